This is an optimization exercise on Yosys and OpenROAD, whose aim is small area, a short achievable clock period and few clock cycles per item, not a production implementation. Function was checked by simulation only, so behaviour that the tests miss may differ from the original. The runs stand in the order in which they began. Some may have run side by side, so a run need not build on the results above it, and the first need not be the original design. Some runs may be left out. An edit can pass the tests and still lose a function that they never use. Power figures rest on the tool's default switching activity, not on a simulated workload.

$ cat run.sh
#!/bin/bash
# synth_recipe.tcl (not shown) runs the flow's synth.tcl, then flattens the netlist and writes it again
# the make line also repeats each setting of config.mk as NAME=value (left out here)
make -C /OpenROAD-flow-scripts/flow DESIGN_CONFIG=/design/flow/config.mk WORK_HOME=/design/flow/orfs CLKGATE_MAP_FILE= SYNTH_SCRIPT=/design/flow/synth_recipe.tcl finish
$ cat design.v
module mac_unit (
    input  wire        clk,
    input  wire        rst,          
    input  wire        cmd_valid,
    output wire        cmd_ready,
    input  wire [2:0]  cmd_op,
    input  wire [31:0] cmd_data,
    input  wire [1:0]  cmd_len,      
    input  wire [79:0] cmd_tag,      
    output reg         rsp_valid,
    output reg         rsp_ok,
    output reg  [79:0] rsp_tag,
    output reg  [1:0]  mac_st,
    output reg  [3:0]  err
);
    localparam OP_KEY    = 3'd0;
    localparam OP_NEW    = 3'd1;
    localparam OP_UPDATE = 3'd2;
    localparam OP_FINAL  = 3'd3;
    localparam OP_VERIFY = 3'd4;
    localparam OP_ABORT  = 3'd5;
    localparam ST_NONE   = 2'd0;
    localparam ST_ACTIVE = 2'd1;
    localparam ST_FINAL  = 2'd2;
    localparam E_MISMATCH = 4'd4;
    localparam E_AFTERFIN = 4'd7;
    localparam E_ILLEGAL  = 4'd8;
    localparam E_SEQUENCE = 4'd9;
    localparam S_IDLE  = 2'd0;
    localparam S_LOAD  = 2'd1;
    localparam S_ROUND = 2'd2;
    localparam S_ADD   = 2'd3;
    localparam PH_IPAD = 3'd0;    
    localparam PH_MSG  = 3'd1;    
    localparam PH_FIN1 = 3'd2;    
    localparam PH_FIN2 = 3'd3;    
    localparam PH_OPAD = 3'd4;    
    localparam PH_OUT  = 3'd5;    
    localparam SRC_BLK  = 2'd0;
    localparam SRC_IPAD = 2'd1;
    localparam SRC_OPAD = 2'd2;
    localparam SRC_OUT  = 2'd3;
    localparam [255:0] H_INIT = {
        32'h6a09e667, 32'hbb67ae85, 32'h3c6ef372, 32'ha54ff53a,
        32'h510e527f, 32'h9b05688c, 32'h1f83d9ab, 32'h5be0cd19};
    reg [383:0] keys;           
    reg [3:0]   key_cnt;        
    wire        keys_valid = (key_cnt == 4'd12);
    wire [127:0] iv = keys[383:256];
    wire [255:0] mk = keys[255:0];
    reg [1:0]   state;
    reg [2:0]   phase;
    reg [1:0]   src;
    reg         is_verify;      
    reg [79:0]  exp_tag;
    reg [511:0] blk;            
    reg [6:0]   bcnt;           
    reg [23:0]  carry;          
    reg [1:0]   carry_n;
    reg [31:0]  msglen;         
    reg [255:0] hs;             
    reg [255:0] inner;          
    reg [31:0]  a, b, c, d, e, f, g, h;
    reg [31:0]  w [0:15];
    reg [5:0]   t;
    reg [31:0] kt;
    always @(*) begin
        case (t)
            6'd0:  kt = 32'h428a2f98; 6'd1:  kt = 32'h71374491;
            6'd2:  kt = 32'hb5c0fbcf; 6'd3:  kt = 32'he9b5dba5;
            6'd4:  kt = 32'h3956c25b; 6'd5:  kt = 32'h59f111f1;
            6'd6:  kt = 32'h923f82a4; 6'd7:  kt = 32'hab1c5ed5;
            6'd8:  kt = 32'hd807aa98; 6'd9:  kt = 32'h12835b01;
            6'd10: kt = 32'h243185be; 6'd11: kt = 32'h550c7dc3;
            6'd12: kt = 32'h72be5d74; 6'd13: kt = 32'h80deb1fe;
            6'd14: kt = 32'h9bdc06a7; 6'd15: kt = 32'hc19bf174;
            6'd16: kt = 32'he49b69c1; 6'd17: kt = 32'hefbe4786;
            6'd18: kt = 32'h0fc19dc6; 6'd19: kt = 32'h240ca1cc;
            6'd20: kt = 32'h2de92c6f; 6'd21: kt = 32'h4a7484aa;
            6'd22: kt = 32'h5cb0a9dc; 6'd23: kt = 32'h76f988da;
            6'd24: kt = 32'h983e5152; 6'd25: kt = 32'ha831c66d;
            6'd26: kt = 32'hb00327c8; 6'd27: kt = 32'hbf597fc7;
            6'd28: kt = 32'hc6e00bf3; 6'd29: kt = 32'hd5a79147;
            6'd30: kt = 32'h06ca6351; 6'd31: kt = 32'h14292967;
            6'd32: kt = 32'h27b70a85; 6'd33: kt = 32'h2e1b2138;
            6'd34: kt = 32'h4d2c6dfc; 6'd35: kt = 32'h53380d13;
            6'd36: kt = 32'h650a7354; 6'd37: kt = 32'h766a0abb;
            6'd38: kt = 32'h81c2c92e; 6'd39: kt = 32'h92722c85;
            6'd40: kt = 32'ha2bfe8a1; 6'd41: kt = 32'ha81a664b;
            6'd42: kt = 32'hc24b8b70; 6'd43: kt = 32'hc76c51a3;
            6'd44: kt = 32'hd192e819; 6'd45: kt = 32'hd6990624;
            6'd46: kt = 32'hf40e3585; 6'd47: kt = 32'h106aa070;
            6'd48: kt = 32'h19a4c116; 6'd49: kt = 32'h1e376c08;
            6'd50: kt = 32'h2748774c; 6'd51: kt = 32'h34b0bcb5;
            6'd52: kt = 32'h391c0cb3; 6'd53: kt = 32'h4ed8aa4a;
            6'd54: kt = 32'h5b9cca4f; 6'd55: kt = 32'h682e6ff3;
            6'd56: kt = 32'h748f82ee; 6'd57: kt = 32'h78a5636f;
            6'd58: kt = 32'h84c87814; 6'd59: kt = 32'h8cc70208;
            6'd60: kt = 32'h90befffa; 6'd61: kt = 32'ha4506ceb;
            6'd62: kt = 32'hbef9a3f7; default: kt = 32'hc67178f2;
        endcase
    end
    integer i;
    assign cmd_ready = (state == S_IDLE);
    wire accept = cmd_valid && cmd_ready;
    wire [63:0] bitlen = ({32'd0, msglen} + 64'd64) << 3;
    reg [511:0] src_blk;
    always @(*) begin
        case (src)
            SRC_BLK:  src_blk = blk;
            SRC_IPAD: src_blk = {mk ^ {32{8'h36}}, {32{8'h36}}};
            SRC_OPAD: src_blk = {mk ^ {32{8'h5c}}, {32{8'h5c}}};
            default:  src_blk = {inner, 8'h80, 184'd0, 64'd768};
        endcase
    end
    wire [31:0] s1  = {e[5:0], e[31:6]} ^ {e[10:0], e[31:11]} ^ {e[24:0], e[31:25]};
    wire [31:0] ch  = (e & f) ^ (~e & g);
    wire [31:0] t1  = h + s1 + ch + kt + w[0];
    wire [31:0] s0  = {a[1:0], a[31:2]} ^ {a[12:0], a[31:13]} ^ {a[21:0], a[31:22]};
    wire [31:0] maj = (a & b) ^ (a & c) ^ (b & c);
    wire [31:0] t2  = s0 + maj;
    wire [31:0] ws0 = {w[1][6:0], w[1][31:7]} ^ {w[1][17:0], w[1][31:18]} ^ (w[1] >> 3);
    wire [31:0] ws1 = {w[14][16:0], w[14][31:17]} ^ {w[14][18:0], w[14][31:19]} ^ (w[14] >> 10);
    wire [31:0] w_next = w[0] + ws0 + w[9] + ws1;
    wire [255:0] h_sum = {hs[255:224] + a, hs[223:192] + b, hs[191:160] + c, hs[159:128] + d,
                          hs[127:96]  + e, hs[95:64]    + f, hs[63:32]    + g, hs[31:0]     + h};
    wire [2:0]  upd_n   = {1'b0, cmd_len} + 3'd1;
    wire [7:0]  upd_end = {1'b0, bcnt} + {5'd0, upd_n};
    reg [511:0] blk_upd;
    reg [23:0]  carry_upd;
    integer     pos;
    always @(*) begin
        blk_upd   = blk;
        carry_upd = 24'd0;
        for (i = 0; i < 4; i = i + 1) begin
            pos = bcnt + i;
            if (i < upd_n) begin
                if (pos < 64)
                    blk_upd[511 - 8*pos -: 8] = cmd_data[31 - 8*i -: 8];
                else
                    carry_upd[23 - 8*(pos - 64) -: 8] = cmd_data[31 - 8*i -: 8];
            end
        end
    end
    reg [511:0] blk_pad;
    always @(*) begin
        blk_pad = blk;
        blk_pad[511 - 8*bcnt -: 8] = 8'h80;
        if (bcnt <= 7'd55)
            blk_pad[63:0] = bitlen;
    end
    always @(posedge clk) begin
        if (rst) begin
            state     <= S_IDLE;
            key_cnt   <= 4'd0;
            mac_st    <= ST_NONE;
            err       <= 4'd0;
            rsp_valid <= 1'b0;
            rsp_ok    <= 1'b0;
            rsp_tag   <= 80'd0;
        end else begin
            rsp_valid <= 1'b0;
            rsp_ok    <= 1'b0;
            rsp_tag   <= 80'd0;
            case (state)
            S_IDLE: if (accept) begin
                if (cmd_op == OP_ABORT) begin
                    err     <= 4'd0;
                    mac_st  <= ST_NONE;
                    key_cnt <= 4'd0;
                end else if (err != 4'd0) begin
                    if (cmd_op == OP_FINAL || cmd_op == OP_VERIFY)
                        rsp_valid <= 1'b1;
                end else begin
                    case (cmd_op)
                    OP_KEY: begin
                        keys    <= {keys[351:0], cmd_data};
                        if (key_cnt != 4'd12)
                            key_cnt <= key_cnt + 4'd1;
                        mac_st  <= ST_NONE;
                    end
                    OP_NEW: begin
                        if (!keys_valid) begin
                            err <= E_SEQUENCE;
                        end else begin
                            mac_st <= ST_ACTIVE;
                            blk    <= {iv, 384'd0};
                            bcnt   <= 7'd16;
                            msglen <= 32'd16;
                            hs     <= H_INIT;
                            src    <= SRC_IPAD;
                            phase  <= PH_IPAD;
                            state  <= S_LOAD;
                        end
                    end
                    OP_UPDATE: begin
                        if (mac_st == ST_NONE) begin
                            err <= E_SEQUENCE;
                        end else if (mac_st == ST_FINAL) begin
                            err <= E_AFTERFIN;
                        end else begin
                            blk     <= blk_upd;
                            msglen  <= msglen + {29'd0, upd_n};
                            if (upd_end >= 8'd64) begin
                                bcnt    <= 7'd64;
                                carry   <= carry_upd;
                                carry_n <= upd_end[1:0];
                                src     <= SRC_BLK;
                                phase   <= PH_MSG;
                                state   <= S_LOAD;
                            end else begin
                                bcnt <= upd_end[6:0];
                            end
                        end
                    end
                    OP_FINAL, OP_VERIFY: begin
                        if (mac_st == ST_NONE) begin
                            err       <= E_SEQUENCE;
                            rsp_valid <= 1'b1;
                        end else if (mac_st == ST_FINAL) begin
                            err       <= E_AFTERFIN;
                            rsp_valid <= 1'b1;
                        end else begin
                            is_verify <= (cmd_op == OP_VERIFY);
                            exp_tag   <= cmd_tag;
                            blk       <= blk_pad;
                            src       <= SRC_BLK;
                            phase     <= (bcnt <= 7'd55) ? PH_FIN2 : PH_FIN1;
                            state     <= S_LOAD;
                        end
                    end
                    default: err <= E_ILLEGAL;
                    endcase
                end
            end
            S_LOAD: begin
                {a, b, c, d, e, f, g, h} <= hs;
                for (i = 0; i < 16; i = i + 1)
                    w[i] <= src_blk[511 - 32*i -: 32];
                t     <= 6'd0;
                state <= S_ROUND;
            end
            S_ROUND: begin
                h <= g;
                g <= f;
                f <= e;
                e <= d + t1;
                d <= c;
                c <= b;
                b <= a;
                a <= t1 + t2;
                for (i = 0; i < 15; i = i + 1)
                    w[i] <= w[i+1];
                w[15] <= w_next;
                t <= t + 6'd1;
                if (t == 6'd63)
                    state <= S_ADD;
            end
            S_ADD: begin
                hs <= h_sum;
                case (phase)
                PH_IPAD: state <= S_IDLE;
                PH_MSG: begin
                    blk   <= {carry, 488'd0};
                    bcnt  <= {5'd0, carry_n};
                    state <= S_IDLE;
                end
                PH_FIN1: begin
                    blk   <= {448'd0, bitlen};
                    phase <= PH_FIN2;
                    state <= S_LOAD;
                end
                PH_FIN2: begin
                    inner <= h_sum;
                    hs    <= H_INIT;
                    src   <= SRC_OPAD;
                    phase <= PH_OPAD;
                    state <= S_LOAD;
                end
                PH_OPAD: begin
                    src   <= SRC_OUT;
                    phase <= PH_OUT;
                    state <= S_LOAD;
                end
                default: begin
                    rsp_valid <= 1'b1;
                    state     <= S_IDLE;
                    if (is_verify) begin
                        if (h_sum[255:176] == exp_tag) begin
                            rsp_ok <= 1'b1;
                            mac_st <= ST_FINAL;
                        end else begin
                            err <= E_MISMATCH;
                        end
                    end else begin
                        rsp_ok  <= 1'b1;
                        rsp_tag <= h_sum[255:176];
                        mac_st  <= ST_FINAL;
                    end
                end
                endcase
            end
            endcase
        end
    end
endmodule
$ cat config.mk
export PLATFORM = sky130hd
export DESIGN_NAME = mac_unit
export DESIGN_NICKNAME = mac_unit
export VERILOG_FILES = /design/flow/design.v
export SDC_FILE = /design/flow/constraint.sdc
export NUM_CORES = 4
export LEC_CHECK = 0
export CAP_MARGIN = 20
export CORE_MARGIN = 2
export CORE_UTILIZATION = 25
export PLACE_DENSITY = 0.4
export SLEW_MARGIN = 20
$ cat constraint.sdc
create_clock -name core_clock -period 10.0 [get_ports {clk}]
set_input_delay 2.0000 -clock core_clock [delete_from_list [all_inputs] [get_ports {clk}]]
set_output_delay 2.0000 -clock core_clock [all_outputs]
set_load 0.01 [all_outputs]
==> results.sh, run 1 <==
export IMPL_pre_cts_ws_ns=0.915
export IMPL_grtUsageMet1_pct=35.5
export IMPL_seq_power_share_pct=36.4
export IMPL_swShare_pct=33.9
export IMPL_hold_path_class="flip-flop to flip-flop"
export IMPL_io_pins=209
export IMPL_die_x_um=793
export IMPL_critPathKind="flip-flop to flip-flop"
export IMPL_cp_slowest_stage_delay_ns=0.54
export IMPL_root_buffer="clkbuf_16"
export IMPL_timing_final_max_slew_violations=0
export IMPL_dr_pass1_iters=8
export IMPL_hpwlAfterDp_mm=604
export IMPL_core_area_um2=620000
export IMPL_grt_use_met2_pct=38.9
export IMPL_synth_xor_area_share_pct=4.31
export IMPL_worst_pin_slew_ns=1.34
export IMPL_period_needed_ns=9.05
export IMPL_synthesis_area_um2=156000
export IMPL_cts_clk_slew_worst_paths_ns=0.06
export IMPL_routed_wl_mm=854
export IMPL_post_synth_and_or_nand_nor_area_fraction_pct=13.9
export IMPL_fillCellCount=65421
export IMPL_seq_area_frac_synth_pct=46.7
export IMPL_final_nets=16499
export IMPL_cts_setup_buffers=0
export IMPL_vias=136576
export IMPL_syn_avg_cell_area_um2=9.83
export IMPL_cp_end_kind="flip-flop"
export IMPL_hold_buffers=0
export IMPL_async_flop_share_pct=0
export IMPL_grt_pass1_vias=127410
export IMPL_cts_buffers=305
export IMPL_synthAdderAreaFrac_pct=6.49
export IMPL_drt_iter0_drc=19041
export IMPL_p_per_area_nw_per_um2=180
export IMPL_drc_errors=0
export IMPL_synth_fp_nets=16639
export IMPL_finalWorstSetupSlack_ns=0.952
export IMPL_p_leak_uw=0.0608
export IMPL_die_h_um=793
export IMPL_synth_compound_area_share_pct=17.3
export IMPL_synth_area_leaders="edfxtp_1 (45%), mux2i_1 (4.9%), nand2_1 (4.7%)"
export IMPL_status="complete, no violations"
export IMPL_htreeDepth=5
export IMPL_p_clk_share_pct=35.7
export IMPL_ir_drop_mv=0.163
export IMPL_final_antenna_net_count=0
export IMPL_cap_violations=0
export IMPL_ys_warn_count=2
export IMPL_grt_pass1_wl_mm=1140
export IMPL_synth_edf_count=2333
export IMPL_rows=289
export IMPL_gp_congestion=0.948
export IMPL_startpoint_type="flip-flop"
export IMPL_synth_top_area_cell="edfxtp_1"
export IMPL_synth_seq_cells=2459
export IMPL_die_area_um2=629000
export IMPL_slowest_stage="a2111oi_0"
export IMPL_yosysUniqueCellTypes=108
export IMPL_fin_skew_ns=0.0658
export IMPL_intPower_uw=21200
export IMPL_fin_crit_sh_pct=90.5
export IMPL_grt_busiest_layer="met2"
export IMPL_synth_mux_area_share_pct=7.35
export IMPL_start_util_pct=25.1
export IMPL_finalSetupViolations=0
export IMPL_cts_sinks=2459
export IMPL_vias_per_cell=5.62
export IMPL_hold_violations=0
export IMPL_clock_latency_ns=1.03
export IMPL_post_dp_cell_area_um2=168000
export IMPL_fin_area_um2=178000
export IMPL_grt_max_degree=133
export IMPL_drive_gt1_share_pct=9.84
export IMPL_antenna_found_initial=92
export IMPL_synthFlopType="edfxtp_1"
export IMPL_overflow=0
export IMPL_slew_limit_headroom_pct=10.4
export IMPL_port_buffers=208
export IMPL_multiInputGateArea_um2=77800
export IMPL_yosys_area_top_type_share_pct=45.0
export IMPL_grt_total_usage_pct=26.1
export IMPL_cts_tree="done"
export IMPL_rsz0062_at_grt="false"
export IMPL_grt_use_met3_pct=5.73
export IMPL_synth_comb_area_leader="compound AO/OA/AOI/OAI gates"
export IMPL_critPathMaxFanout=4
export IMPL_clk_path_buf_depth=4
export IMPL_routedWlPerCell_um=35.2
export IMPL_p_switching_uw=10900
export IMPL_seq_area_um2=72600
export IMPL_area_growth_pct=14.6
export IMPL_comb_power_share_pct=27.9
export IMPL_syn_inst=15834
export IMPL_fmax_mhz=111
export IMPL_ctsResizeCount=0
export IMPL_worst_ep_arrival_time_ns=9.73
export IMPL_critPathRequiredTime_ns=10.68
## metal layers
metal	wire length (um)	vias to the layer above
li1	-	57945
met1	359000	69092
met2	363000	7715
met3	80000	1800
met4	51000	24
met5	154	-
## stage by stage
stage	hold WS (ns)	TNS (ns)	power (uW)	utilization [%]	std cells
floorplan	0.421	-9027.11	17800	-	15834
global placement	0.421	0	20700	27.1	23671
detailed placement	0.426	0	20600	27.2	23675
CTS	0.439	0	32000	28.7	24224
global route	0.436	0	33300	28.7	24236
finish	0.427	0	32000	28.8	24292
## registers in the layout (all words and copies together) (netlist names), 32 cells and up
| name | count |
|---|---|
| exp_tag | 80 |
| blk | 512 |
| msglen | 32 |
| d | 32 |
| w | 512 |
| c | 32 |
| e | 32 |
| kt | 32 |
| b | 32 |
| a | 32 |
| keys | 384 |
| f | 32 |
| h | 32 |
| rsp_tag | 80 |
| hs | 256 |
| inner | 256 |
| g | 32 |
## synthesized netlist by cell type, types with 175 or more instances
library cell	count
a21oi_1	1334
a22oi_1	282
a31oi_1	189
clkbuf_1	961
edfxtp_1	2333
fa_1	200
ha_1	485
inv_1	463
mux2_2	332
mux2i_1	767
nand2_1	1963
nand3_1	395
nor2_1	1394
nor3_1	175
o211ai_1	215
o21ai_0	1248
o22ai_1	188
xnor2_1	513
xor2_1	241
## worst max-delay path, delay by kind of cell, from the launching register on
| kind | cells | cell delay (ns) |
|---|---|---|
| fa+ha+maj | 7 | 2.96 |
| xor+xnor | 4 | 1.03 |
| buf+inv | 5 | 0.29 |
| flops | 1 | 0.41 |
| simple gates | 3 | 0.82 |
| compound gates | 15 | 3.25 |
## final cells by class
| cell class | instances | share of cell area [%] |
|---|---|---|
| timing repair buffer | 682 | 3.31 |
| multi-input combinational | 11779 | 43.6 |
| tap | 8293 | 5.82 |
| sequential | 2459 | 40.7 |
| clock buffer | 389 | 4.56 |
| inverter | 467 | 0.990 |
| antenna | 63 | 0.0884 |
| clock inverter | 160 | 0.890 |
## cells by family after synthesis
family	count (synthesis)
and+or+nand+nor	4815
AOI/OAI and AO/OA	4418
DFF	2459
buffers and inverters	1596
muxes	1100
xor gates and xnor gates	759
adders and majority gates	687
## final timing paths
kind	from	end	slack, ns	cells after the start
setup / recovery	e[26]	a[31]	0.95	34
hold / removal	keys[215]	keys[247]	0.43	0
setup reg to reg	e[26]	a[31]	0.95	34
hold reg to reg	keys[215]	keys[247]	0.43	0
## power groups by stage
stage | clock network, uW | registers [uW] | logic [uW]
after floorplan | 0 | 11800 | 5980
after global placement | 0 | 11900 | 8820
after detailed placement | 0 | 11900 | 8740
after CTS | 11600 | 11600 | 8800
after global routing | 11900 | 11700 | 9700
final | 11400 | 11700 | 8920
## placed cells by master, fill, tap and decap left out, types with 200 or more instances in the layout
master	n
clkbuf_16	310
buf_4	476
a22oi_1	282
nand2_1	1951
o21ai_0	1235
nor2_1	1335
o211ai_1	215
inv_1	458
xor2_1	239
a21oi_1	1324
mux2_2	332
ha_1	475
edfxtp_1	2333
nand3_1	395
fa_1	200
mux2i_1	766
xnor2_1	509
Testbench counts, summed over its fixed seeds: cycles 71,883, bytes 38,480.
==> inputs of run 2 (changes only) <==
==> design.v (replaced) <==
module mac_unit (
    input  wire        clk,
    input  wire        rst,          
    input  wire        cmd_valid,
    output wire        cmd_ready,
    input  wire [2:0]  cmd_op,
    input  wire [31:0] cmd_data,
    input  wire [1:0]  cmd_len,      
    input  wire [79:0] cmd_tag,      
    output reg         rsp_valid,
    output reg         rsp_ok,
    output wire [79:0] rsp_tag,
    output reg  [1:0]  mac_st,
    output reg  [3:0]  err
);
    localparam OP_KEY    = 3'd0;
    localparam OP_NEW    = 3'd1;
    localparam OP_UPDATE = 3'd2;
    localparam OP_FINAL  = 3'd3;
    localparam OP_VERIFY = 3'd4;
    localparam OP_ABORT  = 3'd5;
    localparam ST_NONE   = 2'd0;
    localparam ST_ACTIVE = 2'd1;
    localparam ST_FINAL  = 2'd2;
    localparam E_MISMATCH = 4'd4;
    localparam E_AFTERFIN = 4'd7;
    localparam E_ILLEGAL  = 4'd8;
    localparam E_SEQUENCE = 4'd9;
    localparam J_IPAD = 3'd0;    
    localparam J_MSG  = 3'd1;    
    localparam J_FINB = 3'd3;    
    localparam J_OPAD = 3'd4;    
    localparam J_OUT  = 3'd5;    
    localparam [255:0] H_INIT = {
        32'h6a09e667, 32'hbb67ae85, 32'h3c6ef372, 32'ha54ff53a,
        32'h510e527f, 32'h9b05688c, 32'h1f83d9ab, 32'h5be0cd19};
    function [31:0] kconst;
        input [5:0] n;
        begin
            case (n)
            6'd0:  kconst = 32'h428a2f98; 6'd1:  kconst = 32'h71374491;
            6'd2:  kconst = 32'hb5c0fbcf; 6'd3:  kconst = 32'he9b5dba5;
            6'd4:  kconst = 32'h3956c25b; 6'd5:  kconst = 32'h59f111f1;
            6'd6:  kconst = 32'h923f82a4; 6'd7:  kconst = 32'hab1c5ed5;
            6'd8:  kconst = 32'hd807aa98; 6'd9:  kconst = 32'h12835b01;
            6'd10: kconst = 32'h243185be; 6'd11: kconst = 32'h550c7dc3;
            6'd12: kconst = 32'h72be5d74; 6'd13: kconst = 32'h80deb1fe;
            6'd14: kconst = 32'h9bdc06a7; 6'd15: kconst = 32'hc19bf174;
            6'd16: kconst = 32'he49b69c1; 6'd17: kconst = 32'hefbe4786;
            6'd18: kconst = 32'h0fc19dc6; 6'd19: kconst = 32'h240ca1cc;
            6'd20: kconst = 32'h2de92c6f; 6'd21: kconst = 32'h4a7484aa;
            6'd22: kconst = 32'h5cb0a9dc; 6'd23: kconst = 32'h76f988da;
            6'd24: kconst = 32'h983e5152; 6'd25: kconst = 32'ha831c66d;
            6'd26: kconst = 32'hb00327c8; 6'd27: kconst = 32'hbf597fc7;
            6'd28: kconst = 32'hc6e00bf3; 6'd29: kconst = 32'hd5a79147;
            6'd30: kconst = 32'h06ca6351; 6'd31: kconst = 32'h14292967;
            6'd32: kconst = 32'h27b70a85; 6'd33: kconst = 32'h2e1b2138;
            6'd34: kconst = 32'h4d2c6dfc; 6'd35: kconst = 32'h53380d13;
            6'd36: kconst = 32'h650a7354; 6'd37: kconst = 32'h766a0abb;
            6'd38: kconst = 32'h81c2c92e; 6'd39: kconst = 32'h92722c85;
            6'd40: kconst = 32'ha2bfe8a1; 6'd41: kconst = 32'ha81a664b;
            6'd42: kconst = 32'hc24b8b70; 6'd43: kconst = 32'hc76c51a3;
            6'd44: kconst = 32'hd192e819; 6'd45: kconst = 32'hd6990624;
            6'd46: kconst = 32'hf40e3585; 6'd47: kconst = 32'h106aa070;
            6'd48: kconst = 32'h19a4c116; 6'd49: kconst = 32'h1e376c08;
            6'd50: kconst = 32'h2748774c; 6'd51: kconst = 32'h34b0bcb5;
            6'd52: kconst = 32'h391c0cb3; 6'd53: kconst = 32'h4ed8aa4a;
            6'd54: kconst = 32'h5b9cca4f; 6'd55: kconst = 32'h682e6ff3;
            6'd56: kconst = 32'h748f82ee; 6'd57: kconst = 32'h78a5636f;
            6'd58: kconst = 32'h84c87814; 6'd59: kconst = 32'h8cc70208;
            6'd60: kconst = 32'h90befffa; 6'd61: kconst = 32'ha4506ceb;
            6'd62: kconst = 32'hbef9a3f7; default: kconst = 32'hc67178f2;
            endcase
        end
    endfunction
    function [31:0] csa_s;
        input [31:0] x, y, z;
        csa_s = x ^ y ^ z;
    endfunction
    function [31:0] csa_c;
        input [31:0] x, y, z;
        csa_c = {((x[30:0] & y[30:0]) | (x[30:0] & z[30:0]) | (y[30:0] & z[30:0])), 1'b0};
    endfunction
    function [31:0] add_ks;
        input [31:0] x, y;
        reg [31:0] gg, pp;
        integer k, j;
        begin
            gg = x & y;
            pp = x ^ y;
            for (k = 1; k < 32; k = k * 2)
                for (j = 31; j >= k; j = j - 1) begin
                    gg[j] = gg[j] | (pp[j] & gg[j-k]);
                    pp[j] = pp[j] & pp[j-k];
                end
            add_ks = x ^ y ^ {gg[30:0], 1'b0};
        end
    endfunction
    reg [383:0] keys;           
    reg [3:0]   key_cnt;        
    wire        keys_valid = (key_cnt == 4'd12);
    reg [3:0]   nb;             
    reg [2:0]   iv_cnt;         
    reg         ready;          
    reg         rsp_wait;       
    reg         is_verify;
    reg [79:0]  exp_tag;
    reg         tag_out;        
    reg [511:0] blk;            
    reg [4:0]   wc;             
    reg         blk_fin;        
    reg [23:0]  acc;            
    reg [1:0]   an;             
    reg [31:0]  msglen;         
    reg         pad_first;      
    reg         pad_fill;       
    reg         pad_len;        
    reg         start_ipad;     
    reg         lpend;          
    reg [2:0]   ljob;
    reg         run;            
    reg         addc;           
    reg         fin;            
    reg [5:0]   t;              
    reg [6:0]   u;              
    reg [2:0]   job;
    reg [255:0] hs;             
    reg [31:0]  a, b, c, d, e, f, g, h;
    reg [31:0]  hk;             
    reg [31:0]  dhk;            
    reg [31:0]  kn;             
    reg [31:0]  wn;             
    reg [31:0]  w [1:15];       
    reg         sel_wn, sel_blk, sel_key;
    reg [31:0]  xc;             
    integer i;
    assign cmd_ready = ready;
    assign rsp_tag   = tag_out ? hs[255:176] : 80'd0;
    wire accept = cmd_valid && ready;
    wire ok     = (err == 4'd0);
    wire c_abort = accept && cmd_op == OP_ABORT;
    wire c_live  = accept && cmd_op != OP_ABORT && ok;      
    wire c_key   = c_live && cmd_op == OP_KEY;
    wire c_new   = c_live && cmd_op == OP_NEW && keys_valid;
    wire c_upd   = c_live && cmd_op == OP_UPDATE && mac_st == ST_ACTIVE;
    wire c_fin   = c_live && (cmd_op == OP_FINAL || cmd_op == OP_VERIFY) && mac_st == ST_ACTIVE;
    wire c_rsp0  = accept && (cmd_op == OP_FINAL || cmd_op == OP_VERIFY) && !c_fin;
    wire [2:0] upd_n   = {1'b0, cmd_len} + 3'd1;
    wire [2:0] upd_tot = {1'b0, an} + upd_n;                 
    reg  [55:0] pack;                                       
    always @(*) begin
        case (an)
        2'd0: pack = {cmd_data, 24'd0};
        2'd1: pack = {acc[23:16], cmd_data, 16'd0};
        2'd2: pack = {acc[23:8], cmd_data, 8'd0};
        default: pack = {acc, cmd_data};
        endcase
    end
    wire upd_word = c_upd && upd_tot[2];                    
    reg [31:0] pad_word;
    always @(*) begin
        case (an)
        2'd0: pad_word = 32'h80000000;
        2'd1: pad_word = {acc[23:16], 24'h800000};
        2'd2: pad_word = {acc[23:8], 16'h8000};
        default: pad_word = {acc, 8'h80};
        endcase
    end
    wire [32:0] bytes_b = {1'b0, msglen} + 33'd64;          
    wire [63:0] bitlen  = {28'd0, bytes_b, 3'd0};
    wire blk_full = wc[4];
    wire iv_in    = (iv_cnt != 3'd0);
    wire pad_in   = !iv_in && !blk_full && !sel_blk && (pad_first || pad_fill);
    wire blk_in   = upd_word || iv_in || pad_in;
    reg [31:0] in_word;
    always @(*) begin
        if (iv_in)               in_word = keys[383:352];
        else if (pad_first)      in_word = pad_word;
        else if (pad_fill)       in_word = (pad_len && wc == 5'd14) ? bitlen[63:32] :
                                           (pad_len && wc == 5'd15) ? bitlen[31:0] : 32'd0;
        else                     in_word = pack[55:24];
    end
    wire [31:0] S1  = {e[5:0], e[31:6]} ^ {e[10:0], e[31:11]} ^ {e[24:0], e[31:25]};
    wire [31:0] CH  = (e & f) ^ (~e & g);
    wire [31:0] S0  = {a[1:0], a[31:2]} ^ {a[12:0], a[31:13]} ^ {a[21:0], a[31:22]};
    wire [31:0] MJ  = (a & b) | (a & c) | (b & c);
    wire [31:0] e_s = csa_s(dhk, S1, CH);
    wire [31:0] e_c = csa_c(dhk, S1, CH);
    wire [31:0] e_new = add_ks(e_s, e_c);
    wire [31:0] a_s1 = csa_s(hk, S1, CH);
    wire [31:0] a_c1 = csa_c(hk, S1, CH);
    wire [31:0] a_s2 = csa_s(a_s1, a_c1, S0);
    wire [31:0] a_c2 = csa_c(a_s1, a_c1, S0);
    wire [31:0] a_s3 = csa_s(a_s2, a_c2, MJ);
    wire [31:0] a_c3 = csa_c(a_s2, a_c2, MJ);
    wire [31:0] a_new = add_ks(a_s3, a_c3);
    wire [31:0] x = sel_wn ? wn : sel_blk ? blk[511:480] : ((sel_key ? keys[255:224] : 32'd0) ^ xc);
    wire [31:0] ws0 = {w[2][6:0], w[2][31:7]} ^ {w[2][17:0], w[2][31:18]} ^ (w[2] >> 3);
    wire [31:0] ws1 = {w[15][16:0], w[15][31:17]} ^ {w[15][18:0], w[15][31:19]} ^ (w[15] >> 10);
    wire [31:0] w_s1 = csa_s(w[1], ws0, w[10]);
    wire [31:0] w_c1 = csa_c(w[1], ws0, w[10]);
    wire [31:0] w_s2 = csa_s(w_s1, w_c1, ws1);
    wire [31:0] w_c2 = csa_c(w_s1, w_c1, ws1);
    wire [31:0] w_calc = w_s2 + w_c2;
    wire [31:0] ph    = lpend ? h : g;
    wire [31:0] pd    = lpend ? d : c;
    wire [31:0] p_s1  = csa_s(ph, kn, x);
    wire [31:0] p_c1  = csa_c(ph, kn, x);
    wire [31:0] hk_nx = add_ks(p_s1, p_c1);
    wire [31:0] p_s2  = csa_s(p_s1, p_c1, pd);
    wire [31:0] p_c2  = csa_c(p_s1, p_c1, pd);
    wire [31:0] dhk_nx = add_ks(p_s2, p_c2);
    wire [255:0] h_sum = {hs[255:224] + a, hs[223:192] + b, hs[191:160] + c, hs[159:128] + d,
                          hs[127:96]  + e, hs[95:64]    + f, hs[63:32]    + g, hs[31:0]     + h};
    wire idle    = !run && !addc && !lpend && !start_ipad;
    wire go_blk  = blk_full && ((addc && (job == J_IPAD || job == J_MSG)) || idle);
    wire lpend_nx = start_ipad || (addc && (job == J_FINB || job == J_OPAD)) || go_blk;
    wire [2:0] ljob_nx = start_ipad ? J_IPAD : (addc && job == J_FINB) ? J_OPAD :
                         (addc && job == J_OPAD) ? J_OUT : blk_fin ? J_FINB : J_MSG;
    wire run_nx  = !start_ipad && (lpend || (run && t != 6'd63));
    wire [2:0] job_nx = lpend ? ljob : job;
    wire [6:0] u_nx  = lpend_nx ? 7'd0 : u + 7'd1;
    wire keyjob_nx = lpend_nx ? (ljob_nx == J_IPAD || ljob_nx == J_OPAD)
                              : (job_nx == J_IPAD || job_nx == J_OPAD);
    wire outjob_nx = lpend_nx ? (ljob_nx == J_OUT) : (job_nx == J_OUT);
    wire lo8_nx  = (u_nx[6:3] == 4'd0);
    wire lo16_nx = (u_nx[6:4] == 3'd0);
    wire sel_blk_nx = (lpend_nx || run_nx) && (outjob_nx ? lo8_nx : (!keyjob_nx && lo16_nx));
    wire sel_key_nx = (lpend_nx || run_nx) && keyjob_nx && lo8_nx;
    wire sel_wn_nx  = !lo16_nx;
    wire [31:0] xc_nx = keyjob_nx ? (((lpend_nx ? ljob_nx : job_nx) == J_IPAD) ? 32'h36363636 : 32'h5c5c5c5c) :
                        (outjob_nx && u_nx == 7'd8)  ? 32'h80000000 :
                        (outjob_nx && u_nx == 7'd15) ? 32'd768 : 32'd0;
    wire rsp_wait_nx = c_fin || (rsp_wait && !fin);
    wire [4:0] wc_nx = c_new ? 5'd0 : (lpend && ljob != J_IPAD && ljob != J_OPAD && ljob != J_OUT) ? 5'd0 :
                       blk_in ? wc + 5'd1 : wc;
    wire [3:0] nb_nx = c_new ? 4'd9 : (nb != 4'd0) ? nb - 4'd1 : 4'd0;
    always @(posedge clk) begin
        if (rst) begin
            ready      <= 1'b1;
            rsp_wait   <= 1'b0;
            key_cnt    <= 4'd0;
            mac_st     <= ST_NONE;
            err        <= 4'd0;
            rsp_valid  <= 1'b0;
            rsp_ok     <= 1'b0;
            tag_out    <= 1'b0;
            nb         <= 4'd0;
            iv_cnt     <= 3'd0;
            wc         <= 5'd0;
            pad_first  <= 1'b0;
            pad_fill   <= 1'b0;
            start_ipad <= 1'b0;
            lpend      <= 1'b0;
            run        <= 1'b0;
            addc       <= 1'b0;
            fin        <= 1'b0;
            sel_wn     <= 1'b0;
            sel_blk    <= 1'b0;
            sel_key    <= 1'b0;
        end else begin
            rsp_valid <= 1'b0;
            rsp_ok    <= 1'b0;
            tag_out   <= 1'b0;
            if (c_abort) begin
                err     <= 4'd0;
                mac_st  <= ST_NONE;
                key_cnt <= 4'd0;
            end
            if (c_key) begin
                if (key_cnt != 4'd12)
                    key_cnt <= key_cnt + 4'd1;
                mac_st  <= ST_NONE;
            end
            if (c_live && cmd_op == OP_NEW) begin
                if (!keys_valid)
                    err <= E_SEQUENCE;
                else
                    mac_st <= ST_ACTIVE;
            end
            if (c_live && (cmd_op == OP_UPDATE || cmd_op == OP_FINAL || cmd_op == OP_VERIFY)) begin
                if (mac_st == ST_NONE)
                    err <= E_SEQUENCE;
                else if (mac_st == ST_FINAL)
                    err <= E_AFTERFIN;
            end
            if (c_live && cmd_op > OP_ABORT)
                err <= E_ILLEGAL;
            if (c_rsp0)
                rsp_valid <= 1'b1;
            nb <= nb_nx;
            if (c_new)
                iv_cnt <= 3'd4;
            else if (iv_in)
                iv_cnt <= iv_cnt - 3'd1;
            wc <= wc_nx;
            if (c_fin)
                pad_first <= 1'b1;
            if (pad_in && pad_first) begin
                pad_first <= 1'b0;
                pad_fill  <= 1'b1;
            end
            if (pad_in && pad_fill && wc == 5'd15 && pad_len)
                pad_fill  <= 1'b0;
            if (c_new) begin
                pad_first <= 1'b0;
                pad_fill  <= 1'b0;
            end
            start_ipad <= c_new;
            lpend   <= lpend_nx;
            run     <= run_nx;
            addc    <= run && t == 6'd63 && !start_ipad;
            fin     <= addc && job == J_OUT && !start_ipad;
            sel_wn  <= sel_wn_nx;
            sel_blk <= sel_blk_nx;
            sel_key <= sel_key_nx;
            if (fin) begin
                rsp_valid <= 1'b1;
                if (is_verify) begin
                    if (hs[255:176] == exp_tag) begin
                        rsp_ok <= 1'b1;
                        mac_st <= ST_FINAL;
                    end else begin
                        err <= E_MISMATCH;
                    end
                end else begin
                    rsp_ok  <= 1'b1;
                    tag_out <= 1'b1;
                    mac_st  <= ST_FINAL;
                end
            end
            rsp_wait <= rsp_wait_nx;
            ready    <= !rsp_wait_nx && !wc_nx[4] && !sel_blk_nx && !(lpend_nx && ljob_nx != J_IPAD) &&
                        nb_nx == 4'd0;
        end
    end
    always @(posedge clk) begin
        if (c_key || iv_in)
            keys[383:256] <= {keys[351:256], c_key ? keys[255:224] : keys[383:352]};
        if (c_key || sel_key)
            keys[255:0]   <= {keys[223:0], c_key ? cmd_data : keys[255:224]};
        if (c_fin) begin
            is_verify <= (cmd_op == OP_VERIFY);
            exp_tag   <= cmd_tag;
        end
        if (c_new) begin
            msglen <= 32'd16;
            an     <= 2'd0;
        end
        if (c_upd) begin
            msglen <= msglen + {29'd0, upd_n};
            an     <= upd_tot[1:0];
            acc    <= upd_tot[2] ? pack[23:0] : pack[55:32];
        end
        if (pad_in && pad_first)
            pad_len <= (wc <= 5'd13) || (wc == 5'd15);
        if (pad_in && pad_fill && wc == 5'd15)
            pad_len <= 1'b1;
        if (blk_in && wc == 5'd15)
            blk_fin <= pad_fill && pad_len;
        if (blk_in || sel_blk)
            blk <= {blk[479:0], in_word};
        if (addc && job == J_FINB)
            blk[511:256] <= h_sum;
        if (run) begin
            h <= g;
            g <= f;
            f <= e;
            e <= e_new;
            d <= c;
            c <= b;
            b <= a;
            a <= a_new;
            t <= t + 6'd1;
        end
        hk  <= hk_nx;
        dhk <= dhk_nx;
        wn  <= w_calc;
        for (i = 1; i < 15; i = i + 1)
            w[i] <= w[i+1];
        w[15] <= x;
        u   <= u_nx;
        kn  <= kconst(u_nx[5:0]);
        xc  <= xc_nx;
        if (lpend) begin
            t   <= 6'd0;
            job <= ljob;
        end
        if (lpend_nx)
            ljob <= ljob_nx;
        if (addc) begin
            hs <= h_sum;
            {a, b, c, d, e, f, g, h} <= h_sum;
        end
        if ((addc && job == J_FINB) || start_ipad) begin
            hs <= H_INIT;
            {a, b, c, d, e, f, g, h} <= H_INIT;
        end
    end
endmodule
==> run 2 against run 1 <==
- setup slack gained 2.7 ns
- critical path type unchanged
- sequential share of layout area grew 3.3 points
- via count shrank 42%
- sequential cell count shrank 240
- synthesized area shrank 31%
- count of clock-buffer cells in the layout shrank 16
- critical path depth shrank 15
- non-clock buffer count shrank 325
- register-to-register slack gained 2.7 ns
- maximum frequency grew 42%
- synthesized cell count shrank 35%
- still clean
- core utilization grew 0.43 points
==> results.sh, run 2 <==
export IMPL_status="complete, no violations"
export IMPL_start_util_pct=25.1
export IMPL_synth_fp_nets=11088
export IMPL_cp_slowest_stage_delay_ns=0.92
export IMPL_io_pins=209
export IMPL_ys_warn_count=2
export IMPL_startpoint_type="flip-flop"
export IMPL_rows=240
export IMPL_timing_final_max_slew_violations=0
export IMPL_die_x_um=658
export IMPL_yosysMostFrequentCell="dfxtp_1"
export IMPL_fmax_mhz=157
export IMPL_slowest_stage="dfxtp_1"
export IMPL_routedWlPerCell_um=26.5
export IMPL_synth_top_area_cell="edfxtp_1"
export IMPL_grt_pass1_vias=76694
export IMPL_cp_end_kind="flip-flop"
export IMPL_synthTopCellsByCount="dfxtp_1 (1180), nand2_1 (1107), edfxtp_1 (1039)"
export IMPL_fillCellCount=44470
export IMPL_critPathRequiredTime_ns=10.79
export IMPL_final_nets=11217
export IMPL_die_h_um=658
export IMPL_worst_pin_slew_ns=1.15
export IMPL_clk_path_buf_depth=4
export IMPL_clock_latency_ns=0.96
export IMPL_grt_total_usage_pct=19.3
export IMPL_vias_per_cell=4.83
export IMPL_core_area_um2=427000
export IMPL_syn_inst=10270
export IMPL_pre_cts_ws_ns=3.65
export IMPL_finalSetupViolations=0
export IMPL_holdWs_ns=0.305
export IMPL_die_area_um2=434000
export IMPL_cts_buffers=270
export IMPL_final_antenna_net_count=0
export IMPL_synth_edf_count=1039
export IMPL_area_growth_pct=16.4
export IMPL_gp_congestion=0.930
export IMPL_worst_ep_arrival_time_ns=7.16
export IMPL_critPathKind="flip-flop to flip-flop"
export IMPL_vias=78766
export IMPL_grt_pass1_wl_mm=601
export IMPL_cap_violations=0
export IMPL_port_buffers=208
export IMPL_cts_tree="done"
export IMPL_final_common_cell="dfxtp_1"
export IMPL_critPathTopFamily="compound AO/OA/AOI/OAI gates"
export IMPL_routed_wl_mm=433
export IMPL_dr_pass1_iters=5
export IMPL_fin_setup_tns_ns=0
export IMPL_rsz0062_at_grt="false"
export IMPL_yosys_area_top_type_share_pct=29.1
export IMPL_cts_sinks=2219
export IMPL_seq_area_frac_synth_pct=51.2
export IMPL_drt_iter0_drc=7283
export IMPL_antenna_found_initial=37
export IMPL_syn_avg_cell_area_um2=10.4
export IMPL_finalWorstSetupSlack_ns=3.62
export IMPL_synth_seq_cells=2219
export IMPL_critPathMaxFanout=29
export IMPL_cts_setup_buffers=0
export IMPL_synth_area_leaders="edfxtp_1 (29%), dfxtp_1 (22%), ha_1 (5.1%)"
export IMPL_fin_util_pct=29.2
export IMPL_grt_max_degree=193
export IMPL_slew_limit_headroom_pct=22.3
export IMPL_layout_common_cells="dfxtp_1 (1174), nand2_1 (1103), edfxtp_1 (1039)"
export IMPL_htreeDepth=5
export IMPL_async_flop_share_pct=0
export IMPL_synthesis_area_um2=107000
export IMPL_fin_skew_ns=0.0656
export IMPL_fin_crit_sh_pct=63.8
export IMPL_drive_gt1_share_pct=7.10
export IMPL_cts_clk_slew_worst_paths_ns=0.06
export IMPL_hpwlAfterDp_mm=330
export IMPL_overflow=0
export IMPL_path_cells="nand2_1 > xor2_1 > nor2_1 > a21oi_1 > o21ai_0 > fa_1 > fa_1 > ha_1 > fa_1 > a21o_1 > a211oi_1 > o21ai_0 > nand3_1 > o21ai_0 > o31a_1 > a41oi_1 > o311ai_1 > a221oi_1 > xnor2_1"
export IMPL_critPathBufInv=0
export IMPL_largestRegisters="blk x512, w x480, keys x384"
export IMPL_root_buffer="clkbuf_16"
export IMPL_largest_register_ffs=512
export IMPL_drc_errors=0
export IMPL_yosysUniqueCellTypes=91
export IMPL_hold_path_class="flip-flop to flip-flop"
export IMPL_top_register="blk"
export IMPL_hold_buffers=0
export IMPL_ctsResizeCount=0
export IMPL_period_needed_ns=6.38
export IMPL_synthFlopType="dfxtp_1"
export IMPL_hold_violations=0
## run 2: kinds of logic (layout without fill, tap and decap cells)
kind of cell               after synthesis  in the layout  share of synthesized area, %
AOI/OAI and AO/OA                     2527           2527                          14.6
xor gates and xnor gates               761            761                          6.24
adders and majority gates              701            701                          10.0
buffers and inverters                 1155           1503                          4.05
DFF                                   2219           2219                          51.2
muxes                                  303            303                          2.97
other                                    0              9                             0
and+or+nand+nor                       2604           2604                          11.0
## run 2: through the flow
step | cell area, um2 | cells
2_1_floorplan | 107000 | 10270
3_3_place_gp | 116000 | 15812
3_5_place_dp | 116000 | 15813
4_1_cts | 125000 | 16304
5_1_grt | 125000 | 16310
6_report | 125000 | 16314
## run 2: final cells by class
type / instances / area (um2) / share of cell area (%)
diodes: 9 / 22.5 / 0.0181
clock buffers: 373 / 7510 / 6.03
clock inverters: 118 / 1360 / 1.09
inverters: 655 / 2470 / 1.98
multi-input cells: 6896 / 48000 / 38.5
flip-flops and latches: 2219 / 54800 / 44.0
well taps: 5687 / 7120 / 5.71
repair buffers: 357 / 3310 / 2.66
## run 2: layer usage
metal  track usage (%)  part of all wire, %  up-vias
met3              2.29                  4.9      516
met5                 0                    0        -
li1                  -                    -    36281
met2              30.6                   45     2462
met4              6.40                  3.6        0
met1              27.4                   47    39507
## run 2: worst reg2reg max path: cells and delay by family, from the launching register on
family / cells / cell delay [ns]
compound gates: 10 / 2.95
xor+xnor: 2 / 0.31
fa+ha+maj: 4 / 1.69
flops: 1 / 0.92
simple gates: 3 / 0.42
## run 2: worst paths after layout
check	from	to	slack [ns]	cells after the start
hold reg to reg	w[4][28]	w[3][28]	0.31	0
setup reg to reg	sel_key	dhk[31]	3.62	19
setup / recovery	sel_key	dhk[31]	3.62	19
hold / removal	w[4][28]	w[3][28]	0.31	0
Testbench counts for the RTL of run 2, summed over its fixed seeds: cycles 60,812, bytes 38,480.
Power of run 2 is left out: the tool's default activity adds up to more than one toggle a clock period on the data nets, which glitch-free logic cannot reach.
==> inputs of run 3 (changes only) <==
--- a/design.v
+++ b/design.v
@@ -112,5 +112,5 @@
     reg [23:0]  acc;            
     reg [1:0]   an;             
-    reg [31:0]  msglen;         
+    reg [32:0]  msglen;         
     reg         pad_first;      
     reg         pad_fill;       
@@ -122,5 +122,4 @@
     reg         addc;           
     reg         fin;            
-    reg [5:0]   t;              
     reg [6:0]   u;              
     reg [2:0]   job;
@@ -128,6 +127,4 @@
     reg [31:0]  a, b, c, d, e, f, g, h;
     reg [31:0]  hk;             
-    reg [31:0]  dhk;            
-    reg [31:0]  kn;             
     reg [31:0]  wn;             
     reg [31:0]  w [1:15];       
@@ -147,5 +144,4 @@
     wire c_rsp0  = accept && (cmd_op == OP_FINAL || cmd_op == OP_VERIFY) && !c_fin;
     wire [2:0] upd_n   = {1'b0, cmd_len} + 3'd1;
-    wire [2:0] upd_tot = {1'b0, an} + upd_n;                 
     reg  [55:0] pack;                                       
     always @(*) begin
@@ -157,5 +153,14 @@
         endcase
     end
-    wire upd_word = c_upd && upd_tot[2];                    
+    reg upd_mk;
+    always @(*) begin
+        case (an)
+        2'd0: upd_mk = (cmd_len == 2'd3);
+        2'd1: upd_mk = cmd_len[1];
+        2'd2: upd_mk = (cmd_len != 2'd0);
+        default: upd_mk = 1'b1;
+        endcase
+    end
+    wire upd_word = c_upd && upd_mk;
     reg [31:0] pad_word;
     always @(*) begin
@@ -167,6 +172,5 @@
         endcase
     end
-    wire [32:0] bytes_b = {1'b0, msglen} + 33'd64;          
-    wire [63:0] bitlen  = {28'd0, bytes_b, 3'd0};
+    wire [63:0] bitlen  = {28'd0, msglen, 3'd0};
     wire blk_full = wc[4];
     wire iv_in    = (iv_cnt != 3'd0);
@@ -185,9 +189,9 @@
     wire [31:0] S0  = {a[1:0], a[31:2]} ^ {a[12:0], a[31:13]} ^ {a[21:0], a[31:22]};
     wire [31:0] MJ  = (a & b) | (a & c) | (b & c);
-    wire [31:0] e_s = csa_s(dhk, S1, CH);
-    wire [31:0] e_c = csa_c(dhk, S1, CH);
-    wire [31:0] e_new = add_ks(e_s, e_c);
     wire [31:0] a_s1 = csa_s(hk, S1, CH);
     wire [31:0] a_c1 = csa_c(hk, S1, CH);
+    wire [31:0] e_s = csa_s(a_s1, a_c1, d);
+    wire [31:0] e_c = csa_c(a_s1, a_c1, d);
+    wire [31:0] e_new = add_ks(e_s, e_c);
     wire [31:0] a_s2 = csa_s(a_s1, a_c1, S0);
     wire [31:0] a_c2 = csa_c(a_s1, a_c1, S0);
@@ -203,14 +207,12 @@
     wire [31:0] w_c2 = csa_c(w_s1, w_c1, ws1);
     wire [31:0] w_calc = w_s2 + w_c2;
-    wire [31:0] ph    = lpend ? h : g;
-    wire [31:0] pd    = lpend ? d : c;
+    wire        ld_init = lpend && (ljob == J_IPAD || ljob == J_OPAD);
+    wire [31:0] ph    = lpend ? (ld_init ? H_INIT[31:0] : hs[31:0]) : g;
+    wire [31:0] kn    = kconst(u[5:0]);
     wire [31:0] p_s1  = csa_s(ph, kn, x);
     wire [31:0] p_c1  = csa_c(ph, kn, x);
     wire [31:0] hk_nx = add_ks(p_s1, p_c1);
-    wire [31:0] p_s2  = csa_s(p_s1, p_c1, pd);
-    wire [31:0] p_c2  = csa_c(p_s1, p_c1, pd);
-    wire [31:0] dhk_nx = add_ks(p_s2, p_c2);
-    wire [255:0] h_sum = {hs[255:224] + a, hs[223:192] + b, hs[191:160] + c, hs[159:128] + d,
-                          hs[127:96]  + e, hs[95:64]    + f, hs[63:32]    + g, hs[31:0]     + h};
+    wire [31:0] ff_a = hs[159:128] + a;
+    wire [31:0] ff_e = hs[31:0] + e;
     wire idle    = !run && !addc && !lpend && !start_ipad;
     wire go_blk  = blk_full && ((addc && (job == J_IPAD || job == J_MSG)) || idle);
@@ -218,5 +220,6 @@
     wire [2:0] ljob_nx = start_ipad ? J_IPAD : (addc && job == J_FINB) ? J_OPAD :
                          (addc && job == J_OPAD) ? J_OUT : blk_fin ? J_FINB : J_MSG;
-    wire run_nx  = !start_ipad && (lpend || (run && t != 6'd63));
+    wire last    = u[6];                          
+    wire run_nx  = !start_ipad && (lpend || (run && !last));
     wire [2:0] job_nx = lpend ? ljob : job;
     wire [6:0] u_nx  = lpend_nx ? 7'd0 : u + 7'd1;
@@ -310,5 +313,5 @@
             lpend   <= lpend_nx;
             run     <= run_nx;
-            addc    <= run && t == 6'd63 && !start_ipad;
+            addc    <= run && last && !start_ipad;
             fin     <= addc && job == J_OUT && !start_ipad;
             sel_wn  <= sel_wn_nx;
@@ -345,11 +348,11 @@
         end
         if (c_new) begin
-            msglen <= 32'd16;
+            msglen <= 33'd80;
             an     <= 2'd0;
         end
         if (c_upd) begin
-            msglen <= msglen + {29'd0, upd_n};
-            an     <= upd_tot[1:0];
-            acc    <= upd_tot[2] ? pack[23:0] : pack[55:32];
+            msglen <= msglen + {30'd0, upd_n};
+            an     <= an + cmd_len + 2'd1;
+            acc    <= upd_mk ? pack[23:0] : pack[55:32];
         end
         if (pad_in && pad_first)
@@ -361,7 +364,9 @@
         if (blk_in || sel_blk)
             blk <= {blk[479:0], in_word};
-        if (addc && job == J_FINB)
-            blk[511:256] <= h_sum;
-        if (run) begin
+        if (lpend && ljob == J_OPAD)
+            blk[511:256] <= hs;
+        if (lpend) begin
+            {a, b, c, d, e, f, g, h} <= ld_init ? H_INIT : hs;
+        end else begin
             h <= g;
             g <= f;
@@ -372,8 +377,6 @@
             b <= a;
             a <= a_new;
-            t <= t + 6'd1;
         end
         hk  <= hk_nx;
-        dhk <= dhk_nx;
         wn  <= w_calc;
         for (i = 1; i < 15; i = i + 1)
@@ -381,20 +384,13 @@
         w[15] <= x;
         u   <= u_nx;
-        kn  <= kconst(u_nx[5:0]);
         xc  <= xc_nx;
-        if (lpend) begin
-            t   <= 6'd0;
+        if (lpend)
             job <= ljob;
-        end
         if (lpend_nx)
             ljob <= ljob_nx;
-        if (addc) begin
-            hs <= h_sum;
-            {a, b, c, d, e, f, g, h} <= h_sum;
-        end
-        if ((addc && job == J_FINB) || start_ipad) begin
+        if (addc || (run && u >= 7'd62))
+            hs <= {ff_a, hs[255:160], ff_e, hs[127:32]};
+        if (ld_init)
             hs <= H_INIT;
-            {a, b, c, d, e, f, g, h} <= H_INIT;
-        end
     end
 endmodule
==> run 3 against run 2 <==
- sequential share of layout area is 6.7 points higher
- cell count is 22% lower
- setup slack better by 0.44 ns
- die area is 16% lower
- critical path depth stayed put
- via count is 25% lower
==> results.sh, run 3 <==
export IMPL_ys_warn_count=2
export IMPL_start_util_pct=25.1
export IMPL_clock_latency_ns=0.94
export IMPL_hpwlAfterDp_mm=229
export IMPL_whs_path_depth=0
export IMPL_synth_fp_nets=8139
export IMPL_cts_sinks=2150
export IMPL_routed_wl_mm=313
export IMPL_rsz0062_at_grt="false"
export IMPL_yosysUniqueCellTypes=93
export IMPL_grt_pass1_vias=57984
export IMPL_hold_violations=0
export IMPL_timing_final_max_slew_violations=0
export IMPL_fin_area_um2=106000
export IMPL_cp_slowest_stage_delay_ns=0.61
export IMPL_syn_avg_cell_area_um2=11.8
export IMPL_synth_xor_area_share_pct=5.65
export IMPL_drc_errors=0
export IMPL_gp_congestion=0.889
export IMPL_cp_num_cells=19
export IMPL_htreeDepth=4
export IMPL_overflow=0
export IMPL_synth_edf_count=1040
export IMPL_worst_pin_slew_ns=1.19
export IMPL_post_dp_cell_area_um2=97400
export IMPL_cts_setup_buffers=0
export IMPL_startpoint_type="flip-flop"
export IMPL_fin_skew_ns=0.0686
export IMPL_die_area_um2=365000
export IMPL_critPathMaxFanout=6
export IMPL_cts_tree="done"
export IMPL_finalSetupViolations=0
export IMPL_grt_max_degree=169
export IMPL_fin_setup_tns_ns=0
export IMPL_fmax_mhz=168
export IMPL_stdcell_count=12753
export IMPL_path_cells="xnor2_1 > xnor2_1 > fa_1 > xor2_1 > xnor2_1 > fa_1 > ha_1 > inv_1 > fa_1 > nor2b_1 > o21ai_0 > a21boi_0 > o21ai_1 > o211ai_1 > a31oi_1 > o211ai_1 > a31oi_1 > xnor2_1 > o21ai_0"
export IMPL_cp_common_cell="xnor2_1"
export IMPL_reg2reg_depth=19
export IMPL_die_x_um=604
export IMPL_cp_end_kind="flip-flop"
export IMPL_port_buffers=208
export IMPL_critPathKind="flip-flop to flip-flop"
export IMPL_critPathBufInv=1
export IMPL_async_flop_share_pct=0
export IMPL_synth_seq_cells=2150
export IMPL_hold_buffers=0
export IMPL_yosys_area_top_type_share_pct=34.7
export IMPL_rows=220
export IMPL_largest_register_ffs=512
export IMPL_critPathRequiredTime_ns=10.81
export IMPL_grt_pass1_wl_mm=443
export IMPL_grt_busiest_layer="met2"
export IMPL_clk_path_buf_depth=4
export IMPL_antenna_found_initial=21
export IMPL_synthAdderAreaFrac_pct=7.86
export IMPL_synth_comb_area_leader="compound AO/OA/AOI/OAI gates"
export IMPL_drt_iter0_drc=5697
export IMPL_largestRegisters="blk x512, w x480, keys x384"
export IMPL_dr_pass1_iters=8
export IMPL_slew_limit_headroom_pct=19.7
export IMPL_synth_top_area_cell="edfxtp_1"
export IMPL_layout_common_cells="dfxtp_1 (1106), edfxtp_1 (1040), nand2_1 (947)"
export IMPL_synth_compound_area_share_pct=10.9
export IMPL_slowest_stage="fa_1"
export IMPL_period_needed_ns=5.94
export IMPL_synthFlopType="dfxtp_1"
export IMPL_cts_clk_slew_worst_paths_ns=0.06
export IMPL_synth_area_leaders="edfxtp_1 (35%), dfxtp_1 (25%), fa_1 (4.3%)"
export IMPL_hold_path_class="flip-flop to flip-flop"
export IMPL_grt_total_usage_pct=16.8
export IMPL_syn_inst=7605
export IMPL_post_synth_and_or_nand_nor_area_fraction_pct=9.07
export IMPL_root_buffer="clkbuf_16"
export IMPL_final_nets=8300
export IMPL_core_area_um2=359000
export IMPL_yosysMostFrequentCell="dfxtp_1"
export IMPL_vias_per_cell=4.61
export IMPL_vias=58817
export IMPL_ctsResizeCount=0
export IMPL_grtUsageMet1_pct=24.0
export IMPL_die_h_um=604
export IMPL_worst_ep_arrival_time_ns=6.75
export IMPL_routedWlPerCell_um=24.6
export IMPL_synth_mux_area_share_pct=3.88
export IMPL_cts_buffers=241
export IMPL_area_growth_pct=17.4
export IMPL_critPathTopFamily="compound AO/OA/AOI/OAI gates"
export IMPL_final_common_cell="dfxtp_1"
export IMPL_status="complete, no violations"
export IMPL_grt_use_met3_pct=2.29
export IMPL_dp_cells=12295
export IMPL_seq_area_frac_synth_pct=59.4
export IMPL_synthesis_area_um2=89900
export IMPL_cap_violations=0
export IMPL_top_register="blk"
export IMPL_final_antenna_net_count=0
export IMPL_io_pins=209
export IMPL_grt_use_met2_pct=26.6
export IMPL_synthTopCellsByCount="dfxtp_1 (1110), edfxtp_1 (1040), nand2_1 (950)"
export IMPL_drive_gt1_share_pct=9.88
export IMPL_fin_crit_sh_pct=59.4
run 3: changes by cell type in the layout (fill, tap and decap cells not counted), moves of 156 or more:
| cell | delta |
|---|---|
| nand2_1 | -156 |
| nor2_1 | -314 |
| o21ai_0 | -473 |
| ha_1 | -219 |
| a21oi_1 | -249 |
| inv_1 | -274 |
run 3: cells by family after synthesis:
group,after synthesis
mux,314
compound gates,1494
fa+ha+maj,457
buf+inv,766
flops,2150
xor+xnor,580
simple gates,1844
run 3: cell type report:
cell class / count / area [um2]
Fill cell: 36626 / 253000
Sequential cell: 2150 / 53500
Multi-Input combinational cell: 4689 / 33700
Clock buffer: 339 / 6880
Tap cell: 4773 / 5970
Timing Repair Buffer: 301 / 2870
Inverter: 383 / 1440
Clock inverter: 114 / 1240
Antenna cell: 4 / 10.0
run 3: path summary, 6_finish.rpt:
check	start	endpoint	slack, ns
worst min-delay path	w[9][18]	w[8][18]	0.28
worst max register to register	e[7]	a[31]	4.06
worst min register to register	w[9][18]	w[8][18]	0.28
worst max-delay path	e[7]	a[31]	4.06
run 3: per-stage QoR:
stage                     util (%)  worst slack [ns]  hold WS, ns
after floorplan                  -             0.691        0.310
after global placement        27.2              3.93        0.310
after detailed placement      27.2              3.81        0.312
after CTS                     29.4              4.15        0.272
after global routing          29.4              3.73        0.280
final                         29.4              4.06        0.279
run 3: layer usage:
metal | wire (um) | vias up
li1 | - | 27108
met1 | 147000 | 29741
met2 | 143000 | 1641
met3 | 16400 | 325
met4 | 7850 | 2
met5 | 13 | -
Testbench counts for the RTL of run 3, summed over its fixed seeds: cycles 60,812, bytes 38,480.
Power of run 3 is left out for the same reason.
==> inputs of run 4 (changes only) <==
--- a/config.mk
+++ b/config.mk
@@ -10,3 +10,4 @@
 export CORE_UTILIZATION = 25
 export PLACE_DENSITY = 0.4
+export SETUP_SLACK_MARGIN = 5
 export SLEW_MARGIN = 20
==> run 4 against run 3 <==
- synthesized area unchanged
- count of clock-buffer cells in the layout decreased by 14
- synthesized cell count unchanged
- clock skew increased by 0.0082 ns
- still clean on timing, DRC and antenna
- core utilization increased by 0.30 points
- maximum frequency increased by 20%
- highest routed layer is now met4
- non-clock buffer count increased by 16
- wire length decreased by 0.35%
- global-route usage decreased by 0.079 points
- hold slack improved by 0.0038 ns
- sequential cell count unchanged
- cell count increased by 0.10%
==> results.sh, run 4 <==
export IMPL_syn_inst=7605
export IMPL_worst_ep_arrival_time_ns=5.71
export IMPL_die_area_um2=365000
export IMPL_final_antenna_net_count=0
export IMPL_stdcell_count=12766
export IMPL_dp_cells=12283
export IMPL_cts_buffers=239
export IMPL_area_growth_pct=18.6
export IMPL_synth_edf_count=1040
export IMPL_async_flop_share_pct=0
export IMPL_worst_pin_slew_ns=1.19
export IMPL_die_h_um=604
export IMPL_die_x_um=604
export IMPL_grt_total_usage_pct=16.7
export IMPL_dr_pass1_iters=6
export IMPL_cts_sinks=2150
export IMPL_period_needed_ns=4.94
export IMPL_yosysUniqueCellTypes=93
export IMPL_cts_clk_slew_worst_paths_ns=0.06
export IMPL_hold_path_class="flip-flop to flip-flop"
export IMPL_holdWs_ns=0.283
export IMPL_core_area_um2=359000
export IMPL_top_register="blk"
export IMPL_vias_per_cell=4.60
export IMPL_rsz0062_at_grt="true"
export IMPL_synthTopCellsByCount="dfxtp_1 (1110), edfxtp_1 (1040), nand2_1 (950)"
export IMPL_fmax_mhz=202
export IMPL_routedWlPerCell_um=24.5
export IMPL_grt_max_degree=161
export IMPL_final_common_cell="dfxtp_1"
export IMPL_cap_violations=0
export IMPL_syn_avg_cell_area_um2=11.8
export IMPL_hold_violations=0
export IMPL_vias=58783
export IMPL_clock_latency_ns=0.93
export IMPL_critPathRequiredTime_ns=10.77
export IMPL_seq_area_frac_synth_pct=59.4
export IMPL_yosysMostFrequentCell="dfxtp_1"
export IMPL_fin_skew_ns=0.0769
export IMPL_routed_wl_mm=312
export IMPL_drc_errors=0
export IMPL_yosys_area_top_type_share_pct=34.7
export IMPL_gp_congestion=0.886
export IMPL_finalSetupViolations=0
export IMPL_antenna_found_initial=10
export IMPL_synthesis_area_um2=89900
export IMPL_clk_path_buf_depth=4
export IMPL_synth_top_area_cell="edfxtp_1"
export IMPL_fin_setup_tns_ns=0
export IMPL_fin_crit_sh_pct=49.4
export IMPL_status="complete, no violations"
export IMPL_root_buffer="clkbuf_16"
export IMPL_critPathMaxFanout=6
export IMPL_timing_final_max_slew_violations=0
export IMPL_grt_pass1_wl_mm=442
export IMPL_slew_limit_headroom_pct=20.4
export IMPL_drt_iter0_drc=5364
export IMPL_ys_warn_count=2
export IMPL_synthFlopType="dfxtp_1"
export IMPL_hpwlAfterDp_mm=225
export IMPL_synth_seq_cells=2150
export IMPL_start_util_pct=25.1
export IMPL_layout_common_cells="dfxtp_1 (1068), edfxtp_1 (1040), nand2_1 (946)"
export IMPL_critPathKind="flip-flop to flip-flop"
export IMPL_largest_register_ffs=512
export IMPL_synth_area_leaders="edfxtp_1 (35%), dfxtp_1 (25%), fa_1 (4.3%)"
export IMPL_rows=220
export IMPL_synth_fp_nets=8139
export IMPL_cts_tree="done"
export IMPL_overflow=0
export IMPL_drive_gt1_share_pct=11.6
export IMPL_grt_pass1_vias=57813
export IMPL_port_buffers=208
export IMPL_io_pins=209
export IMPL_htreeDepth=4
export IMPL_final_nets=8315
export IMPL_cp_end_kind="flip-flop"
export IMPL_startpoint_type="flip-flop"
export IMPL_largestRegisters="blk x512, w x480, keys x384"
run 4: changes by cell type in the layout (fill, tap and decap cells not counted), sizes merged:
cell	change
clkinvlp	+2
clkinv	+12
bufinv	+2
dlymetal6s2s	-1
bufbuf	+1
buf	+16
clkbuf	-14
inv	-5
run 4: layout make-up:
| class | instances | area, um2 |
|---|---|---|
| timing repair buffer | 317 | 3150 |
| sequential | 2150 | 53500 |
| multi-input combinational | 4689 | 34300 |
| clock buffer | 325 | 6770 |
| inverter | 383 | 1460 |
| clock inverter | 124 | 1430 |
| antenna | 4 | 10.0 |
| tap | 4773 | 5970 |
| timing repair inverter | 1 | 5.00 |
| fill | 36622 | 252000 |
run 4: through the flow:
stage | setup WS (ns) | util (%) | area [um2]
after floorplan | 4.35 | - | 90100
after global placement | 4.05 | 27.2 | 97400
after detailed placement | 4.07 | 27.2 | 97400
after CTS | 4.97 | 29.6 | 106000
after global routing | 4.78 | 29.7 | 107000
final | 5.06 | 29.7 | 107000
run 4: cells by family after synthesis:
kind of cell               count (synthesis)  share of synthesized area [%]
DFF                                     2150                           59.4
and+or+nand+nor                         1844                           9.07
AOI/OAI and AO/OA                       1494                           10.9
buffers and inverters                    766                           3.24
xor gates and xnor gates                 580                           5.65
adders and majority gates                457                           7.86
muxes                                    314                           3.88
run 4: routing by layer:
metal / vias to the layer above / part of all wire (%) / wire length [um] / track usage [%]
met3: 311 / 4.4 / 13700 / 2.03
met2: 1440 / 46 / 144000 / 26.7
met4: 0 / 2.2 / 6760 / 3.82
met1: 29865 / 47 / 148000 / 24.0
met5: - / 0 / 0 / 0
li1: 27167 / - / - / -
run 4: final timing paths:
path              slack, ns       end  cells past startpoint     start
setup / recovery       5.06     a[28]                     18     e[12]
hold / removal         0.28  w[7][30]                      0  w[8][30]
setup reg to reg       5.06     a[28]                     18     e[12]
hold reg to reg        0.28  w[7][30]                      0  w[8][30]
run 4: repair_timing:
action | CTS | global route
cloned | 2 | 0
setup endpoints to repair | 65 | 270
hold buffers | 0 | 0
pin swaps | 9 | 32
setup buffers | 13 | 15
gates resized for setup | 78 | 94
run 4: worst max-delay path, cell delays in order (launching register included):
cell	delay [ns]
dfxtp_4	0.40
xnor2_4	0.16
xnor2_2	0.18
fa_1	0.58
inv_1	0.06
fa_1	0.49
inv_2	0.04
fa_1	0.50
inv_2	0.06
ha_4	0.15
a2111o_1	0.44
o22ai_4	0.25
o21ai_4	0.09
a221o_2	0.42
o31ai_4	0.39
o311ai_1	0.16
a21oi_1	0.18
xor2_1	0.15
o21ai_0	0.08
Power of run 4 is left out for the same reason.
==> inputs of run 5 (changes only) <==
--- a/design.v
+++ b/design.v
@@ -82,19 +82,4 @@
         csa_c = {((x[30:0] & y[30:0]) | (x[30:0] & z[30:0]) | (y[30:0] & z[30:0])), 1'b0};
     endfunction
-    function [31:0] add_ks;
-        input [31:0] x, y;
-        reg [31:0] gg, pp;
-        integer k, j;
-        begin
-            gg = x & y;
-            pp = x ^ y;
-            for (k = 1; k < 32; k = k * 2)
-                for (j = 31; j >= k; j = j - 1) begin
-                    gg[j] = gg[j] | (pp[j] & gg[j-k]);
-                    pp[j] = pp[j] & pp[j-k];
-                end
-            add_ks = x ^ y ^ {gg[30:0], 1'b0};
-        end
-    endfunction
     reg [383:0] keys;           
     reg [3:0]   key_cnt;        
@@ -121,4 +106,5 @@
     reg         run;            
     reg         addc;           
+    reg         copyc;          
     reg         fin;            
     reg [6:0]   u;              
@@ -126,9 +112,9 @@
     reg [255:0] hs;             
     reg [31:0]  a, b, c, d, e, f, g, h;
-    reg [31:0]  hk;             
+    reg [31:0]  ts, tc;         
+    reg [31:0]  kn;             
+    reg [31:0]  x;              
     reg [31:0]  wn;             
-    reg [31:0]  w [1:15];       
-    reg         sel_wn, sel_blk, sel_key;
-    reg [31:0]  xc;             
+    reg [31:0]  w [2:15];       
     integer i;
     assign cmd_ready = ready;
@@ -175,5 +161,5 @@
     wire blk_full = wc[4];
     wire iv_in    = (iv_cnt != 3'd0);
-    wire pad_in   = !iv_in && !blk_full && !sel_blk && (pad_first || pad_fill);
+    wire pad_in   = !iv_in && !blk_full && !sel_blk_nx && (pad_first || pad_fill);
     wire blk_in   = upd_word || iv_in || pad_in;
     reg [31:0] in_word;
@@ -185,38 +171,39 @@
         else                     in_word = pack[55:24];
     end
-    wire [31:0] S1  = {e[5:0], e[31:6]} ^ {e[10:0], e[31:11]} ^ {e[24:0], e[31:25]};
-    wire [31:0] CH  = (e & f) ^ (~e & g);
     wire [31:0] S0  = {a[1:0], a[31:2]} ^ {a[12:0], a[31:13]} ^ {a[21:0], a[31:22]};
     wire [31:0] MJ  = (a & b) | (a & c) | (b & c);
-    wire [31:0] a_s1 = csa_s(hk, S1, CH);
-    wire [31:0] a_c1 = csa_c(hk, S1, CH);
-    wire [31:0] e_s = csa_s(a_s1, a_c1, d);
-    wire [31:0] e_c = csa_c(a_s1, a_c1, d);
-    wire [31:0] e_new = add_ks(e_s, e_c);
+    wire [31:0] e_s = csa_s(ts, tc, d);
+    wire [31:0] e_c = csa_c(ts, tc, d);
+    wire [31:0] e_new = e_s + e_c;
+    wire [31:0] a_s1 = csa_s(ts, tc, MJ);
+    wire [31:0] a_c1 = csa_c(ts, tc, MJ);
     wire [31:0] a_s2 = csa_s(a_s1, a_c1, S0);
     wire [31:0] a_c2 = csa_c(a_s1, a_c1, S0);
-    wire [31:0] a_s3 = csa_s(a_s2, a_c2, MJ);
-    wire [31:0] a_c3 = csa_c(a_s2, a_c2, MJ);
-    wire [31:0] a_new = add_ks(a_s3, a_c3);
-    wire [31:0] x = sel_wn ? wn : sel_blk ? blk[511:480] : ((sel_key ? keys[255:224] : 32'd0) ^ xc);
-    wire [31:0] ws0 = {w[2][6:0], w[2][31:7]} ^ {w[2][17:0], w[2][31:18]} ^ (w[2] >> 3);
-    wire [31:0] ws1 = {w[15][16:0], w[15][31:17]} ^ {w[15][18:0], w[15][31:19]} ^ (w[15] >> 10);
-    wire [31:0] w_s1 = csa_s(w[1], ws0, w[10]);
-    wire [31:0] w_c1 = csa_c(w[1], ws0, w[10]);
+    wire [31:0] a_new = a_s2 + a_c2;
+    wire [31:0] ws0 = {w[3][6:0], w[3][31:7]} ^ {w[3][17:0], w[3][31:18]} ^ (w[3] >> 3);
+    wire [31:0] ws1 = {x[16:0], x[31:17]} ^ {x[18:0], x[31:19]} ^ (x >> 10);
+    wire [31:0] w_s1 = csa_s(w[2], ws0, w[11]);
+    wire [31:0] w_c1 = csa_c(w[2], ws0, w[11]);
     wire [31:0] w_s2 = csa_s(w_s1, w_c1, ws1);
     wire [31:0] w_c2 = csa_c(w_s1, w_c1, ws1);
     wire [31:0] w_calc = w_s2 + w_c2;
-    wire        ld_init = lpend && (ljob == J_IPAD || ljob == J_OPAD);
-    wire [31:0] ph    = lpend ? (ld_init ? H_INIT[31:0] : hs[31:0]) : g;
-    wire [31:0] kn    = kconst(u[5:0]);
+    wire [255:0] ld_st = hs;
+    wire [31:0] ph    = lpend ? ld_st[31:0] : g;
     wire [31:0] p_s1  = csa_s(ph, kn, x);
     wire [31:0] p_c1  = csa_c(ph, kn, x);
-    wire [31:0] hk_nx = add_ks(p_s1, p_c1);
+    wire [31:0] hk_nx = p_s1 + p_c1;
+    wire [31:0] ne    = lpend ? ld_st[127:96] : e_new;
+    wire [31:0] nf    = lpend ? ld_st[95:64]  : e;
+    wire [31:0] ng    = lpend ? ld_st[63:32]  : f;
+    wire [31:0] S1  = {ne[5:0], ne[31:6]} ^ {ne[10:0], ne[31:11]} ^ {ne[24:0], ne[31:25]};
+    wire [31:0] CH  = (ne & nf) ^ (~ne & ng);
+    wire [31:0] ts_nx = csa_s(hk_nx, S1, CH);
+    wire [31:0] tc_nx = csa_c(hk_nx, S1, CH);
     wire [31:0] ff_a = hs[159:128] + a;
     wire [31:0] ff_e = hs[31:0] + e;
-    wire idle    = !run && !addc && !lpend && !start_ipad;
+    wire idle    = !run && !addc && !copyc && !lpend && !start_ipad;
     wire go_blk  = blk_full && ((addc && (job == J_IPAD || job == J_MSG)) || idle);
-    wire lpend_nx = start_ipad || (addc && (job == J_FINB || job == J_OPAD)) || go_blk;
-    wire [2:0] ljob_nx = start_ipad ? J_IPAD : (addc && job == J_FINB) ? J_OPAD :
+    wire lpend_nx = start_ipad || copyc || (addc && job == J_OPAD) || go_blk;
+    wire [2:0] ljob_nx = start_ipad ? J_IPAD : copyc ? J_OPAD :
                          (addc && job == J_OPAD) ? J_OUT : blk_fin ? J_FINB : J_MSG;
     wire last    = u[6];                          
@@ -238,5 +225,7 @@
     wire [4:0] wc_nx = c_new ? 5'd0 : (lpend && ljob != J_IPAD && ljob != J_OPAD && ljob != J_OUT) ? 5'd0 :
                        blk_in ? wc + 5'd1 : wc;
-    wire [3:0] nb_nx = c_new ? 4'd9 : (nb != 4'd0) ? nb - 4'd1 : 4'd0;
+    wire [31:0] x_nx = sel_wn_nx ? wn : sel_blk_nx ? blk[511:480] :
+                       ((sel_key_nx ? keys[255:224] : 32'd0) ^ xc_nx);
+    wire [3:0] nb_nx = c_new ? 4'd8 : (nb != 4'd0) ? nb - 4'd1 : 4'd0;
     always @(posedge clk) begin
         if (rst) begin
@@ -258,8 +247,6 @@
             run        <= 1'b0;
             addc       <= 1'b0;
+            copyc      <= 1'b0;
             fin        <= 1'b0;
-            sel_wn     <= 1'b0;
-            sel_blk    <= 1'b0;
-            sel_key    <= 1'b0;
         end else begin
             rsp_valid <= 1'b0;
@@ -314,8 +301,6 @@
             run     <= run_nx;
             addc    <= run && last && !start_ipad;
+            copyc   <= addc && job == J_FINB && !start_ipad;
             fin     <= addc && job == J_OUT && !start_ipad;
-            sel_wn  <= sel_wn_nx;
-            sel_blk <= sel_blk_nx;
-            sel_key <= sel_key_nx;
             if (fin) begin
                 rsp_valid <= 1'b1;
@@ -334,5 +319,5 @@
             end
             rsp_wait <= rsp_wait_nx;
-            ready    <= !rsp_wait_nx && !wc_nx[4] && !sel_blk_nx && !(lpend_nx && ljob_nx != J_IPAD) &&
+            ready    <= !rsp_wait_nx && !wc_nx[4] && !(sel_blk_nx && u_nx[3:0] != 4'd15) &&
                         nb_nx == 4'd0;
         end
@@ -341,5 +326,5 @@
         if (c_key || iv_in)
             keys[383:256] <= {keys[351:256], c_key ? keys[255:224] : keys[383:352]};
-        if (c_key || sel_key)
+        if (c_key || sel_key_nx)
             keys[255:0]   <= {keys[223:0], c_key ? cmd_data : keys[255:224]};
         if (c_fin) begin
@@ -362,10 +347,10 @@
         if (blk_in && wc == 5'd15)
             blk_fin <= pad_fill && pad_len;
-        if (blk_in || sel_blk)
+        if (blk_in || sel_blk_nx)
             blk <= {blk[479:0], in_word};
-        if (lpend && ljob == J_OPAD)
+        if (copyc)
             blk[511:256] <= hs;
         if (lpend) begin
-            {a, b, c, d, e, f, g, h} <= ld_init ? H_INIT : hs;
+            {a, b, c, d, e, f, g, h} <= ld_st;
         end else begin
             h <= g;
@@ -378,11 +363,13 @@
             a <= a_new;
         end
-        hk  <= hk_nx;
+        ts  <= ts_nx;
+        tc  <= tc_nx;
+        kn  <= kconst(u_nx[5:0]);
         wn  <= w_calc;
-        for (i = 1; i < 15; i = i + 1)
+        for (i = 2; i < 15; i = i + 1)
             w[i] <= w[i+1];
         w[15] <= x;
+        x   <= x_nx;
         u   <= u_nx;
-        xc  <= xc_nx;
         if (lpend)
             job <= ljob;
@@ -391,5 +378,5 @@
         if (addc || (run && u >= 7'd62))
             hs <= {ff_a, hs[255:160], ff_e, hs[127:32]};
-        if (ld_init)
+        if (start_ipad || copyc)
             hs <= H_INIT;
     end
--- a/config.mk
+++ b/config.mk
@@ -8,6 +8,8 @@
 export CAP_MARGIN = 20
 export CORE_MARGIN = 2
-export CORE_UTILIZATION = 25
-export PLACE_DENSITY = 0.4
+export CORE_UTILIZATION = 45
+export CTS_CLUSTER_DIAMETER = 100
+export CTS_CLUSTER_SIZE = 30
+export PLACE_DENSITY = 0.6
 export SETUP_SLACK_MARGIN = 5
 export SLEW_MARGIN = 20
==> run 5 against run 4 <==
- still clean on timing, DRC and antenna
- setup slack improved by 0.046 ns
- global-route usage increased by 10 points
- clock skew decreased by 0.025 ns
- count of clock-buffer cells in the layout decreased by 194
- cell count decreased by 20%
- synthesized area about the same
- core utilization increased by 20 points
- first-iteration DRC count increased by 18%
- critical path type unchanged
- critical endpoint is now ts[5]
==> results.sh, run 5 <==
export IMPL_cp_slowest_stage_delay_ns=0.52
export IMPL_area_growth_pct=9.37
export IMPL_synth_compound_area_share_pct=8.64
export IMPL_fin_skew_ns=0.0515
export IMPL_layout_common_cells="dfxtp_1 (1128), edfxtp_1 (1040), nand2_1 (956)"
export IMPL_grt_pass1_wl_mm=401
export IMPL_grt_max_degree=108
export IMPL_core_area_um2=199000
export IMPL_grt_pass1_vias=54482
export IMPL_root_buffer="clkbuf_16"
export IMPL_worst_pin_slew_ns=1.23
export IMPL_top_register="blk"
export IMPL_hold_path_class="flip-flop to flip-flop"
export IMPL_slowest_stage="dfxtp_1"
export IMPL_synthTopCellsByCount="dfxtp_1 (1133), edfxtp_1 (1040), nand2_1 (959)"
export IMPL_startpoint_type="flip-flop"
export IMPL_synth_xor_area_share_pct=5.34
export IMPL_final_common_cell="dfxtp_1"
export IMPL_cts_tree="done"
export IMPL_synthFlopType="dfxtp_1"
export IMPL_start_util_pct=45.2
export IMPL_cap_violations=0
export IMPL_clk_path_buf_depth=3
export IMPL_cp_end_kind="flip-flop"
export IMPL_critPathMaxFanout=5
export IMPL_synth_fp_nets=7904
export IMPL_die_x_um=451
export IMPL_worst_ep_arrival_time_ns=5.58
export IMPL_clock_latency_ns=0.79
export IMPL_dr_pass1_iters=8
export IMPL_routedWlPerCell_um=27.9
export IMPL_ys_warn_count=2
export IMPL_synth_area_leaders="edfxtp_1 (35%), dfxtp_1 (25%), mux2_2 (6.0%)"
export IMPL_hold_violations=0
export IMPL_synthAdderAreaFrac_pct=8.25
export IMPL_io_pins=209
export IMPL_synth_edf_count=1040
export IMPL_synthesis_area_um2=90000
export IMPL_die_area_um2=204000
export IMPL_final_nets=7987
export IMPL_drive_gt1_share_pct=10.9
export IMPL_path_cells="fa_1 > ha_1 > a21oi_1 > o21ai_0 > o311ai_0 > a211oi_1 > o41ai_2 > o21ai_0 > xnor2_2 > nor2_1 > a21oi_2 > xnor2_1 > fa_1"
export IMPL_rsz0062_at_grt="true"
export IMPL_critPathRequiredTime_ns=10.68
export IMPL_fin_util_pct=49.4
export IMPL_vias=57476
export IMPL_rows=164
export IMPL_synth_top_area_cell="edfxtp_1"
export IMPL_overflow=0
export IMPL_synth_comb_area_leader="simple AND/OR/NAND/NOR gates"
export IMPL_synth_mux_area_share_pct=6.50
export IMPL_fin_crit_sh_pct=49.0
export IMPL_yosys_area_top_type_share_pct=34.7
export IMPL_post_synth_and_or_nand_nor_area_fraction_pct=8.77
export IMPL_antenna_found_initial=17
export IMPL_cts_buffers=89
export IMPL_status="complete, no violations"
export IMPL_gp_congestion=0.959
export IMPL_largestRegisters="blk x512, w x448, keys x384"
export IMPL_drc_errors=0
export IMPL_die_h_um=451
export IMPL_port_buffers=208
export IMPL_cts_clk_slew_worst_paths_ns=0.12
export IMPL_slew_limit_headroom_pct=15.7
export IMPL_grt_total_usage_pct=27.2
export IMPL_fin_setup_tns_ns=0
export IMPL_timing_final_max_slew_violations=0
export IMPL_seq_area_frac_synth_pct=59.9
export IMPL_vias_per_cell=5.66
export IMPL_critPathKind="flip-flop to flip-flop"
export IMPL_largest_register_ffs=512
export IMPL_htreeDepth=3
export IMPL_synth_seq_cells=2173
export IMPL_yosysUniqueCellTypes=101
export IMPL_async_flop_share_pct=0
export IMPL_drt_iter0_drc=6318
export IMPL_syn_avg_cell_area_um2=12.2
export IMPL_fmax_mhz=204
export IMPL_yosysMostFrequentCell="dfxtp_1"
export IMPL_routed_wl_mm=284
export IMPL_hpwlAfterDp_mm=207
export IMPL_syn_inst=7347
export IMPL_final_antenna_net_count=0
export IMPL_finalSetupViolations=0
export IMPL_period_needed_ns=4.90
export IMPL_cts_sinks=2173
run 5: cell count changes in the layout (fill, tap and decap cells not counted), moves of 36 or more:
cell / change
dfxtp_1: +60
inv_1: -105
clkinv_2: -36
o22a_1: -101
a22o_1: -62
clkbuf_16: -155
mux2_2: +224
nor2_1: -62
run 5: repair_timing:
item                       CTS  global route
gates cloned                 6             4
setup buffers               10             3
hold buffers                 0             0
setup endpoints to repair  741           511
resized for setup           23            31
pin swaps                    2             4
run 5: worst paths after layout:
path | cells after the start | endpoint | startpoint | slack [ns]
max | 13 | ts[5] | ts[13] | 5.10
min | 0 | w[7][11] | w[8][11] | 0.32
max reg2reg | 13 | ts[5] | ts[13] | 5.10
min reg2reg | 0 | w[7][11] | w[8][11] | 0.32
run 5: critical path: cells and delay by family (launching register included):
family	cells	cell delay [ns]
AO/OA/AOI/OAI	7	2.12
XOR/XNOR	2	0.65
adder cells (fa/ha/maj)	3	1.41
flip-flops	1	0.52
AND/OR/NAND/NOR	1	0.09
run 5: metal layers:
metal / wire [um] / up-vias / GRT usage, %
met5: 61 / - / 0
met4: 8170 / 12 / 7.36
met3: 21400 / 307 / 3.89
met2: 123000 / 2136 / 40.4
met1: 131000 / 29109 / 41.4
li1: - / 25912 / -
run 5: kinds of logic after synthesis:
logic type      Yosys count
fa+ha+maj               467
simple gates           1785
compound gates         1249
flops                  2173
xor+xnor                547
mux                     521
buf+inv                 605
run 5: metrics by stage:
stage / hold slack [ns] / cell area, um2 / cells / worst slack, ns
floorplan: 0.310 / 90100 / 7347 / 4.53
global placement: 0.310 / 95000 / 9971 / 3.70
detailed placement: 0.312 / 95000 / 9972 / 3.60
CTS: 0.325 / 98200 / 10147 / 5.03
global route: 0.329 / 98400 / 10156 / 4.93
finish: 0.317 / 98400 / 10162 / 5.10
run 5: layout make-up:
class | count | area, um2
flip-flops and latches | 2173 | 53900
inverters | 272 | 1030
clock inverters | 28 | 395
repair buffers | 320 | 3230
repair inverters | 1 | 5.00
clock buffers | 131 | 2430
fillers | 17596 | 101000
multi-input cells | 4573 | 34000
well taps | 2656 | 3320
diodes | 8 | 20.0
Testbench counts for the RTL of run 5, summed over its fixed seeds: cycles 60,892, bytes 38,480.
Power of run 5 is left out for the same reason.
==> inputs of run 6 (changes only) <==
--- a/design.v
+++ b/design.v
@@ -35,4 +35,7 @@
         32'h6a09e667, 32'hbb67ae85, 32'h3c6ef372, 32'ha54ff53a,
         32'h510e527f, 32'h9b05688c, 32'h1f83d9ab, 32'h5be0cd19};
+    localparam [255:0] H_ROT = {
+        32'hbb67ae85, 32'h3c6ef372, 32'ha54ff53a, 32'h6a09e667,
+        32'h9b05688c, 32'h1f83d9ab, 32'h5be0cd19, 32'h510e527f};
     function [31:0] kconst;
         input [5:0] n;
@@ -116,4 +119,5 @@
     reg [31:0]  x;              
     reg [31:0]  wn;             
+    reg [31:0]  wq;             
     reg [31:0]  w [2:15];       
     integer i;
@@ -183,11 +187,12 @@
     wire [31:0] ws0 = {w[3][6:0], w[3][31:7]} ^ {w[3][17:0], w[3][31:18]} ^ (w[3] >> 3);
     wire [31:0] ws1 = {x[16:0], x[31:17]} ^ {x[18:0], x[31:19]} ^ (x >> 10);
-    wire [31:0] w_s1 = csa_s(w[2], ws0, w[11]);
-    wire [31:0] w_c1 = csa_c(w[2], ws0, w[11]);
-    wire [31:0] w_s2 = csa_s(w_s1, w_c1, ws1);
-    wire [31:0] w_c2 = csa_c(w_s1, w_c1, ws1);
-    wire [31:0] w_calc = w_s2 + w_c2;
-    wire [255:0] ld_st = hs;
-    wire [31:0] ph    = lpend ? ld_st[31:0] : g;
+    wire [31:0] w_s1 = csa_s(wq, ws0, ws1);
+    wire [31:0] w_c1 = csa_c(wq, ws0, ws1);
+    wire [31:0] w_calc = w_s1 + w_c1;
+    wire [31:0] ff_a = hs[159:128] + a;
+    wire [31:0] ff_e = hs[31:0] + e;
+    wire [255:0] chain = {ff_a, hs[255:160], ff_e, hs[127:32]};
+    wire [255:0] ld_st = chain;
+    wire [31:0] ph    = g;
     wire [31:0] p_s1  = csa_s(ph, kn, x);
     wire [31:0] p_c1  = csa_c(ph, kn, x);
@@ -200,12 +205,10 @@
     wire [31:0] ts_nx = csa_s(hk_nx, S1, CH);
     wire [31:0] tc_nx = csa_c(hk_nx, S1, CH);
-    wire [31:0] ff_a = hs[159:128] + a;
-    wire [31:0] ff_e = hs[31:0] + e;
+    wire last    = u[6];                          
     wire idle    = !run && !addc && !copyc && !lpend && !start_ipad;
-    wire go_blk  = blk_full && ((addc && (job == J_IPAD || job == J_MSG)) || idle);
-    wire lpend_nx = start_ipad || copyc || (addc && job == J_OPAD) || go_blk;
+    wire go_blk  = blk_full && ((run && last && (job == J_IPAD || job == J_MSG)) || idle);
+    wire lpend_nx = start_ipad || copyc || (run && last && job == J_OPAD) || go_blk;
     wire [2:0] ljob_nx = start_ipad ? J_IPAD : copyc ? J_OPAD :
-                         (addc && job == J_OPAD) ? J_OUT : blk_fin ? J_FINB : J_MSG;
-    wire last    = u[6];                          
+                         (run && last && job == J_OPAD) ? J_OUT : blk_fin ? J_FINB : J_MSG;
     wire run_nx  = !start_ipad && (lpend || (run && !last));
     wire [2:0] job_nx = lpend ? ljob : job;
@@ -300,7 +303,7 @@
             lpend   <= lpend_nx;
             run     <= run_nx;
-            addc    <= run && last && !start_ipad;
-            copyc   <= addc && job == J_FINB && !start_ipad;
-            fin     <= addc && job == J_OUT && !start_ipad;
+            addc    <= run && last && job == J_OUT && !start_ipad;
+            copyc   <= run && last && job == J_FINB && !start_ipad;
+            fin     <= addc && !start_ipad;
             if (fin) begin
                 rsp_valid <= 1'b1;
@@ -350,16 +353,21 @@
             blk <= {blk[479:0], in_word};
         if (copyc)
-            blk[511:256] <= hs;
+            blk[511:256] <= chain;
         if (lpend) begin
             {a, b, c, d, e, f, g, h} <= ld_st;
         end else begin
             h <= g;
-            g <= f;
+            if (lpend_nx)
+                g <= (start_ipad || copyc) ? H_ROT[63:32] : run ? hs[95:64] : hs[63:32];
+            else
+                g <= f;
             f <= e;
-            e <= e_new;
             d <= c;
             c <= b;
             b <= a;
-            a <= a_new;
+            if (run) begin
+                e <= e_new;
+                a <= a_new;
+            end
         end
         ts  <= ts_nx;
@@ -367,4 +375,5 @@
         kn  <= kconst(u_nx[5:0]);
         wn  <= w_calc;
+        wq  <= w[3] + w[12];
         for (i = 2; i < 15; i = i + 1)
             w[i] <= w[i+1];
@@ -376,8 +385,11 @@
         if (lpend_nx)
             ljob <= ljob_nx;
-        if (addc || (run && u >= 7'd62))
-            hs <= {ff_a, hs[255:160], ff_e, hs[127:32]};
-        if (start_ipad || copyc)
-            hs <= H_INIT;
+        if (lpend || addc || (run && u >= 7'd62))
+            hs <= chain;
+        if (start_ipad || copyc) begin
+            hs <= H_ROT;
+            a  <= 32'd0;
+            e  <= 32'd0;
+        end
     end
 endmodule
==> flow/run.sh (new file) <==
#!/bin/bash
set -euo pipefail
bash standard.sh SETUP_SLACK_MARGIN=6 finish > standard.log 2>&1
==> standard.sh (new file) <==
#!/bin/bash
# synth_recipe.tcl (not shown) runs the flow's synth.tcl, then flattens the netlist and writes it again
# the make line also repeats each setting of config.mk as NAME=value (left out here)
make -C /OpenROAD-flow-scripts/flow DESIGN_CONFIG=/design/flow/config.mk WORK_HOME=/design/flow/orfs CLKGATE_MAP_FILE= SYNTH_SCRIPT=/design/flow/synth_recipe.tcl "${@:-finish}"
--- a/config.mk
+++ b/config.mk
@@ -8,8 +8,8 @@
 export CAP_MARGIN = 20
 export CORE_MARGIN = 2
-export CORE_UTILIZATION = 45
-export CTS_CLUSTER_DIAMETER = 100
-export CTS_CLUSTER_SIZE = 30
-export PLACE_DENSITY = 0.6
+export CORE_UTILIZATION = 60
+export CTS_CLUSTER_DIAMETER = 80
+export CTS_CLUSTER_SIZE = 24
+export PLACE_DENSITY = 0.75
 export SETUP_SLACK_MARGIN = 5
 export SLEW_MARGIN = 20
removed: run.sh
==> run 6 against run 5 <==
- still clean
- design area is 7.4% higher
- synthesized area is 2.8% higher
- synthesized cell count is 7.0% higher
- register-to-register slack better by 0.54 ns
- clock skew is 0.015 ns higher
- first-iteration DRC count is 41% higher
- cell count is 0.93% higher
- global-route usage is 9.1 points higher
- maximum frequency is 12% higher
- hold slack better by 0.0099 ns
- largest cell class unchanged
==> results.sh, run 6 <==
export IMPL_cts_tree="done"
export IMPL_finalWorstSetupSlack_ns=5.64
export IMPL_root_buffer="clkbuf_16"
export IMPL_grtUsageMet1_pct=52.8
export IMPL_core_area_um2=154000
export IMPL_grt_use_met2_pct=51.3
export IMPL_syn_avg_cell_area_um2=11.8
export IMPL_io_pins=209
export IMPL_fin_crit_sh_pct=43.6
export IMPL_synth_fp_nets=8421
export IMPL_die_x_um=397
export IMPL_synth_top_area_cell="edfxtp_1"
export IMPL_rows=144
export IMPL_drc_errors=0
export IMPL_synthFlopType="dfxtp_1"
export IMPL_routedWlPerCell_um=28.7
export IMPL_antenna_found_initial=21
export IMPL_layout_common_cells="edfxtp_1 (1040), nand2_1 (1036), dfxtp_1 (988)"
export IMPL_synth_comb_area_leader="compound AO/OA/AOI/OAI gates"
export IMPL_grt_busiest_layer="met1"
export IMPL_fin_skew_ns=0.0664
export IMPL_post_dp_cell_area_um2=96600
export IMPL_ys_warn_count=2
export IMPL_startpoint_type="flip-flop"
export IMPL_synth_seq_cells=2173
export IMPL_clock_latency_ns=0.84
export IMPL_timing_final_max_slew_violations=0
export IMPL_final_common_cell="edfxtp_1"
export IMPL_syn_inst=7863
export IMPL_rsz0062_at_grt="true"
export IMPL_top_register="blk"
export IMPL_cts_sinks=2173
export IMPL_synth_mux_area_share_pct=5.41
export IMPL_drt_iter0_drc=8926
export IMPL_htreeDepth=3
export IMPL_status="complete, no violations"
export IMPL_largest_register_ffs=512
export IMPL_cts_buffers=114
export IMPL_cap_violations=0
export IMPL_holdWs_ns=0.327
export IMPL_critPathRequiredTime_ns=10.72
export IMPL_worst_ep_arrival_time_ns=5.07
export IMPL_area_growth_pct=14.2
export IMPL_fmax_mhz=230
export IMPL_synthesis_area_um2=92500
export IMPL_period_needed_ns=4.36
export IMPL_gp_congestion=1.00
export IMPL_post_synth_and_or_nand_nor_area_fraction_pct=9.93
export IMPL_grt_max_degree=199
export IMPL_pre_cts_ws_ns=3.94
export IMPL_cp_end_kind="flip-flop"
export IMPL_die_area_um2=157000
export IMPL_yosysMostFrequentCell="dfxtp_1"
export IMPL_hold_path_class="flip-flop to flip-flop"
export IMPL_overflow=0
export IMPL_async_flop_share_pct=0
export IMPL_largestRegisters="blk x512, w x416, keys x384"
export IMPL_hold_violations=0
export IMPL_cts_clk_slew_worst_paths_ns=0.10
export IMPL_synthTopCellsByCount="dfxtp_1 (1133), nand2_1 (1043), edfxtp_1 (1040)"
export IMPL_rrSetupSlack_ns=5.64
export IMPL_drive_gt1_share_pct=17.3
export IMPL_synthAdderAreaFrac_pct=7.80
export IMPL_final_antenna_net_count=0
export IMPL_seq_area_frac_synth_pct=58.3
export IMPL_synth_edf_count=1040
export IMPL_synth_area_leaders="edfxtp_1 (34%), dfxtp_1 (25%), mux2_2 (4.6%)"
export IMPL_routed_wl_mm=294
export IMPL_fin_setup_tns_ns=0
export IMPL_critPathMaxFanout=4
export IMPL_vias=64800
export IMPL_synth_compound_area_share_pct=10.9
export IMPL_worst_pin_slew_ns=1.34
export IMPL_fin_area_um2=106000
export IMPL_dr_pass1_iters=8
export IMPL_clk_path_buf_depth=3
export IMPL_critPathKind="flip-flop to flip-flop"
export IMPL_vias_per_cell=6.32
export IMPL_yosysUniqueCellTypes=112
export IMPL_slew_limit_headroom_pct=10.9
export IMPL_start_util_pct=60.3
export IMPL_grt_pass1_wl_mm=416
export IMPL_synth_xor_area_share_pct=5.32
export IMPL_port_buffers=208
export IMPL_hpwlAfterDp_mm=201
export IMPL_die_h_um=397
export IMPL_grt_total_usage_pct=36.3
export IMPL_final_nets=8665
export IMPL_grt_use_met3_pct=8.66
export IMPL_grt_pass1_vias=59992
export IMPL_finalSetupViolations=0
export IMPL_yosys_area_top_type_share_pct=33.8
[run 6: stage by stage]
| stage | utilization (%) | std cells |
|---|---|---|
| after detailed placement | 63.0 | 9817 |
| after global placement | 62.9 | 9815 |
| after global routing | 68.8 | 10242 |
| final | 68.8 | 10256 |
| after floorplan | - | 7863 |
| after CTS | 67.5 | 10164 |
[run 6: per-layer routing]
metal / vias to the layer above / wire [um]
met1: 31677 / 119000
met3: 712 / 35100
met4: 16 / 16800
li1: 28443 / -
met2: 3952 / 123000
met5: - / 109
[run 6: timing repair]
item | 4_1_cts | 5_1_grt
gates cloned | 19 | 0
pin swaps | 146 | 149
setup endpoints to repair | 1004 | 547
hold buffers | 0 | 0
setup buffers | 123 | 76
resized for setup | 548 | 255
[run 6: kinds of logic after synthesis]
| logic type | count (synthesis) |
|---|---|
| flops | 2173 |
| buf+inv | 560 |
| mux | 449 |
| compound gates | 1563 |
| xor+xnor | 560 |
| fa+ha+maj | 468 |
| simple gates | 2090 |
[run 6: path summary, 6_finish.rpt]
check / start / endpoint / depth (start not counted)
setup / recovery: ts[4] / ts[30] / 13
hold / removal: w[13][20] / w[12][20] / 0
setup reg to reg: ts[4] / ts[30] / 13
hold reg to reg: w[13][20] / w[12][20] / 0
[run 6: critical path, cell delays in order, from the launching register on]
cell and delay [ns]:
dfxtp_4 0.38, fa_2 0.51, ha_4 0.30, o21a_1 0.13, a21oi_2 0.08, a211oi_4 0.37, o211ai_2 0.18, a21boi_2 0.25
a41oi_2 0.20, o211ai_1 0.33, a21oi_4 0.10, a211oi_4 0.46, mux2_4 0.36, fa_2 0.58
[run 6: cell type report]
cell class,instances,area (um2)
fill,10975,47900
clock inverter,37,632
sequential,2173,54200
timing repair inverter,1,5.00
timing repair buffer,511,5270
multi-input combinational,5134,39200
tap,2044,2560
clock buffer,168,3090
inverter,172,667
antenna,16,40.0
Testbench counts for the RTL of run 6, summed over its fixed seeds: cycles 60,060, bytes 38,480.
Power of run 6 is not shown: the default activity estimate is doubtful for this run.
==> inputs of run 7 (changes only) <==
--- a/design.v
+++ b/design.v
@@ -92,6 +92,4 @@
     reg         ready;          
     reg         rsp_wait;       
-    reg         is_verify;
-    reg [79:0]  exp_tag;
     reg         tag_out;        
     reg [511:0] blk;            
@@ -131,6 +129,10 @@
     wire c_new   = c_live && cmd_op == OP_NEW && keys_valid;
     wire c_upd   = c_live && cmd_op == OP_UPDATE && mac_st == ST_ACTIVE;
-    wire c_fin   = c_live && (cmd_op == OP_FINAL || cmd_op == OP_VERIFY) && mac_st == ST_ACTIVE;
-    wire c_rsp0  = accept && (cmd_op == OP_FINAL || cmd_op == OP_VERIFY) && !c_fin;
+    wire fin_op  = (cmd_op == OP_FINAL || cmd_op == OP_VERIFY);
+    wire fin_act = fin_op && ok && mac_st == ST_ACTIVE;
+    wire c_peek  = cmd_valid && !ready && fin_act && !rsp_wait;
+    wire c_take  = accept && fin_act;
+    wire c_rsp0  = accept && fin_op && !fin_act;
+    wire guard_nx = (c_new || (mac_st == ST_ACTIVE && ok)) && !c_abort && !c_key && !c_take;
     wire [2:0] upd_n   = {1'b0, cmd_len} + 3'd1;
     reg  [55:0] pack;                                       
@@ -225,5 +227,5 @@
                         (outjob_nx && u_nx == 7'd8)  ? 32'h80000000 :
                         (outjob_nx && u_nx == 7'd15) ? 32'd768 : 32'd0;
-    wire rsp_wait_nx = c_fin || (rsp_wait && !fin);
+    wire rsp_wait_nx = c_peek || (rsp_wait && !fin);
     wire [4:0] wc_nx = c_new ? 5'd0 : (lpend && ljob != J_IPAD && ljob != J_OPAD && ljob != J_OUT) ? 5'd0 :
                        blk_in ? wc + 5'd1 : wc;
@@ -288,5 +290,5 @@
                 iv_cnt <= iv_cnt - 3'd1;
             wc <= wc_nx;
-            if (c_fin)
+            if (c_peek)
                 pad_first <= 1'b1;
             if (pad_in && pad_first) begin
@@ -306,8 +308,8 @@
             copyc   <= run && last && job == J_FINB && !start_ipad;
             fin     <= addc && !start_ipad;
-            if (fin) begin
+            if (c_take) begin
                 rsp_valid <= 1'b1;
-                if (is_verify) begin
-                    if (hs[255:176] == exp_tag) begin
+                if (cmd_op == OP_VERIFY) begin
+                    if (hs[255:176] == cmd_tag) begin
                         rsp_ok <= 1'b1;
                         mac_st <= ST_FINAL;
@@ -322,6 +324,6 @@
             end
             rsp_wait <= rsp_wait_nx;
-            ready    <= !rsp_wait_nx && !wc_nx[4] && !(sel_blk_nx && u_nx[3:0] != 4'd15) &&
-                        nb_nx == 4'd0;
+            ready    <= fin || (!rsp_wait_nx && !wc_nx[4] && !(sel_blk_nx && u_nx[3:0] != 4'd15) &&
+                        nb_nx == 4'd0 && (!guard_nx || (cmd_valid && !accept && !fin_op)));
         end
     end
@@ -331,8 +333,4 @@
         if (c_key || sel_key_nx)
             keys[255:0]   <= {keys[223:0], c_key ? cmd_data : keys[255:224]};
-        if (c_fin) begin
-            is_verify <= (cmd_op == OP_VERIFY);
-            exp_tag   <= cmd_tag;
-        end
         if (c_new) begin
             msglen <= 33'd80;
==> run.sh (new file) <==
#!/bin/bash
# synth_recipe.tcl (not shown) runs the flow's synth.tcl, then flattens the netlist and writes it again
# the make line also repeats each setting of config.mk as NAME=value (left out here)
make -C /OpenROAD-flow-scripts/flow DESIGN_CONFIG=/design/flow/config.mk WORK_HOME=/design/flow/orfs CLKGATE_MAP_FILE= SYNTH_SCRIPT=/design/flow/synth_recipe.tcl finish
removed: flow/run.sh
removed: standard.sh
==> run 7 against run 6 <==
- critical endpoint unchanged
- synthesized cell count shrank 2.3%
- core utilization decreased by 3.2 points
- still clean on timing, DRC and antenna
- design area shrank 8.1%
- non-clock buffer count decreased by 206
- highest routed layer unchanged
- synthesized area fell by 3.4%
- first-iteration DRC count is 16% lower
==> results.sh, run 7 <==
export IMPL_status="complete, no violations"
export IMPL_fin_setup_tns_ns=0
export IMPL_area_growth_pct=8.61
export IMPL_synth_mux_area_share_pct=5.67
export IMPL_largestRegisters="blk x512, w x416, keys x384"
export IMPL_syn_avg_cell_area_um2=11.6
export IMPL_overflow=0
export IMPL_worst_ep_arrival_time_ns=5.67
export IMPL_synth_compound_area_share_pct=10.6
export IMPL_synth_comb_area_leader="compound AO/OA/AOI/OAI gates"
export IMPL_drive_gt1_share_pct=9.29
export IMPL_fin_skew_ns=0.0476
export IMPL_final_nets=8270
export IMPL_vias_per_cell=6.22
export IMPL_post_synth_and_or_nand_nor_area_fraction_pct=10.0
export IMPL_timing_final_max_slew_violations=0
export IMPL_root_buffer="clkbuf_16"
export IMPL_die_h_um=390
export IMPL_synth_top_area_cell="edfxtp_1"
export IMPL_synth_fp_nets=8238
export IMPL_critPathRequiredTime_ns=10.75
export IMPL_slew_limit_headroom_pct=19.1
export IMPL_yosysMostFrequentCell="dfxtp_1"
export IMPL_drc_errors=0
export IMPL_synthAdderAreaFrac_pct=8.07
export IMPL_grt_pass1_wl_mm=380
export IMPL_clk_path_buf_depth=3
export IMPL_hpwlAfterDp_mm=190
export IMPL_r2r_end="ts[30]"
export IMPL_layout_common_cells="dfxtp_1 (1126), nand2_1 (1011), edfxtp_1 (959)"
export IMPL_cts_clk_slew_worst_paths_ns=0.10
export IMPL_reg2reg_depth=14
export IMPL_critical_path_startpoint="e[0]"
export IMPL_rrSetupSlack_ns=5.08
export IMPL_synthTopCellsByCount="dfxtp_1 (1133), nand2_1 (1013), edfxtp_1 (959)"
export IMPL_drt_iter0_drc=7487
export IMPL_port_buffers=208
export IMPL_slowest_stage="fa_1"
export IMPL_htreeDepth=3
export IMPL_critPathTopFamily="compound AO/OA/AOI/OAI gates"
export IMPL_ys_warn_count=2
export IMPL_critPathMaxFanout=5
export IMPL_rsz0062_at_grt="true"
export IMPL_top_register="blk"
export IMPL_gp_congestion=0.982
export IMPL_rows=141
export IMPL_crit_end="ts[30]"
export IMPL_cts_sinks=2092
export IMPL_period_needed_ns=4.92
export IMPL_cts_buffers=107
export IMPL_syn_inst=7680
export IMPL_fin_crit_sh_pct=49.2
export IMPL_yosys_area_top_type_share_pct=32.2
export IMPL_async_flop_share_pct=0
export IMPL_yosysUniqueCellTypes=103
export IMPL_grt_total_usage_pct=34.1
export IMPL_synthesis_area_um2=89400
export IMPL_r2r_start="e[0]"
export IMPL_worst_pin_slew_ns=1.18
export IMPL_grt_max_degree=190
export IMPL_grt_pass1_vias=56470
export IMPL_final_common_cell="dfxtp_1"
export IMPL_final_antenna_net_count=0
export IMPL_seq_area_frac_synth_pct=57.6
export IMPL_cp_slowest_stage_delay_ns=0.53
export IMPL_die_area_um2=152000
export IMPL_antenna_found_initial=11
export IMPL_synthFlopType="dfxtp_1"
export IMPL_clock_latency_ns=0.80
export IMPL_die_x_um=390
export IMPL_hold_violations=0
export IMPL_synth_seq_cells=2092
export IMPL_critPathBufInv=0
export IMPL_synth_area_leaders="edfxtp_1 (32%), dfxtp_1 (25%), mux2_2 (4.8%)"
export IMPL_cp_num_cells=14
export IMPL_critPathKind="flip-flop to flip-flop"
export IMPL_routedWlPerCell_um=27.2
export IMPL_hold_path_class="flip-flop to flip-flop"
export IMPL_largest_register_ffs=512
export IMPL_finalSetupViolations=0
export IMPL_synth_edf_count=959
export IMPL_fmax_mhz=203
export IMPL_io_pins=209
export IMPL_vias=60518
export IMPL_startpoint_type="flip-flop"
export IMPL_routed_wl_mm=264
export IMPL_cp_end_kind="flip-flop"
export IMPL_path_cells="ha_1 > fa_1 > a211oi_2 > o21ai_1 > o31a_1 > a31o_4 > a31oi_1 > o21ai_1 > or3_1 > a31oi_1 > xnor2_1 > mux2i_4 > mux2_4 > fa_1"
export IMPL_synth_xor_area_share_pct=5.72
export IMPL_start_util_pct=60.4
export IMPL_cts_tree="done"
export IMPL_core_area_um2=148000
export IMPL_cap_violations=0
export IMPL_dr_pass1_iters=6
## run 7: what timing repair did
item                       4_1_cts  5_1_grt
setup buffers                    2       11
cloned                           1        4
setup endpoints to repair      475      700
hold buffers                     0        0
gates resized for setup         15       34
pin swaps                        2        8
## run 7: cells by family (layout without fill, tap and decap cells)
kind of cell               after synthesis  in the layout
DFF                                   2092           2092
and+or+nand+nor                       2032           2035
AOI/OAI and AO/OA                     1510           1510
xor gates and xnor gates               582            582
buffers and inverters                  541            644
adders and majority gates              468            468
muxes                                  455            455
other                                    0              8
## run 7: per-layer routing
layer  track usage [%]  wire, um
met1              47.4    107000
met2              50.6    116000
met3              6.12     24200
met4              19.2     17300
met5                 0        47
## run 7: per-stage QoR
stage | setup slack [ns] | utilization (%) | hold WS, ns | std cells | cell area (um2)
final | 5.08 | 65.7 | 0.325 | 9724 | 97100
after global routing | 4.88 | 65.6 | 0.323 | 9716 | 97000
after CTS | 4.90 | 65.4 | 0.325 | 9700 | 96700
after detailed placement | 3.78 | 63.1 | 0.312 | 9514 | 93300
after global placement | 3.87 | 63.1 | 0.310 | 9514 | 93200
after floorplan | 4.33 | - | 0.310 | 7680 | 89500
## run 7: cell type report
type,instances,area (um2)
sequential,2092,51500
fill,11072,50800
multi-input combinational,5050,36200
timing repair buffer,305,3000
clock buffer,146,2860
tap,1930,2410
inverter,155,594
clock inverter,37,528
antenna,8,20.0
timing repair inverter,1,5.00
## run 7: worst min-delay path by stage
stage / from / slack, ns / end / depth (start not counted)
finish: w[15][15] / 0.33 / w[14][15] / 0
detailed placement: w[11][21] / 0.31 / w[10][21] / 0
global placement: w[9][29] / 0.31 / w[8][29] / 0
floorplan: w[11][0] / 0.31 / w[10][0] / 0
global route: w[15][15] / 0.32 / w[14][15] / 0
CTS: w[15][15] / 0.33 / w[14][15] / 0
Testbench counts for the RTL of run 7, summed over its fixed seeds: cycles 60,478, bytes 38,480.
Power of run 7 is not shown: default switching activity piles up to over one toggle a cycle in this logic, so the estimate is an artifact.
==> inputs of run 8 (changes only) <==
==> flow/run.sh (new file) <==
#!/bin/bash
set -euo pipefail
bash standard.sh SETUP_SLACK_MARGIN=6 finish > standard.log 2>&1
==> standard.sh (new file) <==
#!/bin/bash
# synth_recipe.tcl (not shown) runs the flow's synth.tcl, then flattens the netlist and writes it again
# the make line also repeats each setting of config.mk as NAME=value (left out here)
make -C /OpenROAD-flow-scripts/flow DESIGN_CONFIG=/design/flow/config.mk WORK_HOME=/design/flow/orfs CLKGATE_MAP_FILE= SYNTH_SCRIPT=/design/flow/synth_recipe.tcl "${@:-finish}"
--- a/config.mk
+++ b/config.mk
@@ -6,5 +6,5 @@
 export NUM_CORES = 4
 export LEC_CHECK = 0
-export CAP_MARGIN = 20
+export CAP_MARGIN = 30
 export CORE_MARGIN = 2
 export CORE_UTILIZATION = 60
removed: run.sh
==> run 8 against run 7 <==
- still clean on timing, DRC and antenna
- wire length grew 5.6%
- sequential cell count unchanged
- core utilization up 3.2 points
- critical path depth grew 4
- cell count up 2.1%
- clock skew up 0.020 ns
- synthesized area stayed put
- synthesized cell count is the same
- setup slack improved by 0.40 ns
- sequential share of layout area is 2.3 points lower
- non-clock buffer count increased by 180
- critical path type unchanged
- largest cell class unchanged
==> results.sh, run 8 <==
export IMPL_status="complete, no violations"
export IMPL_grt_total_usage_pct=35.8
export IMPL_die_x_um=390
export IMPL_seq_area_frac_synth_pct=57.6
export IMPL_final_common_cell="dfxtp_1"
export IMPL_drive_gt1_share_pct=16.8
export IMPL_die_h_um=390
export IMPL_core_area_um2=148000
export IMPL_synth_edf_count=959
export IMPL_worst_ep_arrival_time_ns=5.18
export IMPL_cp_end_kind="flip-flop"
export IMPL_cts_clk_slew_worst_paths_ns=0.09
export IMPL_synth_area_leaders="edfxtp_1 (32%), dfxtp_1 (25%), mux2_2 (4.8%)"
export IMPL_critPathRequiredTime_ns=10.66
export IMPL_final_antenna_net_count=0
export IMPL_yosys_area_top_type_share_pct=32.2
export IMPL_grt_max_degree=159
export IMPL_drc_errors=0
export IMPL_fin_area_um2=102000
export IMPL_cts_sinks=2092
export IMPL_grt_pass1_wl_mm=398
export IMPL_rsz0062_at_grt="true"
export IMPL_hold_buffers=0
export IMPL_area_growth_pct=13.9
export IMPL_gp_congestion=0.966
export IMPL_hold_violations=0
export IMPL_htreeDepth=3
export IMPL_period_needed_ns=4.52
export IMPL_routedWlPerCell_um=28.1
export IMPL_grt_pass1_vias=58221
export IMPL_yosysUniqueCellTypes=103
export IMPL_critPathKind="flip-flop to flip-flop"
export IMPL_reg2reg_depth=18
export IMPL_ys_warn_count=2
export IMPL_routed_wl_mm=279
export IMPL_start_util_pct=60.4
export IMPL_synthTopCellsByCount="dfxtp_1 (1133), nand2_1 (1013), edfxtp_1 (959)"
export IMPL_top_register="blk"
export IMPL_synth_top_area_cell="edfxtp_1"
export IMPL_antenna_found_initial=17
export IMPL_port_buffers=208
export IMPL_timing_final_max_slew_violations=0
export IMPL_post_dp_cell_area_um2=93400
export IMPL_die_area_um2=152000
export IMPL_clock_latency_ns=0.80
export IMPL_synthesis_area_um2=89400
export IMPL_cap_violations=0
export IMPL_syn_inst=7680
export IMPL_finalSetupViolations=0
export IMPL_final_nets=8461
export IMPL_hpwlAfterDp_mm=194
export IMPL_worst_pin_slew_ns=1.20
export IMPL_hold_path_class="flip-flop to flip-flop"
export IMPL_critPathMaxFanout=2
export IMPL_fin_crit_sh_pct=45.2
export IMPL_overflow=0
export IMPL_root_buffer="clkbuf_16"
export IMPL_syn_avg_cell_area_um2=11.6
export IMPL_synth_fp_nets=8238
export IMPL_layout_common_cells="dfxtp_1 (1025), nand2_1 (1004), edfxtp_1 (959)"
export IMPL_fin_skew_ns=0.0672
export IMPL_cts_buffers=108
export IMPL_io_pins=209
export IMPL_largestRegisters="blk x512, w x416, keys x384"
export IMPL_dr_pass1_iters=8
export IMPL_cts_tree="done"
export IMPL_synthFlopType="dfxtp_1"
export IMPL_whs_path_depth=0
export IMPL_yosysMostFrequentCell="dfxtp_1"
export IMPL_clk_path_buf_depth=3
export IMPL_synth_seq_cells=2092
export IMPL_startpoint_type="flip-flop"
export IMPL_drt_iter0_drc=7678
export IMPL_slew_limit_headroom_pct=19.3
export IMPL_async_flop_share_pct=0
export IMPL_fmax_mhz=221
export IMPL_rrSetupSlack_ns=5.48
export IMPL_fin_setup_tns_ns=0
export IMPL_vias_per_cell=6.24
export IMPL_vias=61904
export IMPL_largest_register_ffs=512
export IMPL_rows=141
[run 8: changes by cell type in the layout (fill, tap and decap cells not counted), moves of 29 or more]
cell / previous run / this run
fa_1: 191 / 155
dfxtp_1: 1126 / 1025
buf_6: 4 / 35
fa_2: 0 / 36
dfxtp_2: 3 / 77
buf_4: 80 / 176
clkdlybuf4s50_1: 208 / 125
xnor2_1: 435 / 376
xnor2_4: 1 / 32
clkbuf_2: 0 / 40
dlygate4sd2_1: 0 / 41
a21oi_1: 529 / 500
[run 8: routing by layer]
| metal | vias to the layer above | wire length (um) | GRT usage [%] | part of all wire (%) |
|---|---|---|---|---|
| met3 | 564 | 27300 | 6.27 | 9.8 |
| met5 | - | 43 | 0 | 0.015 |
| met2 | 3209 | 124000 | 53.7 | 44 |
| met1 | 30513 | 113000 | 50.8 | 40 |
| li1 | 27610 | - | - | - |
| met4 | 8 | 15500 | 16.7 | 5.6 |
[run 8: cell families (layout without fill, tap and decap cells)]
logic type / after synthesis / in the layout / share of synthesized area [%]
muxes: 455 / 455 / 5.67
AOI/OAI and AO/OA: 1510 / 1510 / 10.6
xor gates and xnor gates: 582 / 582 / 5.72
and+or+nand+nor: 2032 / 2045 / 10.0
adders and majority gates: 468 / 468 / 8.07
other: 0 / 9 / 0
buffers and inverters: 541 / 834 / 2.32
DFF: 2092 / 2092 / 57.6
[run 8: cell type report]
type,count,area (um2)
antenna,9,22.5
inverter,155,606
clock inverter,33,519
tap,1930,2410
timing repair inverter,1,5.00
clock buffer,160,2950
multi-input combinational,5060,38700
timing repair buffer,485,4890
sequential,2092,51700
fill,10591,46100
[run 8: critical path: stages (launching register included)]
cell and delay, ns:
dfxtp_2 0.32, buf_6 0.11, maj3_2 0.34, fa_1 0.48
fa_1 0.56, ha_4 0.22, nor2b_4 0.13, o2111ai_2 0.21
nand4_1 0.27, a41o_1 0.31, a41oi_4 0.30, buf_6 0.14
buf_6 0.10, buf_4 0.13, nand2b_4 0.05, a21oi_2 0.15
xnor2_1 0.14, nand2_1 0.12, a221oi_2 0.29
[run 8: per-stage QoR]
stage,hold slack (ns),setup slack (ns),std cells,utilization [%]
after floorplan,0.310,4.33,7680,-
after global placement,0.310,3.62,9510,63.1
after detailed placement,0.312,3.55,9516,63.1
after CTS,0.318,5.53,9848,67.8
after global routing,0.316,5.34,9916,68.8
final,0.312,5.48,9925,68.8
[run 8: worst paths after layout]
kind                    end      start
hold / removal    w[12][19]  w[13][19]
hold reg to reg   w[12][19]  w[13][19]
setup reg to reg      a[19]       a[3]
setup / recovery      a[19]       a[3]
[run 8: repair_timing]
| action | 4_1_cts | 5_1_grt |
|---|---|---|
| setup buffers | 118 | 57 |
| gates resized for setup | 551 | 297 |
| pin swaps | 177 | 131 |
| gates cloned | 21 | 4 |
| setup endpoints to repair | 1217 | 887 |
Power of run 8 is left out for the same reason.
==> inputs of run 9 (changes only) <==
--- a/config.mk
+++ b/config.mk
@@ -9,6 +9,6 @@
 export CORE_MARGIN = 2
 export CORE_UTILIZATION = 60
-export CTS_CLUSTER_DIAMETER = 80
-export CTS_CLUSTER_SIZE = 24
+export CTS_CLUSTER_DIAMETER = 90
+export CTS_CLUSTER_SIZE = 27
 export PLACE_DENSITY = 0.75
 export SETUP_SLACK_MARGIN = 5
==> run 9 against run 8 <==
- design area decreased by 0.85%
- sequential cell count unchanged
- register-to-register slack improved by 0.05 ns
- maximum frequency increased by 1.1%
- first-iteration DRC count increased by 7.8%
- core utilization decreased by 0.59 points
- largest cell class unchanged
- setup slack improved by 0.048 ns
- still clean on timing, DRC and antenna
==> results.sh, run 9 <==
export IMPL_gp_congestion=0.966
export IMPL_ys_warn_count=2
export IMPL_fin_skew_ns=0.0564
export IMPL_status="complete, no violations"
export IMPL_final_nets=8438
export IMPL_io_pins=209
export IMPL_grt_use_met3_pct=6.10
export IMPL_synthesis_area_um2=89400
export IMPL_htreeDepth=3
export IMPL_synth_edf_count=959
export IMPL_cts_buffers=93
export IMPL_die_x_um=390
export IMPL_finalSetupViolations=0
export IMPL_worst_pin_slew_ns=1.13
export IMPL_dr_pass1_iters=12
export IMPL_cts_tree="done"
export IMPL_synth_area_leaders="edfxtp_1 (32%), dfxtp_1 (25%), mux2_2 (4.8%)"
export IMPL_die_h_um=390
export IMPL_yosysMostFrequentCell="dfxtp_1"
export IMPL_vias=61741
export IMPL_startpoint_type="flip-flop"
export IMPL_core_area_um2=148000
export IMPL_slew_limit_headroom_pct=24.0
export IMPL_rsz0062_at_grt="true"
export IMPL_routedWlPerCell_um=28.2
export IMPL_hold_violations=0
export IMPL_grt_use_met2_pct=53.8
export IMPL_grt_max_degree=159
export IMPL_hpwlAfterDp_mm=194
export IMPL_rrSetupSlack_ns=5.53
export IMPL_routed_wl_mm=279
export IMPL_cp_slowest_stage_delay_ns=0.55
export IMPL_grt_total_usage_pct=35.8
export IMPL_hold_buffers=0
export IMPL_syn_inst=7680
export IMPL_final_antenna_net_count=0
export IMPL_post_dp_cell_area_um2=93400
export IMPL_holdWs_ns=0.323
export IMPL_clk_path_buf_depth=3
export IMPL_stdcell_count=9887
export IMPL_top_register="blk"
export IMPL_final_common_cell="dfxtp_1"
export IMPL_r2r_end="a[31]"
export IMPL_seq_area_frac_synth_pct=57.6
export IMPL_grt_pass1_vias=57944
export IMPL_drive_gt1_share_pct=16.5
export IMPL_rows=141
export IMPL_fillCellCount=10735
export IMPL_syn_avg_cell_area_um2=11.6
export IMPL_period_needed_ns=4.47
export IMPL_r2r_start="a[2]"
export IMPL_root_buffer="clkbuf_16"
export IMPL_cts_clk_slew_worst_paths_ns=0.11
export IMPL_largestRegisters="blk x512, w x416, keys x384"
export IMPL_reg2reg_depth=16
export IMPL_largest_register_ffs=512
export IMPL_synthFlopType="dfxtp_1"
export IMPL_slowest_stage="fa_1"
export IMPL_overflow=0
export IMPL_start_util_pct=60.4
export IMPL_timing_final_max_slew_violations=0
export IMPL_layout_common_cells="dfxtp_1 (1022), nand2_1 (1004), edfxtp_1 (959)"
export IMPL_crit_end="a[31]"
export IMPL_die_area_um2=152000
export IMPL_vias_per_cell=6.24
export IMPL_yosys_area_top_type_share_pct=32.2
export IMPL_grt_busiest_layer="met2"
export IMPL_grtUsageMet1_pct=51.2
export IMPL_critPathMaxFanout=3
export IMPL_synth_seq_cells=2092
export IMPL_synth_top_area_cell="edfxtp_1"
export IMPL_clock_latency_ns=0.79
export IMPL_path_cells="maj3_2 > fa_1 > fa_1 > inv_2 > fa_2 > nor2b_4 > o2111ai_2 > nand4_1 > a41o_1 > a41oi_4 > o31ai_4 > a211oi_2 > nor2_1 > o21a_1 > o2111ai_2 > a221oi_2"
export IMPL_cp_end_kind="flip-flop"
export IMPL_cap_violations=0
export IMPL_cts_sinks=2092
export IMPL_antenna_found_initial=14
export IMPL_critical_path_startpoint="a[2]"
export IMPL_area_growth_pct=12.9
export IMPL_drc_errors=0
export IMPL_hold_path_class="flip-flop to flip-flop"
export IMPL_fin_setup_tns_ns=0
export IMPL_synth_fp_nets=8238
export IMPL_fmax_mhz=224
export IMPL_critPathKind="flip-flop to flip-flop"
export IMPL_grt_pass1_wl_mm=398
export IMPL_fin_area_um2=101000
export IMPL_yosysUniqueCellTypes=103
export IMPL_dp_cells=9516
export IMPL_port_buffers=208
export IMPL_synthTopCellsByCount="dfxtp_1 (1133), nand2_1 (1013), edfxtp_1 (959)"
export IMPL_critPathRequiredTime_ns=10.69
export IMPL_worst_ep_arrival_time_ns=5.17
export IMPL_fin_crit_sh_pct=44.7
export IMPL_drt_iter0_drc=8280
export IMPL_async_flop_share_pct=0
## run 9: final cells by class
class,count,area [um2],area share (%)
flip-flops and latches,2092,51700,51.2
well taps,1930,2410,2.39
multi-input cells,5060,38500,38.2
clock inverters,22,372,0.368
diodes,9,22.5,0.0223
inverters,155,606,0.600
clock buffers,141,2590,2.57
repair buffers,477,4700,4.65
repair inverters,1,5.00,0.00496
## run 9: stage by stage
stage / setup WS (ns) / util, %
2_1_floorplan: 4.33 / -
3_3_place_gp: 3.62 / 63.1
3_5_place_dp: 3.55 / 63.1
4_1_cts: 5.56 / 67.0
5_1_grt: 5.46 / 68.2
6_report: 5.53 / 68.3
## run 9: critical path: cells and delay by family, from the launching register on
family	cells	cell delay, ns
adder cells (fa/ha/maj)	4	1.85
flip-flops	1	0.37
buffers and inverters	1	0.05
AND/OR/NAND/NOR	3	0.58
AO/OA/AOI/OAI	8	1.57
## run 9: worst min-delay path by stage
| stage | startpoint | endpoint | slack, ns | depth (start not counted) |
|---|---|---|---|---|
| after floorplan | w[11][0] | w[10][0] | 0.31 | 0 |
| after global placement | w[7][31] | w[6][31] | 0.31 | 0 |
| after detailed placement | w[4][23] | w[3][23] | 0.31 | 0 |
| after CTS | w[7][14] | w[6][14] | 0.33 | 0 |
| after global routing | w[7][7] | w[6][7] | 0.33 | 0 |
| final | w[7][14] | w[6][14] | 0.32 | 0 |
## run 9: routing by layer
layer  part of all wire [%]  up-vias  wire, um
li1                       -    27526         -
met1                     40    30391    113000
met2                     44     3242    123000
met3                    9.9      572     27600
met4                    5.7       10     16000
met5                  0.020        -        57
## run 9: what timing repair did
item / CTS / global route
pin swaps: 130 / 142
resized for setup: 481 / 350
setup buffers: 93 / 76
cloned: 20 / 3
endpoints found under the setup margin: 1215 / 968
## run 9: logic make-up after synthesis
logic type | after synthesis | synth area share (%)
muxes | 455 | 5.67
DFF | 2092 | 57.6
buffers and inverters | 541 | 2.32
adders and majority gates | 468 | 8.07
xor gates and xnor gates | 582 | 5.72
and+or+nand+nor | 2032 | 10.0
AOI/OAI and AO/OA | 1510 | 10.6
Power of run 9 is left out for the same reason.
==> inputs of run 10 (changes only) <==
--- a/config.mk
+++ b/config.mk
@@ -6,9 +6,10 @@
 export NUM_CORES = 4
 export LEC_CHECK = 0
+export ABC_AREA = 1
 export CAP_MARGIN = 30
 export CORE_MARGIN = 2
 export CORE_UTILIZATION = 60
-export CTS_CLUSTER_DIAMETER = 90
-export CTS_CLUSTER_SIZE = 27
+export CTS_CLUSTER_DIAMETER = 80
+export CTS_CLUSTER_SIZE = 24
 export PLACE_DENSITY = 0.75
 export SETUP_SLACK_MARGIN = 5
==> run 10 against run 9 <==
- register-to-register slack improved by 0.34 ns
- core utilization fell by 1.4 points
- synthesized cell count rose by 23%
- first-iteration DRC count rose by 31%
- critical endpoint is now e[2]
- maximum frequency rose by 8.3%
- sequential cell count did not move
- hold slack got worse by 0.0050 ns
==> results.sh, run 10 <==
export IMPL_hpwlAfterDp_mm=241
export IMPL_antenna_found_initial=21
export IMPL_fin_skew_ns=0.0558
export IMPL_fin_crit_sh_pct=41.3
export IMPL_synth_xor_area_share_pct=4.23
export IMPL_routedWlPerCell_um=28.3
export IMPL_yosysMostFrequentCell="nand2_1"
export IMPL_final_antenna_net_count=0
export IMPL_synthAdderAreaFrac_pct=7.57
export IMPL_syn_avg_cell_area_um2=9.67
export IMPL_core_area_um2=152000
export IMPL_cts_sinks=2092
export IMPL_syn_inst=9442
export IMPL_start_util_pct=60.2
export IMPL_r2r_start="copyc"
export IMPL_rsz0062_at_grt="true"
export IMPL_worst_pin_slew_ns=1.11
export IMPL_status="complete, no violations"
export IMPL_hold_path_class="flip-flop to flip-flop"
export IMPL_grt_pass1_vias=68168
export IMPL_yosysUniqueCellTypes=64
export IMPL_synth_comb_area_leader="simple AND/OR/NAND/NOR gates"
export IMPL_fin_area_um2=101000
export IMPL_die_area_um2=155000
export IMPL_hold_violations=0
export IMPL_grt_max_degree=172
export IMPL_post_dp_cell_area_um2=95200
export IMPL_synth_top_area_cell="edfxtp_1"
export IMPL_die_x_um=394
export IMPL_cts_buffers=112
export IMPL_critPathRequiredTime_ns=10.70
export IMPL_routed_wl_mm=331
export IMPL_drt_iter0_drc=10841
export IMPL_drive_gt1_share_pct=7.32
export IMPL_fin_setup_tns_ns=0
export IMPL_synth_seq_cells=2092
export IMPL_final_common_cell="nand2_1"
export IMPL_critical_path_startpoint="copyc"
export IMPL_overflow=0
export IMPL_vias_per_cell=6.19
export IMPL_grt_total_usage_pct=41.5
export IMPL_drc_errors=0
export IMPL_seq_area_frac_synth_pct=56.4
export IMPL_slew_limit_headroom_pct=25.4
export IMPL_cp_end_kind="flip-flop"
export IMPL_largest_register_ffs=512
export IMPL_root_buffer="clkbuf_16"
export IMPL_rows=143
export IMPL_fillCellCount=11672
export IMPL_final_nets=10133
export IMPL_cts_clk_slew_worst_paths_ns=0.11
export IMPL_holdWs_ns=0.318
export IMPL_hold_buffers=0
export IMPL_yosys_area_top_type_share_pct=31.5
export IMPL_cts_tree="done"
export IMPL_dr_pass1_iters=7
export IMPL_synth_edf_count=959
export IMPL_htreeDepth=3
export IMPL_fmax_mhz=242
export IMPL_ys_warn_count=2
export IMPL_synth_compound_area_share_pct=11.8
export IMPL_clock_latency_ns=0.81
export IMPL_synth_area_leaders="edfxtp_1 (32%), dfxtp_1 (25%), nand2_1 (8.7%)"
export IMPL_hp_start="w[6][2]"
export IMPL_largestRegisters="blk x512, w x416, keys x384"
export IMPL_post_synth_and_or_nand_nor_area_fraction_pct=14.3
export IMPL_cap_violations=0
export IMPL_synth_fp_nets=10000
export IMPL_worst_ep_arrival_time_ns=4.83
export IMPL_async_flop_share_pct=0
export IMPL_port_buffers=208
export IMPL_top_register="blk"
export IMPL_fin_util_pct=66.8
export IMPL_critPathKind="flip-flop to flip-flop"
export IMPL_grt_pass1_wl_mm=468
export IMPL_io_pins=209
export IMPL_vias=72458
export IMPL_synthFlopType="dfxtp_1"
export IMPL_critPathMaxFanout=69
export IMPL_synthTopCellsByCount="nand2_1 (2126), dfxtp_1 (1133), inv_1 (997)"
export IMPL_gp_congestion=1.06
export IMPL_area_growth_pct=11.0
export IMPL_timing_final_max_slew_violations=0
export IMPL_layout_common_cells="nand2_1 (2072), dfxtp_1 (1089), inv_1 (967)"
export IMPL_die_h_um=394
export IMPL_clk_path_buf_depth=3
export IMPL_synth_mux_area_share_pct=0
export IMPL_finalSetupViolations=0
export IMPL_synthesis_area_um2=91300
export IMPL_startpoint_type="flip-flop"
export IMPL_period_needed_ns=4.13
[run 10: final timing paths]
path,endpoint,slack [ns],depth (start not counted)
max,e[2],5.87,8
min,w[5][2],0.32,0
max reg2reg,e[2],5.87,8
min reg2reg,w[5][2],0.32,0
[run 10: cells by family (layout without fill, tap and decap cells)]
kind of cell             count (synthesis)  after routing
XOR/XNOR                               441            441
other                                    0             15
buffers and inverters                 1365           1575
AND/OR/NAND/NOR                       3209           3218
adder cells (fa/ha/maj)                438            438
AO/OA/AOI/OAI                         1897           1897
flip-flops                            2092           2092
[run 10: per-layer routing]
metal,vias to the layer above,GRT usage [%],routed length (um)
li1,31857,-,-
met1,34484,54.2,122000
met2,4998,63.0,144000
met3,1101,8.54,36600
met4,18,27.1,28300
met5,-,0,115
[run 10: worst max-delay path, stage by stage (launching register included)]
cell        delay, ns
dfxtp_4          0.47
nor2_4           0.25
buf_6            0.53
inv_2            0.44
buf_4            0.38
buf_4            0.38
nor2_2           0.39
clkinvlp_2       0.77
o22ai_1          0.35
[run 10: per-stage QoR]
step / instances / setup slack [ns]
2_1_floorplan: 9442 / 4.37
3_3_place_gp: 11396 / 3.96
3_5_place_dp: 11405 / 3.80
4_1_cts: 11666 / 5.80
5_1_grt: 11691 / 5.90
6_report: 11706 / 5.87
[run 10: final cells by class]
| class | count | area, um2 | area share [%] |
|---|---|---|---|
| Multi-Input combinational cell | 5994 | 35800 | 35.3 |
| Antenna cell | 15 | 37.5 | 0.0371 |
| Clock buffer | 161 | 3060 | 3.02 |
| Timing Repair Buffer | 354 | 3770 | 3.72 |
| Timing Repair inverter | 1 | 5.00 | 0.00494 |
| Sequential cell | 2092 | 51600 | 50.9 |
| Inverter | 1020 | 3870 | 3.83 |
| Tap cell | 2030 | 2540 | 2.51 |
| Clock inverter | 39 | 652 | 0.643 |
[run 10: timing repair]
item                       in CTS  in global routing
cloned                         21                  5
resized for setup             328                318
pin swaps                      14                 20
setup endpoints to repair    1198                916
setup buffers                  40                 15
hold endpoints to repair        0                  0
Power of run 10 is left out for the same reason.
==> inputs of run 11 (changes only) <==
--- a/config.mk
+++ b/config.mk
@@ -10,6 +10,6 @@
 export CORE_MARGIN = 2
 export CORE_UTILIZATION = 60
-export CTS_CLUSTER_DIAMETER = 80
-export CTS_CLUSTER_SIZE = 24
+export CTS_CLUSTER_DIAMETER = 90
+export CTS_CLUSTER_SIZE = 27
 export PLACE_DENSITY = 0.75
 export SETUP_SLACK_MARGIN = 5
==> run 11 against run 10 <==
- still clean on timing, DRC and antenna
- maximum frequency rose by 0.56%
- sequential share of layout area rose by 0.31 points
- wire length fell by 0.19%
- setup slack improved by 0.023 ns
- via count fell by 0.59%
- cell count fell by 0.30%
- first-iteration DRC count rose by 3.1%
- critical endpoint is now mac_st[0]
- largest cell class unchanged
==> results.sh, run 11 <==
export IMPL_status="complete, no violations"
export IMPL_r2r_end="e[31]"
export IMPL_synth_edf_count=959
export IMPL_final_antenna_net_count=0
export IMPL_fin_setup_tns_ns=0
export IMPL_route_met3_wl_mm=36.7
export IMPL_die_x_um=394
export IMPL_cts_tree="done"
export IMPL_cp_end_kind="flip-flop"
export IMPL_drt_iter0_drc=11176
export IMPL_hold_path_class="flip-flop to flip-flop"
export IMPL_hold_violations=0
export IMPL_layout_common_cells="nand2_1 (2074), dfxtp_1 (1090), inv_1 (980)"
export IMPL_fin_crit_sh_pct=41.1
export IMPL_reg2reg_depth=8
export IMPL_critPathTopFamily="simple AND/OR/NAND/NOR gates"
export IMPL_yosys_area_top_type_share_pct=31.5
export IMPL_area_growth_pct=10.3
export IMPL_cts_clk_slew_worst_paths_ns=0.11
export IMPL_final_common_cell="nand2_1"
export IMPL_synthTopCellsByCount="nand2_1 (2126), dfxtp_1 (1133), inv_1 (997)"
export IMPL_largest_register_ffs=512
export IMPL_finalSetupViolations=0
export IMPL_cap_violations=0
export IMPL_largestRegisters="blk x512, w x416, keys x384"
export IMPL_r2r_start="copyc"
export IMPL_synth_top_area_cell="edfxtp_1"
export IMPL_syn_avg_cell_area_um2=9.67
export IMPL_root_buffer="clkbuf_16"
export IMPL_slowest_stage="nor4_1"
export IMPL_io_pins=209
export IMPL_dr_pass1_iters=8
export IMPL_timing_final_max_slew_violations=0
export IMPL_hold_end="w[5][17]"
export IMPL_overflow=0
export IMPL_grt_total_usage_pct=41.4
export IMPL_vias_per_cell=6.17
export IMPL_period_needed_ns=4.11
export IMPL_clock_latency_ns=0.79
export IMPL_vias=72034
export IMPL_cp_common_cell="nand2_1"
export IMPL_fin_skew_ns=0.0463
export IMPL_top_register="blk"
export IMPL_whs_path_depth=0
export IMPL_synth_area_leaders="edfxtp_1 (32%), dfxtp_1 (25%), nand2_1 (8.7%)"
export IMPL_gp_congestion=1.06
export IMPL_rrSetupSlack_ns=5.98
export IMPL_drc_errors=0
export IMPL_antenna_found_initial=19
export IMPL_grt_pass1_vias=67879
export IMPL_hold_buffers=0
export IMPL_grt_pass1_wl_mm=467
export IMPL_seq_area_frac_synth_pct=56.4
export IMPL_grt_max_degree=172
export IMPL_startpoint_type="input port"
export IMPL_dr_wl_met2_mm=144
export IMPL_htreeDepth=3
export IMPL_fmax_mhz=243
export IMPL_routed_top_layer="met5"
export IMPL_cts_buffers=96
export IMPL_async_flop_share_pct=0
export IMPL_synth_seq_cells=2092
export IMPL_clk_path_buf_depth=3
export IMPL_final_nets=10128
export IMPL_synthFlopType="dfxtp_1"
export IMPL_synthesis_area_um2=91300
export IMPL_start_util_pct=60.2
export IMPL_port_buffers=208
export IMPL_wl_met1_mm=122
export IMPL_worst_pin_slew_ns=1.20
export IMPL_critPathKind="input port to flip-flop"
export IMPL_critPathMaxFanout=4
export IMPL_hp_start="w[6][17]"
export IMPL_cp_slowest_stage_delay_ns=0.70
export IMPL_hpwlAfterDp_mm=241
export IMPL_stdcell_count=11671
export IMPL_die_h_um=394
export IMPL_critPathRequiredTime_ns=10.68
export IMPL_critPathBufInv=1
export IMPL_yosysUniqueCellTypes=64
export IMPL_synth_fp_nets=10000
export IMPL_die_area_um2=155000
export IMPL_ys_warn_count=2
export IMPL_slew_limit_headroom_pct=19.7
export IMPL_worst_ep_arrival_time_ns=4.79
export IMPL_core_area_um2=152000
export IMPL_cts_sinks=2092
export IMPL_routed_wl_mm=330
export IMPL_dp_cells=11405
export IMPL_yosysMostFrequentCell="nand2_1"
export IMPL_rsz0062_at_grt="true"
export IMPL_holdWs_ns=0.322
export IMPL_rows=143
export IMPL_routedWlPerCell_um=28.3
export IMPL_path_cells="clkdlybuf4s50_1 > xnor2_1 > o21ai_0 > nor4_1 > nand3_1 > nor2_1 > nand3b_1 > nand2_1 > nand2_1 > o21a_1"
export IMPL_drive_gt1_share_pct=6.79
export IMPL_syn_inst=9442
[run 11: cell types whose count changed in the layout (fill, tap and decap cells not counted), sizes merged]
cell | before | now
clkbuf | 199 | 163
inv | 1035 | 1019
buf | 155 | 165
clkdlybuf4s15 | 3 | 7
bufinv | 2 | 0
clkinvlp | 5 | 7
nand2 | 2141 | 2143
bufbuf | 2 | 3
clkinv | 18 | 19
diode | 15 | 14
[run 11: kinds of logic after synthesis]
logic type / Yosys count / synth area share [%]
buf+inv: 1365 / 5.72
flops: 2092 / 56.4
xor+xnor: 441 / 4.23
compound gates: 1897 / 11.8
simple gates: 3209 / 14.3
fa+ha+maj: 438 / 7.57
[run 11: routing by layer]
| layer | global-route usage, % | vias up |
|---|---|---|
| met3 | 8.01 | 1088 |
| met1 | 54.4 | 34272 |
| met5 | 0 | - |
| met2 | 62.4 | 4885 |
| met4 | 28.0 | 18 |
| li1 | - | 31771 |
[run 11: final cells by class]
cell class	instances	area [um2]
sequential	2092	51600
fill	11741	50900
multi-input combinational	5996	35700
inverter	1020	3870
timing repair buffer	364	3870
clock buffer	130	2590
tap	2030	2540
clock inverter	25	459
antenna	14	35.0
[run 11: how the worst max path moves through the flow]
stage	start	to	slack, ns	cells after the start
after floorplan	cmd_op[0]	blk[256]	4.37	11
after global placement	cmd_op[0]	keys[209]	3.96	11
after detailed placement	cmd_op[0]	keys[209]	3.80	11
after CTS	tag_out	rsp_tag[51]	5.81	5
after global routing	copyc	e[9]	5.90	8
final	cmd_tag[60]	mac_st[0]	5.89	10
[run 11: worst register-to-register path: cells and delay by family (launching register included)]
family | cells | cell delay (ns)
DFF | 1 | 0.47
AOI/OAI and AO/OA | 1 | 0.38
buffers and inverters | 5 | 2.41
and+or+nand+nor | 2 | 0.71
[run 11: repair_timing]
action | 4_1_cts | 5_1_grt
pin swaps | 13 | 30
endpoints found under the hold margin | 0 | 0
cloned | 24 | 4
setup endpoints to repair | 1194 | 813
gates resized for setup | 320 | 272
setup buffers | 40 | 24
[run 11: through the flow]
stage,instance area [um2],util [%],setup slack (ns)
after detailed placement,95200,62.8,3.80
after global placement,95200,62.8,3.96
after floorplan,91400,-,4.37
after CTS,99700,65.8,5.81
after global routing,101000,66.4,5.90
final,101000,66.4,5.89
Power of run 11 is left out for the same reason.

-- re-timing with driven ports --
The results above use ideal ports. As a check the final layouts listed here were re-extracted and re-timed, cells and wires unchanged. Step 1 sets driving cells, clkbuf_16 on the clock port and buf_2 on the other inputs (assumed; they add their load-dependent delay and slew). Step 2 also shifts input and output timing later by t, the mid clock arrival at the registers, as if the neighbouring blocks saw the same clock. a / b / c = ideal / step 1 / step 2; a / b = the first two.
run	t (ns)	setup slack, ns	slew at the worst register clock pin (ns)	pins driven straight from the clock port
run 1	1.130	0.952 / 0.952 / 0.952	0.07 / 0.07	1
run 2	1.046	3.625 / 3.625 / 3.625	0.07 / 0.07	1
run 3	0.998	4.060 / 4.060 / 3.857	0.07 / 0.07	1
run 4	0.994	5.055 / 5.055 / 4.507	0.07 / 0.07	1
run 5	0.847	5.101 / 5.101 / 4.396	0.12 / 0.12	1
run 6	0.891	5.645 / 5.645 / 5.233	0.11 / 0.11	1
run 7	0.863	5.077 / 5.077 / 4.412	0.11 / 0.11	1
run 8	0.853	5.480 / 5.480 / 5.206	0.11 / 0.11	1
run 9	0.843	5.528 / 5.528 / 5.232	0.12 / 0.12	1
run 10	0.873	5.869 / 5.800 / 5.247	0.11 / 0.11	1
run 11	0.854	5.892 / 5.836 / 5.083	0.12 / 0.12	1
After both steps setup and hold are still met in every run listed. The setup slack of run 11, which loses most, moves by -0.056 ns with the drivers and by -0.809 ns with both steps.
